Source: an optimization exercise on an open RTL-to-GDS flow (aim: a short achievable clock period and few clock cycles). Production flows keep margins and buffers that such runs may drop.
At most, simulation tests tie the RTL to the original design; equivalence was not proved.
Runs are listed by start time; runs that overlapped did not see each other's results, and the first one shown may already differ from the original design.
Some runs may be left out. An edit can pass the tests and still lose a function that they never use.
For runs 1 and 2, only the layout was checked, not whether the RTL still works.
No activity file was given, so power comes from the tool's default toggle rates.

$ cat config.mk
export PLATFORM = sky130hd
export DESIGN_NAME = mjmux_rx
export DESIGN_NICKNAME = mjmux_rx
export VERILOG_FILES = /design/flow/design.v
export SDC_FILE = /design/flow/constraint.sdc
export NUM_CORES = 4
export LEC_CHECK = 0
export CAP_MARGIN = 20
export CORE_MARGIN = 2
export CORE_UTILIZATION = 40
export SLEW_MARGIN = 20
$ cat constraint.sdc
create_clock -name core_clock -period 10.0 [get_ports {clk}]
set_input_delay 2.0000 -clock core_clock [delete_from_list [all_inputs] [get_ports {clk}]]
set_output_delay 2.0000 -clock core_clock [all_outputs]
set_load 0.01 [all_outputs]
$ cat design.v
module mjmux_rx #(
    parameter integer BUFFER_SIZE = 128,
    parameter [6:0]   DEFAULT_ID  = 7'd1,
    parameter integer DEPTH       = 136
) (
    input  wire        clk,
    input  wire        rst,           
    input  wire        rx_valid,
    input  wire [7:0]  rx_data,
    output wire        rx_ready,
    input  wire        rx_close,      
    input  wire        cfg_we,
    input  wire [7:0]  cfg_wdata,
    output wire [6:0]  node_id,
    output wire        out_valid,
    output wire [7:0]  out_data,
    output wire        out_last,
    input  wire        out_ready,
    output wire [15:0] stat_wrong_id,
    output wire [15:0] stat_checksum,
    output wire [15:0] stat_overrun
);
    localparam integer PW = 8;      
    localparam [15:0] CRC_INIT = 16'hFFFF;
    localparam [15:0] CRC_POLY = 16'h1021;
    function [15:0] crc_step;
        input [15:0] c_in;
        input [7:0]  b;
        integer i;
        reg [15:0] c;
        begin
            c = c_in ^ {b, 8'h00};
            for (i = 0; i < 8; i = i + 1) begin
                if (c[15])
                    c = (c << 1) ^ CRC_POLY;
                else
                    c = c << 1;
            end
            crc_step = c;
        end
    endfunction
    function [PW-1:0] ptr_inc;
        input [PW-1:0] p;
        begin
            ptr_inc = (p == DEPTH - 1) ? {PW{1'b0}} : p + 1'b1;
        end
    endfunction
    localparam [15:0] CRC_54 = crc_step(CRC_INIT, 8'h54);
    reg        st_h0, st_h1, st_src, st_dst, st_len, st_pay, st_crc0, st_crc1;
    reg [6:0]  id_q;
    reg [7:0]  src_q;
    reg        dst_ok;
    reg [2:0]  len_n;
    reg [7:0]  len8;           
    reg        len_hi;         
    reg [7:0]  rem;            
    reg [7:0]  lo_q;           
    reg [15:0] cnt_wrong_id;
    reg [15:0] cnt_checksum;
    reg [15:0] cnt_overrun;
    reg        rdy_q;
    reg [7:0]  d_q;
    reg        crc_en_q, crc_ld_q;
    reg [15:0] crc_q;
    reg        w_en_q;
    reg [8:0]  w_q;
    reg        cm_q, rb_q;
    reg [8:0]    mem [0:DEPTH-1];
    reg [PW-1:0] wr_ptr, cm_ptr, rd_ptr;
    reg [DEPTH-1:0] rd_oh;
    reg [PW-1:0] occ;          
    reg [PW-1:0] spec_n;       
    reg        ov_q, sk_v;
    reg [8:0]  o_q, sk_q;
    wire take  = rx_valid && rdy_q;
    wire close = rx_close && rdy_q;
    wire [7:0] b = rx_data;
    assign rx_ready      = rdy_q;
    assign node_id       = id_q;
    assign out_valid     = ov_q;
    assign out_data      = o_q[7:0];
    assign out_last      = o_q[8];
    assign stat_wrong_id = cnt_wrong_id;
    assign stat_checksum = cnt_checksum;
    assign stat_overrun  = cnt_overrun;
    reg [7:0] ln8;
    reg       lnhi;
    always @(*) begin
        ln8  = len8;
        lnhi = len_hi;
        case (len_n)
            3'd0: ln8 = {1'b0, b[6:0]};
            3'd1: begin ln8 = {b[0], len8[6:0]}; lnhi = |b[6:1]; end
            3'd4: lnhi = len_hi | (|b[3:0]);
            default: lnhi = len_hi | (|b[6:0]);
        endcase
    end
    wire len_cont  = b[7];
    wire len_big   = lnhi || (ln8[7] && (|ln8[6:0]));
    wire len_zero  = (ln8 == 8'd0);           
    wire len_ovr   = len_cont ? (len_n == 3'd4) : len_big;
    wire len_done  = !len_cont && !len_big;   
    wire [15:0] crc_zz = crc_step(crc_step(crc_q, 8'h00), 8'h00);
    wire        lo_eq  = (lo_q == crc_zz[7:0]);
    wire        hi_eq  = (b == crc_zz[15:8]);
    wire        crc_ok = lo_eq && hi_eq;
    wire end_frame = take && st_crc1;
    wire inc_ck    = end_frame && !crc_ok;
    wire inc_wid   = end_frame && crc_ok && !dst_ok;
    wire accept    = end_frame && crc_ok && dst_ok;
    wire inc_ov    = take && st_len && len_ovr;
    wire [15:0] ck_n  = (cnt_checksum == 16'hFFFF) ? cnt_checksum : cnt_checksum + 16'd1;
    wire [15:0] wid_n = (cnt_wrong_id == 16'hFFFF) ? cnt_wrong_id : cnt_wrong_id + 16'd1;
    wire [15:0] ov_n  = (cnt_overrun  == 16'hFFFF) ? cnt_overrun  : cnt_overrun  + 16'd1;
    wire is54 = (b == 8'h54);
    wire isAB = (b == 8'hAB);
    always @(posedge clk) begin
        if (rst) begin
            id_q <= DEFAULT_ID;
        end else if (cfg_we) begin
            id_q <= cfg_wdata[6:0];
        end
    end
    always @(posedge clk) begin
        if (rst) begin
            {st_h0, st_h1, st_src, st_dst, st_len, st_pay, st_crc0, st_crc1} <= 8'b1000_0000;
        end else if (close) begin
            {st_h0, st_h1, st_src, st_dst, st_len, st_pay, st_crc0, st_crc1} <= 8'b1000_0000;
        end else if (take) begin
            st_h0   <= ((st_h0 || st_h1) && !is54 && !(st_h1 && isAB)) ||
                       (st_len && len_ovr) || st_crc1;
            st_h1   <= (st_h0 || st_h1) && is54;
            st_src  <= st_h1 && isAB;
            st_dst  <= st_src;
            st_len  <= st_dst || (st_len && len_cont && !len_ovr);
            st_pay  <= (st_len && len_done && !len_zero) || (st_pay && rem != 8'd1);
            st_crc0 <= (st_len && len_done && len_zero) || (st_pay && rem == 8'd1);
            st_crc1 <= st_crc0;
        end
    end
    always @(posedge clk) begin
        if (take) begin
            if (st_src) src_q <= b;
            if (st_dst) begin
                dst_ok <= (b == {1'b0, id_q});
                len_n  <= 3'd0;
                len8   <= 8'd0;
                len_hi <= 1'b0;
            end
            if (st_len) begin
                len_n  <= len_n + 3'd1;
                len8   <= ln8;
                len_hi <= lnhi;
                rem    <= ln8;
            end
            if (st_pay) rem <= rem - 8'd1;
            if (st_crc0) lo_q <= b;
        end
    end
    always @(posedge clk) begin
        if (rst) begin
            cnt_wrong_id <= 16'd0;
            cnt_checksum <= 16'd0;
            cnt_overrun  <= 16'd0;
        end else begin
            if (inc_ck)  cnt_checksum <= ck_n;
            if (inc_wid) cnt_wrong_id <= wid_n;
            if (inc_ov)  cnt_overrun  <= ov_n;
        end
    end
    always @(posedge clk) begin
        if (take) d_q <= b;
        if (rst) begin
            crc_en_q <= 1'b0;
            crc_ld_q <= 1'b0;
        end else begin
            crc_ld_q <= take && (st_h0 || st_h1) && is54;
            crc_en_q <= take && (st_h1 || st_src || st_dst || st_len || st_pay);
        end
        if (crc_ld_q)
            crc_q <= CRC_54;
        else if (crc_en_q)
            crc_q <= crc_step(crc_q, d_q);
    end
    wire res = take && ((st_len && len_done) || st_pay);
    always @(posedge clk) begin
        if (rst) begin
            w_en_q <= 1'b0;
            cm_q   <= 1'b0;
            rb_q   <= 1'b0;
        end else begin
            w_en_q <= res;
            cm_q   <= accept;
            rb_q   <= (end_frame && !(crc_ok && dst_ok)) || close;
        end
        if (st_len) w_q <= {len_zero, src_q};
        else        w_q <= {rem == 8'd1, b};
    end
    genvar gi;
    generate
        for (gi = 0; gi < DEPTH; gi = gi + 1) begin : g_mem
            always @(posedge clk) begin
                if (w_en_q && wr_ptr == gi)
                    mem[gi] <= w_q;
            end
        end
    endgenerate
    wire avail = (rd_ptr != cm_ptr);
    wire rd_en = avail && !sk_v;
    reg [8:0] rdata;
    integer k;
    always @(*) begin
        rdata = 9'd0;
        for (k = 0; k < DEPTH; k = k + 1)
            rdata = rdata | ({9{rd_oh[k]}} & mem[k]);
    end
    always @(posedge clk) begin
        if (rst) begin
            wr_ptr <= {PW{1'b0}};
            cm_ptr <= {PW{1'b0}};
            rd_ptr <= {PW{1'b0}};
            rd_oh  <= {{(DEPTH-1){1'b0}}, 1'b1};
            occ    <= {PW{1'b0}};
            spec_n <= {PW{1'b0}};
            rdy_q  <= 1'b1;
        end else begin
            if (rb_q)
                wr_ptr <= cm_ptr;
            else if (w_en_q)
                wr_ptr <= ptr_inc(wr_ptr);
            if (cm_q)
                cm_ptr <= wr_ptr;
            if (cm_q || rb_q)
                spec_n <= {PW{1'b0}};
            else if (w_en_q)
                spec_n <= spec_n + 1'b1;
            if (rd_en) begin
                rd_ptr <= ptr_inc(rd_ptr);
                rd_oh  <= {rd_oh[DEPTH-2:0], rd_oh[DEPTH-1]};
            end
            occ   <= occ + w_en_q - rd_en - (rb_q ? spec_n : {PW{1'b0}});
            rdy_q <= (occ + w_en_q + 2'd2 <= DEPTH);
        end
    end
    wire pop = ov_q && out_ready;
    always @(posedge clk) begin
        if (rst) begin
            ov_q <= 1'b0;
            sk_v <= 1'b0;
        end else if (!ov_q || pop) begin
            if (sk_v) begin
                o_q  <= sk_q;
                ov_q <= 1'b1;
                sk_v <= 1'b0;
            end else if (rd_en) begin
                o_q  <= rdata;
                ov_q <= 1'b1;
            end else begin
                ov_q <= 1'b0;
            end
        end else if (rd_en) begin
            sk_q <= rdata;
            sk_v <= 1'b1;
        end
    end
endmodule
$ cat run.sh
#!/bin/bash
# synth_recipe.tcl (not shown) runs the flow's synth.tcl, then flattens the netlist and writes it again
# the make line also repeats each setting of config.mk as NAME=value (left out here)
make -C /OpenROAD-flow-scripts/flow DESIGN_CONFIG=/design/flow/config.mk WORK_HOME=/design/flow/orfs CLKGATE_MAP_FILE= SYNTH_SCRIPT=/design/flow/synth_recipe.tcl finish
==> results of run 1 <==
-- power by group through the flow --
stage / logic (mW) / registers (mW) / clock network (mW)
floorplan: 0.630 / 7.29 / 0
global placement: 0.866 / 7.31 / 0
detailed placement: 0.873 / 7.32 / 0
CTS: 0.881 / 7.18 / 5.97
global route: 0.951 / 7.19 / 6.23
finish: 0.886 / 7.18 / 5.98
-- metal layers --
| layer | global-route usage (%) | part of all wire (%) | vias to the layer above |
|---|---|---|---|
| met5 | 0 | 0.054 | - |
| met4 | 26.2 | 9.2 | 14 |
| met3 | 13.1 | 15 | 829 |
| met2 | 48.6 | 41 | 3754 |
| met1 | 43.3 | 34 | 20929 |
| li1 | - | - | 15899 |
-- state kept, by name, summed over array words and instances (netlist names), 9 cells and up --
register and flops:
mem 1224, rd_oh 136, cnt_checksum 16, cnt_overrun 16, cnt_wrong_id 16, crc_q 16, o_q 9, sk_q 9
w_q 9
-- cell type report --
cell class,instances,area [um2]
clock buffers,227,4440
diodes,11,27.5
clock inverters,68,722
flip-flops and latches,1559,44100
multi-input cells,2095,13800
well taps,1917,2400
repair buffers,310,2580
inverters,32,125
fillers,12617,77400
-- metrics by stage --
step / hold WS [ps] / worst slack, ps / instance area, um2 / std cells / utilization [%]
finish: 466 / 5180 / 68200 / 6219 / 46.9
global route: 486 / 4900 / 68200 / 6208 / 46.8
CTS: 463 / 5070 / 68100 / 6205 / 46.8
detailed placement: 454 / 4510 / 63000 / 5910 / 43.3
global placement: 443 / 4460 / 62900 / 5907 / 43.2
floorplan: 445 / 5630 / 58600 / 3935 / -
-- logic make-up after synthesis --
group | count (synthesis)
adders and majority gates | 35
AOI/OAI and AO/OA | 895
buffers and inverters | 281
xor gates and xnor gates | 112
and+or+nand+nor | 994
muxes | 59
DFF | 1559
-- critical path, cell delays in order (launching register included) --
cell and delay, ps:
dfxtp_1 470, xor2_1 170, nor2_1 90, a41oi_4 240, buf_12 590, inv_6 360, fa_1 550, fa_1 470
ha_1 240, fa_1 470, a21o_1 170, a21o_1 200, a21o_1 180, a21oi_1 170, xnor2_1 130, nor2_1 50
-- synthesized netlist by cell type, drive strengths merged, types with 5 or more instances --
library cell | number | area, um2
a211oi | 14 | 105
a21o | 9 | 67.6
a21oi | 187 | 936
a221oi | 147 | 1290
a22o | 144 | 1260
a22oi | 333 | 2500
a31o | 6 | 52.6
and2 | 13 | 81.3
and3 | 12 | 75.1
buf | 18 | 95.1
clkbuf | 231 | 867
dfxtp | 272 | 5450
edfxtp | 1287 | 38600
ha | 32 | 400
inv | 31 | 116
mux2 | 29 | 327
mux2i | 30 | 300
nand2 | 342 | 1280
nand2b | 5 | 31.3
nand3 | 78 | 390
nand4 | 132 | 826
nor2 | 247 | 927
nor2b | 38 | 238
nor3 | 43 | 215
nor4 | 31 | 194
o21ai | 14 | 70.1
o31ai | 14 | 105
or2 | 9 | 56.3
or3 | 9 | 56.3
or4 | 20 | 150
xnor2 | 67 | 602
xnor3 | 6 | 136
xor2 | 39 | 342
-- placed cells by master, fill, tap and decap left out, types with 77 or more instances in the layout --
cell             instances
a21oi_1                187
a221oi_1               147
a22o_1                 144
a22oi_1                333
buf_4                  218
clkbuf_16              164
clkdlybuf4s50_1         85
dfxtp_1                263
edfxtp_1              1287
nand2_1                341
nand3_1                 77
nand4_1                132
nor2_1                 155
nor2_2                  81
-- worst max path at each step --
stage / from / end / slack, ps / depth (start not counted)
global placement: rx_data[4] / cnt_overrun[1]$_SDFFE_PP0P_ / 4460 / 8
CTS: rd_ptr[3]$_SDFFE_PP0P_ / occ[7]$_SDFF_PP0_ / 5070 / 15
global route: rd_ptr[3]$_SDFFE_PP0P_ / occ[7]$_SDFF_PP0_ / 4900 / 15
finish: rd_ptr[3]$_SDFFE_PP0P_ / occ[7]$_SDFF_PP0_ / 5180 / 15
detailed placement: rx_data[4] / cnt_overrun[0]$_SDFFE_PP0P_ / 4510 / 8
floorplan: rx_data[6] / cnt_wrong_id[7]$_SDFFE_PP0P_ / 5630 / 8
==> parameters.txt, run 1 <==
Parameter                              Value

CTS
  Worst-case clock buffer depth ... 3
  Clock transition at the registers of the reported paths ... 60 ps
  Number of gates resized after CTS ... 0
  Root buffer cell ... clkbuf_16
  TritonCTS clock tree ... done
  Num CTS Buffers ... 160
  Clock net sink count ... 1559
  CTS H-tree depth ... 4
  Insertion delay to the later sink of the worst-skew pair ... 820 ps
  Number of post-CTS setup repair buffers ... 0
  Post-CTS Hold Fix Bufs ... 0

Pwr
  Combinational Power Share ... 6.3%
  Switching Share ... 22.9%
  Part of the power in the clock network ... 42.6%
  Worst IR drop on VDD ... 171 uV
  Pint ... 10.8 mW
  Power Dens Cells ... 206 nW/um2
  Total power consumption of the routed design ... 14.0 mW
  Net switching power of the design ... 3.22 mW
  Leakage power total ... 21.3 nW
  Reg power frac ... 51.1%

Detailed routing
  Average wire per standard cell ... 42.4 um
  Antenna Nets Post-Route ... 0
  Drt via density ... 6.66
  Detailed Routing Iterations Pass 1 ... 8
  DRT iter0 DRCs ... 7629
  DRC viols ... 0
  Total wire length ... 264000 um
  Overall via count from detail_route ... 41425

Floorplan
  Area of the die ... 150000 um2
  Number of core rows ... 140
  Starting Density ... 40.3%
  Number of ports placed on the die boundary ... 88
  Die width ... 387 um
  Vertical die dimension ... 387 um
  Core Region ... 146000 um2

Critical path
  Launching point of the worst reg2reg path ... rd_ptr[3]$_SDFFE_PP0P_
  Crit start category ... register
  Crit Reg-Reg Endpoint ... occ[7]$_SDFF_PP0_
  Critical setup path kind ... register to register
  Cell count of the worst reg-to-reg path ... 15
  Largest fanout of any net on the critical path ... 141
  Reg2Reg Setup Slack ... 5180 ps
  CP arrival ... 5460 ps
  Required time of the critical path ... 10640 ps
  Sort of element at the end of the critical path ... register

STA
  Setup_tns ... 0 ps
  Unrepaired setup endpoints after global routing ... false
  Clock Skews ... 44.8 ps
  Crit path time final ... 4820 ps
  Measured slew at the worst slew-check pin ... 1330 ps
  Maximum frequency from static timing analysis ... 208 MHz
  Final-report hold violation count ... 0
  Final max-slew violation count ... 0
  Final setup vio count ... 0
  Relative slew slack ... 11.1%
  Share of the clock period used by the worst path after layout ... 48.2%

Synthesis
  Fraction of synthesized area in multiplexers ... 1.07%
  Main combinational cell family by area after synthesis ... compound AO/OA/AOI/OAI gates
  Adder-cell share of the synthesized area ... 0.786%
  Top_reg_cell synth ... edfxtp_1
  Syn Std Cell Area ... 58600 um2
  Total of warnings raised by yosys ... 2
  XOR/XNOR share of the synthesized area ... 1.84%
  Synthesized flop and latch total ... 1559
  Compound-gate portion of the synthesized area ... 11.3%
  Synthesized Nets ... 3992
  Async set-or-reset flop fraction in the synthesized netlist ... 0%
  Cell count after synthesis ... 3935
  Seq/Total Area, Yosys ... 75.2%
  Count of cell types in the netlist ... 70
  Number of enable flip-flop cells after synthesis ... 1287
  Avg Cell Area, Syn ... 14.9 um2
  Area fraction in and, or, nand and nor cells after synthesis ... 7.94%

GRT
  Vias in the first global route ... 37369
  First-pass GRT wire length ... 344000 um
  Pin count of the biggest net entering global routing ... 142
  Antenna violations before repair ... 20
  Tot GR Track Use ... 34.6%
  Total global routing overflow ... 0

Run status
  Outcome ... no timing/DRC/antenna violations

Hold path
  Hold Path Class ... register to register
  Hold Path Depth ... 2
  Hold_sp ... rd_oh[91]$_SDFFE_PP0P_
  Terminating pin of the worst hold path ... rd_oh[91]$_SDFFE_PP0P_

Placed design
  Final HPWL from detailed placement ... 171000 um
  Buffers on Ports ... 86
  Final Wtd Congestion ... 1.08

Final layout
  Ratio of cells with drive above 1 in the final layout ... 13.7%
  Number of nets in the final layout ... 4215
  Layout overhead on the synthesized area ... 16.4%

Job
  # Max-Cap Violations ... 0
==> inputs of run 2 (changes only) <==
--- a/design.v
+++ b/design.v
@@ -47,2 +47,8 @@
     endfunction
+    function [15:0] sat_inc;
+        input [15:0] v;
+        begin
+            sat_inc = (v == 16'hFFFF) ? v : v + 16'd1;
+        end
+    endfunction
     localparam [15:0] CRC_54 = crc_step(CRC_INIT, 8'h54);
@@ -52,10 +58,14 @@
     reg        dst_ok;
-    reg [2:0]  len_n;
-    reg [7:0]  len8;           
-    reg        len_hi;         
+    reg [4:0]  ln;             
+    reg [6:0]  l0;             
+    reg        l0nz;           
+    reg        l7;             
+    reg        lbig;           
     reg [7:0]  rem;            
-    reg [7:0]  lo_q;           
-    reg [15:0] cnt_wrong_id;
-    reg [15:0] cnt_checksum;
-    reg [15:0] cnt_overrun;
+    reg        rem1;           
+    reg        lo_eq;          
+    reg [7:0]  zz_hi;          
+    reg [15:0] cnt_wrong_id, cnt_wrong_id_n;
+    reg [15:0] cnt_checksum, cnt_checksum_n;
+    reg [15:0] cnt_overrun,  cnt_overrun_n;
     reg        rdy_q;
@@ -70,3 +80,2 @@
     reg [DEPTH-1:0] rd_oh;
-    reg [PW-1:0] occ;          
     reg [PW-1:0] spec_n;       
@@ -85,31 +94,18 @@
     assign stat_overrun  = cnt_overrun;
-    reg [7:0] ln8;
-    reg       lnhi;
-    always @(*) begin
-        ln8  = len8;
-        lnhi = len_hi;
-        case (len_n)
-            3'd0: ln8 = {1'b0, b[6:0]};
-            3'd1: begin ln8 = {b[0], len8[6:0]}; lnhi = |b[6:1]; end
-            3'd4: lnhi = len_hi | (|b[3:0]);
-            default: lnhi = len_hi | (|b[6:0]);
-        endcase
-    end
-    wire len_cont  = b[7];
-    wire len_big   = lnhi || (ln8[7] && (|ln8[6:0]));
-    wire len_zero  = (ln8 == 8'd0);           
-    wire len_ovr   = len_cont ? (len_n == 3'd4) : len_big;
-    wire len_done  = !len_cont && !len_big;   
-    wire [15:0] crc_zz = crc_step(crc_step(crc_q, 8'h00), 8'h00);
-    wire        lo_eq  = (lo_q == crc_zz[7:0]);
-    wire        hi_eq  = (b == crc_zz[15:8]);
-    wire        crc_ok = lo_eq && hi_eq;
+    wire len_cont = b[7];
+    wire len_big  = (ln[1] && ((|b[6:1]) || (b[0] && l0nz))) ||
+                    ((ln[2] || ln[3]) && (lbig || (|b[6:0]))) ||
+                    (ln[4] && (lbig || (|b[3:0])));
+    wire len_zero = (ln[0] && (b[6:0] == 7'd0)) ||
+                    (ln[1] && !l0nz && !b[0]) ||
+                    ((ln[2] || ln[3] || ln[4]) && !l0nz && !l7);
+    wire [7:0] len8 = ln[0] ? {1'b0, b[6:0]} : {ln[1] ? b[0] : l7, l0};
+    wire len_ovr  = len_cont ? ln[4] : len_big;
+    wire len_done = !len_cont && !len_big;   
     wire end_frame = take && st_crc1;
-    wire inc_ck    = end_frame && !crc_ok;
-    wire inc_wid   = end_frame && crc_ok && !dst_ok;
-    wire accept    = end_frame && crc_ok && dst_ok;
+    wire hi_eq     = (b == zz_hi);
+    wire inc_ck    = end_frame && !(lo_eq && hi_eq);
+    wire inc_wid   = end_frame && lo_eq && hi_eq && !dst_ok;
+    wire accept    = end_frame && lo_eq && hi_eq && dst_ok;
     wire inc_ov    = take && st_len && len_ovr;
-    wire [15:0] ck_n  = (cnt_checksum == 16'hFFFF) ? cnt_checksum : cnt_checksum + 16'd1;
-    wire [15:0] wid_n = (cnt_wrong_id == 16'hFFFF) ? cnt_wrong_id : cnt_wrong_id + 16'd1;
-    wire [15:0] ov_n  = (cnt_overrun  == 16'hFFFF) ? cnt_overrun  : cnt_overrun  + 16'd1;
     wire is54 = (b == 8'h54);
@@ -135,4 +131,4 @@
             st_len  <= st_dst || (st_len && len_cont && !len_ovr);
-            st_pay  <= (st_len && len_done && !len_zero) || (st_pay && rem != 8'd1);
-            st_crc0 <= (st_len && len_done && len_zero) || (st_pay && rem == 8'd1);
+            st_pay  <= (st_len && len_done && !len_zero) || (st_pay && !rem1);
+            st_crc0 <= (st_len && len_done && len_zero) || (st_pay && rem1);
             st_crc1 <= st_crc0;
@@ -145,27 +141,52 @@
                 dst_ok <= (b == {1'b0, id_q});
-                len_n  <= 3'd0;
-                len8   <= 8'd0;
-                len_hi <= 1'b0;
+                ln     <= 5'b00001;
             end
             if (st_len) begin
-                len_n  <= len_n + 3'd1;
-                len8   <= ln8;
-                len_hi <= lnhi;
-                rem    <= ln8;
-            end
-            if (st_pay) rem <= rem - 8'd1;
-            if (st_crc0) lo_q <= b;
-        end
-    end
-    always @(posedge clk) begin
-        if (rst) begin
-            cnt_wrong_id <= 16'd0;
-            cnt_checksum <= 16'd0;
-            cnt_overrun  <= 16'd0;
-        end else begin
-            if (inc_ck)  cnt_checksum <= ck_n;
-            if (inc_wid) cnt_wrong_id <= wid_n;
-            if (inc_ov)  cnt_overrun  <= ov_n;
-        end
-    end
+                ln   <= {ln[3:0], 1'b0};
+                rem  <= len8;
+                rem1 <= (len8 == 8'd1);
+                if (ln[0]) begin
+                    l0   <= b[6:0];
+                    l0nz <= |b[6:0];
+                    l7   <= 1'b0;
+                    lbig <= 1'b0;
+                end
+                if (ln[1]) begin
+                    l7   <= b[0];
+                    lbig <= (|b[6:1]) || (b[0] && l0nz);
+                end
+                if (ln[2] || ln[3])
+                    lbig <= lbig || (|b[6:0]);
+            end
+            if (st_pay) begin
+                rem  <= rem - 8'd1;
+                rem1 <= (rem == 8'd2);
+            end
+        end
+    end
+    always @(posedge clk) begin
+        if (rst) begin
+            cnt_wrong_id   <= 16'd0;
+            cnt_checksum   <= 16'd0;
+            cnt_overrun    <= 16'd0;
+            cnt_wrong_id_n <= 16'd1;
+            cnt_checksum_n <= 16'd1;
+            cnt_overrun_n  <= 16'd1;
+        end else begin
+            if (inc_ck) begin
+                cnt_checksum   <= cnt_checksum_n;
+                cnt_checksum_n <= sat_inc(cnt_checksum_n);
+            end
+            if (inc_wid) begin
+                cnt_wrong_id   <= cnt_wrong_id_n;
+                cnt_wrong_id_n <= sat_inc(cnt_wrong_id_n);
+            end
+            if (inc_ov) begin
+                cnt_overrun    <= cnt_overrun_n;
+                cnt_overrun_n  <= sat_inc(cnt_overrun_n);
+            end
+        end
+    end
+    wire [15:0] crc_d  = crc_ld_q ? CRC_54 : (crc_en_q ? crc_step(crc_q, d_q) : crc_q);
+    wire [15:0] crc_zz = crc_step(crc_step(crc_d, 8'h00), 8'h00);
     always @(posedge clk) begin
@@ -179,6 +200,7 @@
         end
-        if (crc_ld_q)
-            crc_q <= CRC_54;
-        else if (crc_en_q)
-            crc_q <= crc_step(crc_q, d_q);
+        crc_q <= crc_d;
+        if (take && st_crc0) begin
+            lo_eq <= (b == crc_zz[7:0]);
+            zz_hi <= crc_zz[15:8];
+        end
     end
@@ -193,6 +215,6 @@
             cm_q   <= accept;
-            rb_q   <= (end_frame && !(crc_ok && dst_ok)) || close;
+            rb_q   <= (end_frame && !(lo_eq && hi_eq && dst_ok)) || close;
         end
         if (st_len) w_q <= {len_zero, src_q};
-        else        w_q <= {rem == 8'd1, b};
+        else        w_q <= {rem1, b};
     end
@@ -207,4 +229,5 @@
     endgenerate
-    wire avail = (rd_ptr != cm_ptr);
-    wire rd_en = avail && !sk_v;
+    reg avail_q;
+    reg [PW-1:0] occ_c;        
+    wire rd_en = avail_q && !sk_v;
     reg [8:0] rdata;
@@ -216,11 +239,16 @@
     end
-    always @(posedge clk) begin
-        if (rst) begin
-            wr_ptr <= {PW{1'b0}};
-            cm_ptr <= {PW{1'b0}};
-            rd_ptr <= {PW{1'b0}};
-            rd_oh  <= {{(DEPTH-1){1'b0}}, 1'b1};
-            occ    <= {PW{1'b0}};
-            spec_n <= {PW{1'b0}};
-            rdy_q  <= 1'b1;
+    wire [PW-1:0] rd_ptr_inc = ptr_inc(rd_ptr);
+    wire [PW-1:0] cm_ptr_n   = cm_q ? wr_ptr : cm_ptr;
+    wire          av0        = (rd_ptr != cm_ptr_n);
+    wire          av1        = (rd_ptr_inc != cm_ptr_n);
+    always @(posedge clk) begin
+        if (rst) begin
+            wr_ptr  <= {PW{1'b0}};
+            cm_ptr  <= {PW{1'b0}};
+            rd_ptr  <= {PW{1'b0}};
+            rd_oh   <= {{(DEPTH-1){1'b0}}, 1'b1};
+            occ_c   <= {PW{1'b0}};
+            spec_n  <= {PW{1'b0}};
+            avail_q <= 1'b0;
+            rdy_q   <= 1'b1;
         end else begin
@@ -230,4 +258,3 @@
                 wr_ptr <= ptr_inc(wr_ptr);
-            if (cm_q)
-                cm_ptr <= wr_ptr;
+            cm_ptr <= cm_ptr_n;
             if (cm_q || rb_q)
@@ -237,7 +264,8 @@
             if (rd_en) begin
-                rd_ptr <= ptr_inc(rd_ptr);
+                rd_ptr <= rd_ptr_inc;
                 rd_oh  <= {rd_oh[DEPTH-2:0], rd_oh[DEPTH-1]};
             end
-            occ   <= occ + w_en_q - rd_en - (rb_q ? spec_n : {PW{1'b0}});
-            rdy_q <= (occ + w_en_q + 2'd2 <= DEPTH);
+            avail_q <= rd_en ? av1 : av0;
+            occ_c   <= occ_c + (cm_q ? spec_n : {PW{1'b0}}) - rd_en;
+            rdy_q   <= ({1'b0, occ_c} + {1'b0, spec_n} + w_en_q + 2'd2 <= DEPTH);
         end
@@ -249,2 +277,3 @@
             sk_v <= 1'b0;
+            o_q  <= 9'd0;
         end else if (!ov_q || pop) begin
==> flow/run.sh (new file) <==
#!/bin/bash
set -euo pipefail
bash standard.sh SETUP_SLACK_MARGIN=6.8 "BUFFER_PORTS_ARGS=-buffer_cell sky130_fd_sc_hd__buf_4" finish > standard_flow.log 2>&1
==> standard.sh (new file) <==
#!/bin/bash
# synth_recipe.tcl (not shown) runs the flow's synth.tcl, then flattens the netlist and writes it again
# the make line also repeats each setting of config.mk as NAME=value (left out here)
make -C /OpenROAD-flow-scripts/flow DESIGN_CONFIG=/design/flow/config.mk WORK_HOME=/design/flow/orfs CLKGATE_MAP_FILE= SYNTH_SCRIPT=/design/flow/synth_recipe.tcl "${@:-finish}"
--- a/config.mk
+++ b/config.mk
@@ -7,5 +7,6 @@
 export LEC_CHECK = 0
+export ABC_CLOCK_PERIOD_IN_PS = 3000
 export CAP_MARGIN = 20
 export CORE_MARGIN = 2
-export CORE_UTILIZATION = 40
+export CORE_UTILIZATION = 55
 export SLEW_MARGIN = 20
removed: run.sh
==> parameters.txt, run 2 <==
Parameter                              Value

Critical path
  Crit Reg-Reg Endpoint ... mem[61][0]$_DFFE_PP_ (was occ[7]$_SDFF_PP0_)
  CP arrival ... 4020 ps (was 5460 ps)
  Reg2Reg Setup Slack ... 6350 ps (was 5180 ps)
  Largest fanout of any net on the critical path ... 14 (was 141)
  Critical setup path kind ... register to register (unchanged)
  Launching point of the worst reg2reg path ... wr_ptr[2]$_SDFFE_PP0P_ (was rd_ptr[3]$_SDFFE_PP0P_)
  Sort of element at the end of the critical path ... register (unchanged)
  Cell count of the worst reg-to-reg path ... 3 (was 15)
  Required time of the critical path ... 10380 ps (was 10640 ps)
  Crit start category ... register (unchanged)

Final layout
  Ratio of cells with drive above 1 in the final layout ... 21.0% (was 13.7%)
  Final core area utilization ... 65.6% (was 46.9%)
  Layout overhead on the synthesized area ... 18.1% (was 16.4%)
  Commonest non-fill, non-tap cell in the layout ... edfxtp_1 (unchanged)
  Top Registers ... mem: 1224 flops, rd_oh: 136 flops (unchanged)
  Register bank with the most flops ... mem (unchanged)
  Commonest non-fill, non-tap cells in the layout ... 1283 x edfxtp_1, 354 x nand2_1, 262 x a22oi_1 (was 1287 x edfxtp_1, 341 x nand2_1, 333 x a22oi_1)
  Flip-flop count of the largest register after layout ... 1224 (unchanged)
  Layout Cells excl Fill ... 6019 (was 6219)
  Number of nets in the final layout ... 4455 (was 4215)

GRT
  Antenna violations before repair ... 20 (unchanged)
  Vias in the first global route ... 38058 (was 37369)
  First-pass GRT wire length ... 339000 um (was 344000 um)
  Tot GR Track Use ... 45.9% (was 34.6%)
  Total global routing overflow ... 0 (unchanged)
  Pin count of the biggest net entering global routing ... 98 (was 142)

Synthesis
  Most frequent cell after synthesis ... edfxtp_1 (unchanged)
  Synthesized flop and latch total ... 1613 (was 1559)
  Cell count after synthesis ... 4132 (was 3935)
  Post-synth top cells ... 1283 x edfxtp_1, 358 x nand2_1, 330 x dfxtp_1 (was 1287 x edfxtp_1, 342 x nand2_1, 333 x a22oi_1)
  Synth top area cells ... edfxtp_1 64%, dfxtp_1 11%, a22oi_1 3.4%, a221oi_1 2.5%, a22o_1 2.5% (was edfxtp_1 66%, dfxtp_1 9.3%, a22oi_1 4.3%, a221oi_1 2.2%, nand2_1 2.2%)
  Top_reg_cell synth ... edfxtp_1 (unchanged)
  Synthesized Nets ... 4196 (was 3992)
  Cell taking the most area after synthesis ... edfxtp_1 (unchanged)
  Number of enable flip-flop cells after synthesis ... 1283 (was 1287)
  Seq/Total Area, Yosys ... 74.4% (was 75.2%)
  Syn Std Cell Area ... 60700 um2 (was 58600 um2)
  Async set-or-reset flop fraction in the synthesized netlist ... 0% (unchanged)
  Total of warnings raised by yosys ... 2 (unchanged)
  Count of cell types in the netlist ... 64 (was 70)
  Avg Cell Area, Syn ... 14.7 um2 (was 14.9 um2)
  Area share of the largest cell type after synthesis ... 63.5% (was 65.9%)

Run status
  Outcome ... no timing/DRC/antenna violations (unchanged)

Detailed routing
  Total wire length ... 260000 um (was 264000 um)
  DRC viols ... 0 (unchanged)
  Overall via count from detail_route ... 42799 (was 41425)
  DRT iter0 DRCs ... 7330 (was 7629)
  Average wire per standard cell ... 43.2 um (was 42.4 um)
  Antenna Nets Post-Route ... 0 (unchanged)
  Drt via density ... 7.11 (was 6.66)
  Detailed Routing Iterations Pass 1 ... 8 (unchanged)

Hold path
  Terminating pin of the worst hold path ... rd_oh[52]$_SDFFE_PP0P_ (was rd_oh[91]$_SDFFE_PP0P_)
  Hold Path Class ... register to register (unchanged)
  Hold Path Depth ... 2 (unchanged)
  Hold_sp ... rd_oh[51]$_SDFFE_PP0P_ (was rd_oh[91]$_SDFFE_PP0P_)

CTS
  Root buffer cell ... clkbuf_16 (unchanged)
  Post-CTS Hold Fix Bufs ... 0 (unchanged)
  Clock net sink count ... 1613 (was 1559)
  Worst-case clock buffer depth ... 3 (unchanged)
  Clock transition at the registers of the reported paths ... 60 ps (about the same)
  TritonCTS clock tree ... done (unchanged)
  CTS H-tree depth ... 4 (unchanged)
  Num CTS Buffers ... 162 (was 160)
  Insertion delay to the later sink of the worst-skew pair ... 790 ps (was 820 ps)

Floorplan
  Starting Density ... 55.6% (was 40.3%)
  Number of ports placed on the die boundary ... 88 (unchanged)
  Core Region ... 109000 um2 (was 146000 um2)
  Vertical die dimension ... 336 um (was 387 um)
  Die width ... 336 um (was 387 um)
  Number of core rows ... 121 (was 140)
  Area of the die ... 113000 um2 (was 150000 um2)

Placed design
  Final Wtd Congestion ... 1.08 (about the same)
  Place WS ... 4870 ps (was 4510 ps)
  Final HPWL from detailed placement ... 166000 um (was 171000 um)
  Buffers on Ports ... 86 (unchanged)
  Total placed cells including tap cells ... 5638 (was 5910)

Job
  # Max-Cap Violations ... 0 (unchanged)

Pwr
  Power Dens Cells ... 213 nW/um2 (was 206 nW/um2)
  Leakage power total ... 23.5 nW (was 21.3 nW)
  Worst IR drop on VDD ... 165 uV (was 171 uV)

STA
  Relative slew slack ... 11.6% (was 11.1%)
  Clock Skews ... 34.7 ps (was 44.8 ps)
  Final-report hold violation count ... 0 (unchanged)
  Share of the clock period used by the worst path after layout ... 36.5% (was 48.2%)
  Final max-slew violation count ... 0 (unchanged)
  Setup_tns ... 0 ps (unchanged)
  Crit path time final ... 3650 ps (was 4820 ps)
  Measured slew at the worst slew-check pin ... 1320 ps (was 1330 ps)
  Final setup vio count ... 0 (unchanged)
  Min setup slack post-route ... 6350 ps (was 5180 ps)
  Unrepaired setup endpoints after global routing ... true (was false)
  Maximum frequency from static timing analysis ... 274 MHz (was 208 MHz)
## run 2: final cells by class
type	instances	area (um2)
Sequential cell	1613	45300
Fill cell	7913	37500
Multi-Input combinational cell	2213	15800
Clock buffer	248	4770
Timing Repair Buffer	346	3100
Tap cell	1476	1850
Clock inverter	53	517
Inverter	53	233
Antenna cell	15	37.5
Timing Repair inverter	2	16.3
## run 2: worst max-delay path by stage
stage / from / endpoint / slack [ps] / cells past startpoint
2_1_floorplan: rx_data[2] / cnt_checksum_n[15]$_SDFFE_PP0P_ / 6040 / 13
3_3_place_gp: rx_valid / cnt_overrun_n[13]$_SDFFE_PP0P_ / 4880 / 10
3_5_place_dp: rx_valid / cnt_checksum_n[15]$_SDFFE_PP0P_ / 4870 / 11
4_1_cts: wr_ptr[2]$_SDFFE_PP0P_ / mem[61][4]$_DFFE_PP_ / 6670 / 3
5_1_grt: wr_ptr[2]$_SDFFE_PP0P_ / mem[61][5]$_DFFE_PP_ / 6600 / 3
6_report: wr_ptr[2]$_SDFFE_PP0P_ / mem[61][0]$_DFFE_PP_ / 6350 / 3
## run 2: timing repair
item                       4_1_cts  5_1_grt
setup buffers                   36       25
cloned                           2        2
setup endpoints to repair      395      326
pin swaps                       26       46
gates resized for setup        295      114
## run 2: logic make-up after synthesis
kind of cell | after synthesis | share of synthesized area, %
flops | 1613 | 74.4
compound gates | 889 | 10.9
simple gates | 1041 | 7.88
fa+ha+maj | 43 | 0.920
buf+inv | 307 | 1.92
xor+xnor | 155 | 2.57
mux | 84 | 1.40
## run 2: per-stage QoR
step	instance area, um2	hold WS (ps)	power, mW
final	71600	448	15.2
after global routing	71600	477	15.6
after CTS	70800	449	15.1
after detailed placement	64100	440	9.08
after global placement	64100	430	9.06
after floorplan	60900	422	8.62
## run 2: worst max-delay path, cell delays in order, from the launching register on
cell,delay (ps)
dfxtp_1,860
and2_1,430
nand3_1,680
nor2_2,1250
## run 2: routing by layer
layer,share of wire [%],track usage [%]
met1,34,58.5
met2,41,63.3
met3,16,19.5
met4,8.8,32.2
met5,0.058,0
## run 2: power by group
group,internal [mW],switching (mW)
registers,7.33,0.120
clock network,3.54,2.58
logic,0.651,1.01
total,11.5,3.70
==> inputs of run 3 (changes only) <==
--- a/design.v
+++ b/design.v
@@ -47,8 +47,2 @@
     endfunction
-    function [15:0] sat_inc;
-        input [15:0] v;
-        begin
-            sat_inc = (v == 16'hFFFF) ? v : v + 16'd1;
-        end
-    endfunction
     localparam [15:0] CRC_54 = crc_step(CRC_INIT, 8'h54);
@@ -58,14 +52,10 @@
     reg        dst_ok;
-    reg [4:0]  ln;             
-    reg [6:0]  l0;             
-    reg        l0nz;           
-    reg        l7;             
-    reg        lbig;           
+    reg [2:0]  len_n;
+    reg [7:0]  len8;           
+    reg        len_hi;         
     reg [7:0]  rem;            
-    reg        rem1;           
-    reg        lo_eq;          
-    reg [7:0]  zz_hi;          
-    reg [15:0] cnt_wrong_id, cnt_wrong_id_n;
-    reg [15:0] cnt_checksum, cnt_checksum_n;
-    reg [15:0] cnt_overrun,  cnt_overrun_n;
+    reg [7:0]  lo_q;           
+    reg [15:0] cnt_wrong_id;
+    reg [15:0] cnt_checksum;
+    reg [15:0] cnt_overrun;
     reg        rdy_q;
@@ -94,18 +84,31 @@
     assign stat_overrun  = cnt_overrun;
-    wire len_cont = b[7];
-    wire len_big  = (ln[1] && ((|b[6:1]) || (b[0] && l0nz))) ||
-                    ((ln[2] || ln[3]) && (lbig || (|b[6:0]))) ||
-                    (ln[4] && (lbig || (|b[3:0])));
-    wire len_zero = (ln[0] && (b[6:0] == 7'd0)) ||
-                    (ln[1] && !l0nz && !b[0]) ||
-                    ((ln[2] || ln[3] || ln[4]) && !l0nz && !l7);
-    wire [7:0] len8 = ln[0] ? {1'b0, b[6:0]} : {ln[1] ? b[0] : l7, l0};
-    wire len_ovr  = len_cont ? ln[4] : len_big;
-    wire len_done = !len_cont && !len_big;   
+    reg [7:0] ln8;
+    reg       lnhi;
+    always @(*) begin
+        ln8  = len8;
+        lnhi = len_hi;
+        case (len_n)
+            3'd0: ln8 = {1'b0, b[6:0]};
+            3'd1: begin ln8 = {b[0], len8[6:0]}; lnhi = |b[6:1]; end
+            3'd4: lnhi = len_hi | (|b[3:0]);
+            default: lnhi = len_hi | (|b[6:0]);
+        endcase
+    end
+    wire len_cont  = b[7];
+    wire len_big   = lnhi || (ln8[7] && (|ln8[6:0]));
+    wire len_zero  = (ln8 == 8'd0);           
+    wire len_ovr   = len_cont ? (len_n == 3'd4) : len_big;
+    wire len_done  = !len_cont && !len_big;   
+    wire [15:0] crc_zz = crc_step(crc_step(crc_q, 8'h00), 8'h00);
+    wire        lo_eq  = (lo_q == crc_zz[7:0]);
+    wire        hi_eq  = (b == crc_zz[15:8]);
+    wire        crc_ok = lo_eq && hi_eq;
     wire end_frame = take && st_crc1;
-    wire hi_eq     = (b == zz_hi);
-    wire inc_ck    = end_frame && !(lo_eq && hi_eq);
-    wire inc_wid   = end_frame && lo_eq && hi_eq && !dst_ok;
-    wire accept    = end_frame && lo_eq && hi_eq && dst_ok;
+    wire inc_ck    = end_frame && !crc_ok;
+    wire inc_wid   = end_frame && crc_ok && !dst_ok;
+    wire accept    = end_frame && crc_ok && dst_ok;
     wire inc_ov    = take && st_len && len_ovr;
+    wire [15:0] ck_n  = (cnt_checksum == 16'hFFFF) ? cnt_checksum : cnt_checksum + 16'd1;
+    wire [15:0] wid_n = (cnt_wrong_id == 16'hFFFF) ? cnt_wrong_id : cnt_wrong_id + 16'd1;
+    wire [15:0] ov_n  = (cnt_overrun  == 16'hFFFF) ? cnt_overrun  : cnt_overrun  + 16'd1;
     wire is54 = (b == 8'h54);
@@ -131,4 +134,4 @@
             st_len  <= st_dst || (st_len && len_cont && !len_ovr);
-            st_pay  <= (st_len && len_done && !len_zero) || (st_pay && !rem1);
-            st_crc0 <= (st_len && len_done && len_zero) || (st_pay && rem1);
+            st_pay  <= (st_len && len_done && !len_zero) || (st_pay && rem != 8'd1);
+            st_crc0 <= (st_len && len_done && len_zero) || (st_pay && rem == 8'd1);
             st_crc1 <= st_crc0;
@@ -141,52 +144,27 @@
                 dst_ok <= (b == {1'b0, id_q});
-                ln     <= 5'b00001;
+                len_n  <= 3'd0;
+                len8   <= 8'd0;
+                len_hi <= 1'b0;
             end
             if (st_len) begin
-                ln   <= {ln[3:0], 1'b0};
-                rem  <= len8;
-                rem1 <= (len8 == 8'd1);
-                if (ln[0]) begin
-                    l0   <= b[6:0];
-                    l0nz <= |b[6:0];
-                    l7   <= 1'b0;
-                    lbig <= 1'b0;
-                end
-                if (ln[1]) begin
-                    l7   <= b[0];
-                    lbig <= (|b[6:1]) || (b[0] && l0nz);
-                end
-                if (ln[2] || ln[3])
-                    lbig <= lbig || (|b[6:0]);
-            end
-            if (st_pay) begin
-                rem  <= rem - 8'd1;
-                rem1 <= (rem == 8'd2);
-            end
-        end
-    end
-    always @(posedge clk) begin
-        if (rst) begin
-            cnt_wrong_id   <= 16'd0;
-            cnt_checksum   <= 16'd0;
-            cnt_overrun    <= 16'd0;
-            cnt_wrong_id_n <= 16'd1;
-            cnt_checksum_n <= 16'd1;
-            cnt_overrun_n  <= 16'd1;
-        end else begin
-            if (inc_ck) begin
-                cnt_checksum   <= cnt_checksum_n;
-                cnt_checksum_n <= sat_inc(cnt_checksum_n);
-            end
-            if (inc_wid) begin
-                cnt_wrong_id   <= cnt_wrong_id_n;
-                cnt_wrong_id_n <= sat_inc(cnt_wrong_id_n);
-            end
-            if (inc_ov) begin
-                cnt_overrun    <= cnt_overrun_n;
-                cnt_overrun_n  <= sat_inc(cnt_overrun_n);
-            end
-        end
-    end
-    wire [15:0] crc_d  = crc_ld_q ? CRC_54 : (crc_en_q ? crc_step(crc_q, d_q) : crc_q);
-    wire [15:0] crc_zz = crc_step(crc_step(crc_d, 8'h00), 8'h00);
+                len_n  <= len_n + 3'd1;
+                len8   <= ln8;
+                len_hi <= lnhi;
+                rem    <= ln8;
+            end
+            if (st_pay) rem <= rem - 8'd1;
+            if (st_crc0) lo_q <= b;
+        end
+    end
+    always @(posedge clk) begin
+        if (rst) begin
+            cnt_wrong_id <= 16'd0;
+            cnt_checksum <= 16'd0;
+            cnt_overrun  <= 16'd0;
+        end else begin
+            if (inc_ck)  cnt_checksum <= ck_n;
+            if (inc_wid) cnt_wrong_id <= wid_n;
+            if (inc_ov)  cnt_overrun  <= ov_n;
+        end
+    end
     always @(posedge clk) begin
@@ -200,7 +178,6 @@
         end
-        crc_q <= crc_d;
-        if (take && st_crc0) begin
-            lo_eq <= (b == crc_zz[7:0]);
-            zz_hi <= crc_zz[15:8];
-        end
+        if (crc_ld_q)
+            crc_q <= CRC_54;
+        else if (crc_en_q)
+            crc_q <= crc_step(crc_q, d_q);
     end
@@ -215,6 +192,6 @@
             cm_q   <= accept;
-            rb_q   <= (end_frame && !(lo_eq && hi_eq && dst_ok)) || close;
+            rb_q   <= (end_frame && !(crc_ok && dst_ok)) || close;
         end
         if (st_len) w_q <= {len_zero, src_q};
-        else        w_q <= {rem1, b};
+        else        w_q <= {rem == 8'd1, b};
     end
@@ -277,3 +254,2 @@
             sk_v <= 1'b0;
-            o_q  <= 9'd0;
         end else if (!ov_q || pop) begin
==> parameters.txt, run 3 <==
Parameter                              Value

Run status
  Outcome ... no timing/DRC/antenna violations (unchanged)

STA
  Clock Skews ... 40.5 ps (was 34.7 ps)
  Relative slew slack ... 9.98% (was 11.6%)
  Setup_tns ... 0 ps (unchanged)
  Final setup vio count ... 0 (unchanged)
  Crit path time final ... 3650 ps (about the same)
  Maximum frequency from static timing analysis ... 274 MHz (about the same)
  Final max-slew violation count ... 0 (unchanged)
  Measured slew at the worst slew-check pin ... 1350 ps (was 1320 ps)
  Share of the clock period used by the worst path after layout ... 36.5% (about the same)
  Hold WS ... 460 ps (was 448 ps)
  Unrepaired setup endpoints after global routing ... true (unchanged)
  Final-report hold violation count ... 0 (unchanged)

Floorplan
  Starting Density ... 55.6% (about the same)
  Number of ports placed on the die boundary ... 88 (unchanged)
  Die width ... 331 um (was 336 um)
  Core Region ... 106000 um2 (was 109000 um2)
  Number of core rows ... 119 (was 121)
  Vertical die dimension ... 331 um (was 336 um)
  Area of the die ... 109000 um2 (was 113000 um2)

Final layout
  Final core area utilization ... 65.9% (was 65.6%)
  Commonest non-fill, non-tap cell in the layout ... edfxtp_1 (unchanged)
  Flip-flop count of the largest register after layout ... 1224 (unchanged)
  Commonest non-fill, non-tap cells in the layout ... 1287 x edfxtp_1, 349 x nand2_1, 345 x a22oi_1 (was 1283 x edfxtp_1, 354 x nand2_1, 262 x a22oi_1)
  Register bank with the most flops ... mem (unchanged)
  Ratio of cells with drive above 1 in the final layout ... 21.4% (was 21.0%)
  Top Registers ... mem: 1224 flops, rd_oh: 136 flops (unchanged)
  Layout overhead on the synthesized area ... 18.5% (was 18.1%)
  Cell area after layout ... 69600 um2 (was 71600 um2)
  Number of nets in the final layout ... 4326 (was 4455)

Synthesis
  Most frequent cell after synthesis ... edfxtp_1 (unchanged)
  Area fraction in and, or, nand and nor cells after synthesis ... 7.77% (was 7.88%)
  XOR/XNOR share of the synthesized area ... 1.80% (was 2.57%)
  Async set-or-reset flop fraction in the synthesized netlist ... 0% (unchanged)
  Synthesized Nets ... 4016 (was 4196)
  Seq/Total Area, Yosys ... 75.2% (was 74.4%)
  Cell taking the most area after synthesis ... edfxtp_1 (unchanged)
  Number of enable flip-flop cells after synthesis ... 1287 (was 1283)
  Synthesized flop and latch total ... 1560 (was 1613)
  Adder-cell share of the synthesized area ... 0.998% (was 0.920%)
  Synth top area cells ... edfxtp_1 66%, dfxtp_1 9.3%, a22oi_1 4.5%, nand2_1 2.2%, a221oi_1 2.0% (was edfxtp_1 64%, dfxtp_1 11%, a22oi_1 3.4%, a221oi_1 2.5%, a22o_1 2.5%)
  Total of warnings raised by yosys ... 2 (unchanged)
  Top_reg_cell synth ... edfxtp_1 (unchanged)
  Area share of the largest cell type after synthesis ... 65.8% (was 63.5%)
  Count of cell types in the netlist ... 61 (was 64)
  Main combinational cell family by area after synthesis ... compound AO/OA/AOI/OAI gates (unchanged)
  Fraction of synthesized area in multiplexers ... 0.989% (was 1.40%)
  Syn Std Cell Area ... 58700 um2 (was 60700 um2)
  Post-synth top cells ... 1287 x edfxtp_1, 351 x a22oi_1, 350 x nand2_1 (was 1283 x edfxtp_1, 358 x nand2_1, 330 x dfxtp_1)
  Compound-gate portion of the synthesized area ... 11.3% (was 10.9%)
  Avg Cell Area, Syn ... 14.9 um2 (was 14.7 um2)
  Cell count after synthesis ... 3949 (was 4132)

GRT
  First-pass GRT wire length ... 340000 um (was 339000 um)
  Tot GR Track Use ... 47.6% (was 45.9%)
  Total global routing overflow ... 0 (unchanged)
  Vias in the first global route ... 39130 (was 38058)
  Antenna violations before repair ... 13 (was 20)
  Pin count of the biggest net entering global routing ... 101 (was 98)

Critical path
  Largest fanout of any net on the critical path ... 8 (was 14)
  Critical Path Max Stage Delay ... 520 ps (was 1250 ps)
  Sort of element at the end of the critical path ... register (unchanged)
  Cell with the largest stage delay on the worst path ... or4_1 (was nor2_2)
  Cell breakdown of the critical path ... buf_12 -> xor2_2 -> xnor2_1 -> or4_1 -> a222oi_1 -> buf_4 -> buf_4 -> nand3_4 -> or4_1 -> a21oi_1 (was and2_1 -> nand3_1 -> nor2_2)
  Critical setup path kind ... input pin to register (was register to register)
  Reg2Reg Setup Slack ... 6520 ps (was 6350 ps)
  Crit start category ... input pin (was register)
  CP arrival ... 4330 ps (was 4020 ps)
  Required time of the critical path ... 10680 ps (was 10380 ps)

CTS
  Root buffer cell ... clkbuf_16 (unchanged)
  Num CTS Buffers ... 159 (was 162)
  Insertion delay to the later sink of the worst-skew pair ... 800 ps (was 790 ps)
  Clock net sink count ... 1560 (was 1613)
  TritonCTS clock tree ... done (unchanged)
  CTS H-tree depth ... 4 (unchanged)
  Clock transition at the registers of the reported paths ... 60 ps (about the same)
  Worst-case clock buffer depth ... 3 (unchanged)

Detailed routing
  DRC viols ... 0 (unchanged)
  Antenna Nets Post-Route ... 0 (unchanged)
  Total wire length ... 259000 um (was 260000 um)
  DRT iter0 DRCs ... 7961 (was 7330)
  Drt via density ... 7.39 (was 7.11)
  Average wire per standard cell ... 44.8 um (was 43.2 um)
  Detailed Routing Iterations Pass 1 ... 6 (was 8)
  Overall via count from detail_route ... 42825 (was 42799)

Placed design
  Buffers on Ports ... 86 (unchanged)
  Final HPWL from detailed placement ... 163000 um (was 166000 um)
  Post-place instance area ... 62100 um2 (was 64100 um2)
  Final Wtd Congestion ... 1.09 (was 1.08)

Pwr
  Total power consumption of the routed design ... 14.6 mW (was 15.2 mW)
  Power Dens Cells ... 209 nW/um2 (was 213 nW/um2)
  Worst IR drop on VDD ... 143 uV (was 165 uV)
  Leakage power total ... 22.3 nW (was 23.5 nW)

Hold path
  Hold Path Class ... register to register (unchanged)

Job
  # Max-Cap Violations ... 0 (unchanged)
## run 3: logic make-up after synthesis
logic type      Yosys count
flops                  1560
simple gates            972
mux                      55
fa+ha+maj                45
xor+xnor                109
buf+inv                 298
compound gates          910
## run 3: final cells by class
cell class / count / area (um2)
diodes: 16 / 40.0
clock buffers: 223 / 4540
clock inverters: 64 / 629
fillers: 7509 / 36000
inverters: 47 / 185
multi-input cells: 2097 / 14700
flip-flops and latches: 1560 / 44300
well taps: 1391 / 1740
repair buffers: 393 / 3480
repair inverters: 1 / 5.00
## run 3: path summary, 6_finish.rpt
kind / start / endpoint / depth (start not counted)
setup / recovery: rx_data[6] / cnt_wrong_id[8]$_SDFFE_PP0P_ / 10
hold / removal: rd_oh[42]$_SDFFE_PP0P_ / rd_oh[42]$_SDFFE_PP0P_ / 2
setup reg to reg: rd_oh[81]$_SDFFE_PP0P_ / o_q[2]$_DFFE_PP_ / 6
hold reg to reg: rd_oh[42]$_SDFFE_PP0P_ / rd_oh[42]$_SDFFE_PP0P_ / 2
## run 3: where the power goes
part	internal, mW	switching, mW	total (mW)
sequential	7.09	0.126	7.21
combinational	0.495	0.873	1.37
clock	3.47	2.51	5.97
## run 3: timing repair
| item | CTS | global route |
|---|---|---|
| hold buffers | 0 | 0 |
| pin swaps | 34 | 36 |
| setup endpoints to repair | 334 | 273 |
| setup buffers | 61 | 41 |
| gates resized for setup | 220 | 87 |
| gates cloned | 9 | 0 |
## run 3: per-layer routing
layer	vias up	share of wire, %	global-route usage, %
met3	1127	17	21.8
li1	16138	-	-
met1	21248	32	57.9
met4	14	9.8	35.5
met5	-	0.071	0
met2	4298	41	66.3
## run 3: critical path, delay by kind of cell
family,cells,cell delay [ps]
buf+inv,3,510
compound gates,2,480
xor+xnor,2,290
simple gates,3,1030
## run 3: metrics by stage
step | setup WS (ps) | instances
4_1_cts | 6410 | 5732
3_5_place_dp | 4490 | 5375
3_3_place_gp | 4640 | 5374
2_1_floorplan | 5660 | 3949
6_report | 6350 | 5792
5_1_grt | 6290 | 5777
Testbench counts for the RTL of run 3, summed over its fixed seeds: cycles 70,518.
==> inputs of run 4 (changes only) <==
--- a/design.v
+++ b/design.v
@@ -47,2 +47,8 @@
     endfunction
+    function [15:0] sat_inc;
+        input [15:0] v;
+        begin
+            sat_inc = (v == 16'hFFFF) ? v : v + 16'd1;
+        end
+    endfunction
     localparam [15:0] CRC_54 = crc_step(CRC_INIT, 8'h54);
@@ -52,10 +58,14 @@
     reg        dst_ok;
-    reg [2:0]  len_n;
-    reg [7:0]  len8;           
-    reg        len_hi;         
+    reg [4:0]  ln;             
+    reg [6:0]  l0;             
+    reg        l7;             
+    reg [6:0]  lm, zm;
+    reg        lk, zk;
     reg [7:0]  rem;            
-    reg [7:0]  lo_q;           
-    reg [15:0] cnt_wrong_id;
-    reg [15:0] cnt_checksum;
-    reg [15:0] cnt_overrun;
+    reg        rem1;           
+    reg        lo_eq;          
+    reg [7:0]  zz_hi;          
+    reg [15:0] cnt_wrong_id, cnt_wrong_id_n;
+    reg [15:0] cnt_checksum, cnt_checksum_n;
+    reg [15:0] cnt_overrun,  cnt_overrun_n;
     reg        rdy_q;
@@ -71,4 +81,4 @@
     reg [PW-1:0] spec_n;       
-    reg        ov_q, sk_v;
-    reg [8:0]  o_q, sk_q;
+    reg        ov_q;
+    reg [8:0]  o_q;
     wire take  = rx_valid && rdy_q;
@@ -84,31 +94,14 @@
     assign stat_overrun  = cnt_overrun;
-    reg [7:0] ln8;
-    reg       lnhi;
-    always @(*) begin
-        ln8  = len8;
-        lnhi = len_hi;
-        case (len_n)
-            3'd0: ln8 = {1'b0, b[6:0]};
-            3'd1: begin ln8 = {b[0], len8[6:0]}; lnhi = |b[6:1]; end
-            3'd4: lnhi = len_hi | (|b[3:0]);
-            default: lnhi = len_hi | (|b[6:0]);
-        endcase
-    end
-    wire len_cont  = b[7];
-    wire len_big   = lnhi || (ln8[7] && (|ln8[6:0]));
-    wire len_zero  = (ln8 == 8'd0);           
-    wire len_ovr   = len_cont ? (len_n == 3'd4) : len_big;
-    wire len_done  = !len_cont && !len_big;   
-    wire [15:0] crc_zz = crc_step(crc_step(crc_q, 8'h00), 8'h00);
-    wire        lo_eq  = (lo_q == crc_zz[7:0]);
-    wire        hi_eq  = (b == crc_zz[15:8]);
-    wire        crc_ok = lo_eq && hi_eq;
+    wire len_cont = b[7];
+    wire len_big  = lk || (|(b[6:0] & lm));
+    wire len_zero = zk && ((b[6:0] & zm) == 7'd0);
+    wire [7:0] len8 = ln[0] ? {1'b0, b[6:0]} : {ln[1] ? b[0] : l7, l0};
+    wire len_ovr  = len_cont ? ln[4] : len_big;
+    wire len_done = !len_cont && !len_big;   
     wire end_frame = take && st_crc1;
-    wire inc_ck    = end_frame && !crc_ok;
-    wire inc_wid   = end_frame && crc_ok && !dst_ok;
-    wire accept    = end_frame && crc_ok && dst_ok;
+    wire hi_eq     = (b == zz_hi);
+    wire inc_ck    = end_frame && !(lo_eq && hi_eq);
+    wire inc_wid   = end_frame && lo_eq && hi_eq && !dst_ok;
+    wire accept    = end_frame && lo_eq && hi_eq && dst_ok;
     wire inc_ov    = take && st_len && len_ovr;
-    wire [15:0] ck_n  = (cnt_checksum == 16'hFFFF) ? cnt_checksum : cnt_checksum + 16'd1;
-    wire [15:0] wid_n = (cnt_wrong_id == 16'hFFFF) ? cnt_wrong_id : cnt_wrong_id + 16'd1;
-    wire [15:0] ov_n  = (cnt_overrun  == 16'hFFFF) ? cnt_overrun  : cnt_overrun  + 16'd1;
     wire is54 = (b == 8'h54);
@@ -134,4 +127,4 @@
             st_len  <= st_dst || (st_len && len_cont && !len_ovr);
-            st_pay  <= (st_len && len_done && !len_zero) || (st_pay && rem != 8'd1);
-            st_crc0 <= (st_len && len_done && len_zero) || (st_pay && rem == 8'd1);
+            st_pay  <= (st_len && len_done && !len_zero) || (st_pay && !rem1);
+            st_crc0 <= (st_len && len_done && len_zero) || (st_pay && rem1);
             st_crc1 <= st_crc0;
@@ -144,27 +137,55 @@
                 dst_ok <= (b == {1'b0, id_q});
-                len_n  <= 3'd0;
-                len8   <= 8'd0;
-                len_hi <= 1'b0;
+                ln     <= 5'b00001;
+                lm     <= 7'h00;
+                lk     <= 1'b0;
+                zm     <= 7'h7F;
+                zk     <= 1'b1;
             end
             if (st_len) begin
-                len_n  <= len_n + 3'd1;
-                len8   <= ln8;
-                len_hi <= lnhi;
-                rem    <= ln8;
+                ln   <= {ln[3:0], 1'b0};
+                rem  <= len8;
+                rem1 <= (len8 == 8'd1);
+                lk   <= len_big;
+                zk   <= len_zero;
+                lm   <= ln[0] ? {6'h3F, |b[6:0]} : (ln[3] ? 7'h0F : 7'h7F);
+                zm   <= ln[0] ? 7'h01 : 7'h00;
+                if (ln[0]) begin
+                    l0 <= b[6:0];
+                    l7 <= 1'b0;
+                end
+                if (ln[1])
+                    l7 <= b[0];
+            end
+            if (st_pay) begin
+                rem  <= rem - 8'd1;
+                rem1 <= (rem == 8'd2);
             end
-            if (st_pay) rem <= rem - 8'd1;
-            if (st_crc0) lo_q <= b;
         end
     end
+    reg inc_ck_q, inc_wid_q, inc_ov_q;
     always @(posedge clk) begin
         if (rst) begin
-            cnt_wrong_id <= 16'd0;
-            cnt_checksum <= 16'd0;
-            cnt_overrun  <= 16'd0;
+            cnt_wrong_id   <= 16'd0;
+            cnt_checksum   <= 16'd0;
+            cnt_overrun    <= 16'd0;
+            cnt_wrong_id_n <= 16'd1;
+            cnt_checksum_n <= 16'd1;
+            cnt_overrun_n  <= 16'd1;
+            inc_ck_q       <= 1'b0;
+            inc_wid_q      <= 1'b0;
+            inc_ov_q       <= 1'b0;
         end else begin
-            if (inc_ck)  cnt_checksum <= ck_n;
-            if (inc_wid) cnt_wrong_id <= wid_n;
-            if (inc_ov)  cnt_overrun  <= ov_n;
+            if (inc_ck)  cnt_checksum <= cnt_checksum_n;
+            if (inc_wid) cnt_wrong_id <= cnt_wrong_id_n;
+            if (inc_ov)  cnt_overrun  <= cnt_overrun_n;
+            inc_ck_q  <= inc_ck;
+            inc_wid_q <= inc_wid;
+            inc_ov_q  <= inc_ov;
+            if (inc_ck_q)  cnt_checksum_n <= sat_inc(cnt_checksum_n);
+            if (inc_wid_q) cnt_wrong_id_n <= sat_inc(cnt_wrong_id_n);
+            if (inc_ov_q)  cnt_overrun_n  <= sat_inc(cnt_overrun_n);
         end
     end
+    wire [15:0] crc_d  = crc_ld_q ? CRC_54 : (crc_en_q ? crc_step(crc_q, d_q) : crc_q);
+    wire [15:0] crc_zz = crc_step(crc_step(crc_d, 8'h00), 8'h00);
     always @(posedge clk) begin
@@ -178,6 +199,7 @@
         end
-        if (crc_ld_q)
-            crc_q <= CRC_54;
-        else if (crc_en_q)
-            crc_q <= crc_step(crc_q, d_q);
+        crc_q <= crc_d;
+        if (take && st_crc0) begin
+            lo_eq <= (b == crc_zz[7:0]);
+            zz_hi <= crc_zz[15:8];
+        end
     end
@@ -192,7 +214,9 @@
             cm_q   <= accept;
-            rb_q   <= (end_frame && !(crc_ok && dst_ok)) || close;
+            rb_q   <= (end_frame && !(lo_eq && hi_eq && dst_ok)) || close;
         end
         if (st_len) w_q <= {len_zero, src_q};
-        else        w_q <= {rem == 8'd1, b};
+        else        w_q <= {rem1, b};
     end
+    wire [PW-1:0] wr_ptr_n = rb_q ? cm_ptr : (w_en_q ? ptr_inc(wr_ptr) : wr_ptr);
+    reg [DEPTH-1:0] wsel;
     genvar gi;
@@ -201,3 +225,7 @@
             always @(posedge clk) begin
-                if (w_en_q && wr_ptr == gi)
+                if (rst)
+                    wsel[gi] <= (gi == 0);
+                else
+                    wsel[gi] <= (wr_ptr_n == gi);
+                if (w_en_q && wsel[gi])
                     mem[gi] <= w_q;
@@ -206,11 +234,41 @@
     endgenerate
+    localparam integer BANK_N = 17;
+    localparam integer BANKS  = (DEPTH + BANK_N - 1) / BANK_N;
     reg avail_q;
+    reg iss_ok;
     reg [PW-1:0] occ_c;        
-    wire rd_en = avail_q && !sk_v;
-    reg [8:0] rdata;
-    integer k;
+    wire rd_en = avail_q && iss_ok;
+    reg [8:0]       bq   [0:BANKS-1];
+    reg [BANKS-1:0] bsel;
+    reg             a_v;
+    integer m;
+    always @(posedge clk) begin
+        for (m = 0; m < BANKS; m = m + 1) begin
+            bq[m]   <= bq_or(m);
+            bsel[m] <= bsel_or(m);
+        end
+    end
+    function bsel_or;
+        input integer bank;
+        integer t;
+        begin
+            bsel_or = 1'b0;
+            for (t = bank * BANK_N; t < (bank + 1) * BANK_N && t < DEPTH; t = t + 1)
+                bsel_or = bsel_or | rd_oh[t];
+        end
+    endfunction
+    function [8:0] bq_or;
+        input integer bank;
+        integer t;
+        begin
+            bq_or = 9'd0;
+            for (t = bank * BANK_N; t < (bank + 1) * BANK_N && t < DEPTH; t = t + 1)
+                bq_or = bq_or | ({9{rd_oh[t]}} & mem[t]);
+        end
+    endfunction
+    reg [8:0] land;
     always @(*) begin
-        rdata = 9'd0;
-        for (k = 0; k < DEPTH; k = k + 1)
-            rdata = rdata | ({9{rd_oh[k]}} & mem[k]);
+        land = 9'd0;
+        for (m = 0; m < BANKS; m = m + 1)
+            land = land | ({9{bsel[m]}} & bq[m]);
     end
@@ -231,6 +289,3 @@
         end else begin
-            if (rb_q)
-                wr_ptr <= cm_ptr;
-            else if (w_en_q)
-                wr_ptr <= ptr_inc(wr_ptr);
+            wr_ptr <= wr_ptr_n;
             cm_ptr <= cm_ptr_n;
@@ -249,22 +304,39 @@
     end
-    wire pop = ov_q && out_ready;
+    localparam integer LQ = 2;
+    reg [8:0] lq [0:LQ-1];
+    reg       lq_rp, lq_wp;
+    reg [1:0] lq_n;
+    wire pop  = ov_q && out_ready;
+    wire load = !ov_q || pop;
+    wire lq_take = load && (lq_n != 2'd0);
+    wire lq_put  = a_v && !(load && (lq_n == 2'd0));
+    wire [2:0] held = ov_q + lq_n + a_v + rd_en;
     always @(posedge clk) begin
         if (rst) begin
-            ov_q <= 1'b0;
-            sk_v <= 1'b0;
-        end else if (!ov_q || pop) begin
-            if (sk_v) begin
-                o_q  <= sk_q;
-                ov_q <= 1'b1;
-                sk_v <= 1'b0;
-            end else if (rd_en) begin
-                o_q  <= rdata;
-                ov_q <= 1'b1;
-            end else begin
-                ov_q <= 1'b0;
-            end
-        end else if (rd_en) begin
-            sk_q <= rdata;
-            sk_v <= 1'b1;
+            ov_q   <= 1'b0;
+            o_q    <= 9'd0;
+            a_v    <= 1'b0;
+            lq_rp  <= 1'b0;
+            lq_wp  <= 1'b0;
+            lq_n   <= 2'd0;
+            iss_ok <= 1'b1;
+        end else begin
+            a_v <= rd_en;
+            if (load) begin
+                if (lq_n != 2'd0) begin
+                    o_q  <= lq[lq_rp];
+                    ov_q <= 1'b1;
+                end else if (a_v) begin
+                    o_q  <= land;
+                    ov_q <= 1'b1;
+                end else begin
+                    ov_q <= 1'b0;
+                end
+            end
+            if (lq_take) lq_rp <= ~lq_rp;
+            if (lq_put)  lq_wp <= ~lq_wp;
+            lq_n <= lq_n + lq_put - lq_take;
+            iss_ok <= pop ? (held <= 3'd3) : (held <= 3'd2);
         end
+        if (lq_put) lq[lq_wp] <= land;
     end
--- a/config.mk
+++ b/config.mk
@@ -10,3 +10,5 @@
 export CORE_MARGIN = 2
-export CORE_UTILIZATION = 55
+export CORE_UTILIZATION = 70
+export CTS_CLUSTER_DIAMETER = 100
+export CTS_CLUSTER_SIZE = 30
 export SLEW_MARGIN = 20
==> parameters.txt, run 4 <==
Parameter                              Value

Critical path
  Crit start category ... input pin (unchanged)
  CP arrival ... 3760 ps (was 4330 ps)
  Cell count of the worst reg-to-reg path ... 10 (was 6)
  Reg2Reg Setup Slack ... 6950 ps (was 6520 ps)
  Critical setup path kind ... input pin to register (unchanged)
  Largest fanout of any net on the critical path ... 93 (was 8)
  Sort of element at the end of the critical path ... register (unchanged)
  Required time of the critical path ... 10590 ps (was 10680 ps)
  Timing endpoint of the critical path ... wsel[107]$_SDFF_PP0_ (was cnt_wrong_id[8]$_SDFFE_PP0P_)
  Launching point of the worst reg2reg path ... wr_ptr[0]$_SDFF_PP0_ (was rd_oh[81]$_SDFFE_PP0P_)
  Crit Reg-Reg Endpoint ... wsel[24]$_SDFF_PP0_ (was o_q[2]$_DFFE_PP_)
  Startpoint of the worst setup timing path ... rst (was rx_data[6])

STA
  Final-report hold violation count ... 0 (unchanged)
  Maximum frequency from static timing analysis ... 315 MHz (was 274 MHz)
  Min setup slack post-route ... 6830 ps (was 6350 ps)
  Unrepaired setup endpoints after global routing ... true (unchanged)
  Final max-slew violation count ... 0 (unchanged)
  Share of the clock period used by the worst path after layout ... 31.7% (was 36.5%)
  Relative slew slack ... 26.1% (was 9.98%)
  Clock Skews ... 29.2 ps (was 40.5 ps)
  Final setup vio count ... 0 (unchanged)
  Crit path time final ... 3170 ps (was 3650 ps)
  Measured slew at the worst slew-check pin ... 1110 ps (was 1350 ps)
  Setup_tns ... 0 ps (unchanged)

Run status
  Outcome ... no timing/DRC/antenna violations (unchanged)

Final layout
  Top Registers ... mem: 1224 flops, rd_oh: 136 flops, wsel: 136 flops (was mem: 1224 flops, rd_oh: 136 flops)
  Flip-flop count of the largest register after layout ... 1224 (unchanged)
  Final core area utilization ... 74.8% (was 65.9%)
  Ratio of cells with drive above 1 in the final layout ... 6.49% (was 21.4%)
  Number of nets in the final layout ... 4745 (was 4326)
  Layout overhead on the synthesized area ... 5.91% (was 18.5%)
  Commonest non-fill, non-tap cells in the layout ... 1296 x edfxtp_1, 513 x dfxtp_1, 473 x a22oi_1 (was 1287 x edfxtp_1, 349 x nand2_1, 345 x a22oi_1)
  Layout Cells excl Fill ... 5996 (was 5792)
  Commonest non-fill, non-tap cell in the layout ... edfxtp_1 (unchanged)
  Register bank with the most flops ... mem (unchanged)

Pwr
  Leakage power total ... 23.1 nW (was 22.3 nW)
  Pint ... 10.3 mW (was 11.1 mW)
  Switching Share ... 24.0% (was 24.1%)
  Net switching power of the design ... 3.26 mW (was 3.51 mW)
  Part of the power in the clock network ... 26.3% (was 41.0%)
  Power Dens Cells ... 191 nW/um2 (was 209 nW/um2)
  Combinational Power Share ... 11.5% (was 9.4%)
  Worst IR drop on VDD ... 317 uV (was 143 uV)
  Reg power frac ... 62.2% (was 49.6%)

Job
  # Max-Cap Violations ... 0 (unchanged)

Floorplan
  Area of the die ... 98300 um2 (was 109000 um2)
  Number of core rows ... 113 (was 119)
  Die width ... 314 um (was 331 um)
  Vertical die dimension ... 314 um (was 331 um)
  Starting Density ... 70.6% (was 55.6%)
  Core Region ... 95000 um2 (was 106000 um2)
  Number of ports placed on the die boundary ... 88 (unchanged)

Synthesis
  Synth top area cells ... edfxtp_1 58%, dfxtp_1 17%, a22oi_1 5.3%, nand2_1 2.7%, nor2_1 2.2% (was edfxtp_1 66%, dfxtp_1 9.3%, a22oi_1 4.5%, nand2_1 2.2%, a221oi_1 2.0%)
  Synthesized flop and latch total ... 1851 (was 1560)
  Total of warnings raised by yosys ... 3 (was 2)
  Synthesized Nets ... 4818 (was 4016)
  Post-synth top cells ... 1296 x edfxtp_1, 555 x dfxtp_1, 479 x nand2_1 (was 1287 x edfxtp_1, 351 x a22oi_1, 350 x nand2_1)
  Syn Std Cell Area ... 67100 um2 (was 58700 um2)
  Seq/Total Area, Yosys ... 74.6% (was 75.2%)
  Most frequent cell after synthesis ... edfxtp_1 (unchanged)
  Number of enable flip-flop cells after synthesis ... 1296 (was 1287)
  Cell count after synthesis ... 4752 (was 3949)
  Area share of the largest cell type after synthesis ... 58.0% (was 65.8%)
  Avg Cell Area, Syn ... 14.1 um2 (was 14.9 um2)
  Top_reg_cell synth ... edfxtp_1 (unchanged)
  Cell taking the most area after synthesis ... edfxtp_1 (unchanged)
  Async set-or-reset flop fraction in the synthesized netlist ... 0% (unchanged)
  Count of cell types in the netlist ... 69 (was 61)

Placed design
  Place WS ... 5370 ps (was 4490 ps)
  Buffers on Ports ... 86 (unchanged)
  Final Wtd Congestion ... 0.893 (was 1.09)
  Total placed cells including tap cells ... 5855 (was 5375)
  Final HPWL from detailed placement ... 98800 um (was 163000 um)

GRT
  Tot GR Track Use ... 33.1% (was 47.6%)
  Antenna violations before repair ... 3 (was 13)
  Pin count of the biggest net entering global routing ... 107 (was 101)
  First-pass GRT wire length ... 241000 um (was 340000 um)
  Vias in the first global route ... 38314 (was 39130)
  Total global routing overflow ... 0 (unchanged)

Detailed routing
  Total wire length ... 162000 um (was 259000 um)
  Average wire per standard cell ... 27.1 um (was 44.8 um)
  Drt via density ... 6.65 (was 7.39)
  Antenna Nets Post-Route ... 0 (unchanged)
  Overall via count from detail_route ... 39872 (was 42825)
  DRC viols ... 0 (unchanged)
  Detailed Routing Iterations Pass 1 ... 8 (was 6)
  DRT iter0 DRCs ... 5595 (was 7961)

CTS
  TritonCTS clock tree ... done (unchanged)
  CTS H-tree depth ... 3 (was 4)
  Worst-case clock buffer depth ... 3 (unchanged)
  Root buffer cell ... clkbuf_16 (unchanged)
  Clock transition at the registers of the reported paths ... 110 ps (was 60 ps)
  Insertion delay to the later sink of the worst-skew pair ... 680 ps (was 800 ps)
  Clock net sink count ... 1851 (was 1560)
  Num CTS Buffers ... 71 (was 159)

Hold path
  Hold Path Class ... register to register (unchanged)
-- run 4: kinds of logic (layout without fill, tap and decap cells) --
logic type | Yosys count | in the layout | synth area share [%]
buffers and inverters | 324 | 302 | 1.82
AOI/OAI and AO/OA | 913 | 913 | 9.85
muxes | 73 | 73 | 1.12
DFF | 1851 | 1851 | 74.6
xor gates and xnor gates | 154 | 154 | 2.24
and+or+nand+nor | 1393 | 1393 | 9.52
other | 0 | 1 | 0
adders and majority gates | 44 | 44 | 0.876
-- run 4: worst min-delay path by stage --
stage	from	end	slack [ps]	cells after the start
5_1_grt	cnt_wrong_id[1]$_SDFFE_PP0P_	cnt_wrong_id[1]$_SDFFE_PP0P_	480	2
2_1_floorplan	src_q[0]$_DFFE_PP_	w_q[0]$_DFF_P_	420	2
3_3_place_gp	src_q[6]$_DFFE_PP_	w_q[6]$_DFF_P_	430	2
6_report	mem[97][2]$_DFFE_PP_	bq[5][2]$_DFF_P_	450	2
3_5_place_dp	src_q[0]$_DFFE_PP_	w_q[0]$_DFF_P_	440	2
4_1_cts	mem[97][2]$_DFFE_PP_	bq[5][2]$_DFF_P_	460	2
-- run 4: final cells by class --
| cell class | count | area, um2 |
|---|---|---|
| diodes | 1 | 2.50 |
| clock buffers | 123 | 2010 |
| clock inverters | 1 | 11.3 |
| fillers | 5982 | 24000 |
| inverters | 55 | 219 |
| multi-input cells | 2577 | 16100 |
| flip-flops and latches | 1851 | 50100 |
| well taps | 1265 | 1580 |
| repair buffers | 123 | 1060 |
-- run 4: critical path, stage by stage --
cell and delay, ps:
buf_8 200, nor3_1 630, nand2_1 540, nor2_1 270
-- run 4: power by group through the flow --
| stage | Clock [mW] | Sequential, mW | Combinational (mW) |
|---|---|---|---|
| 2_1_floorplan | 0 | 8.60 | 1.12 |
| 3_3_place_gp | 0 | 8.62 | 1.48 |
| 3_5_place_dp | 0 | 8.62 | 1.50 |
| 4_1_cts | 3.60 | 8.45 | 1.53 |
| 5_1_grt | 3.85 | 8.47 | 1.70 |
| 6_report | 3.58 | 8.45 | 1.56 |
-- run 4: what timing repair did --
action / CTS / global route
setup endpoints to repair: 252 / 152
hold buffers: 0 / 0
resized for setup: 31 / 41
pin swaps: 2 / 3
setup buffers: 11 / 4
gates cloned: 1 / 0
-- run 4: metrics by stage --
step	total power [mW]	hold slack (ps)	instance area, um2
final	13.6	449	71100
after global routing	14.0	479	71100
after CTS	13.6	456	70900
after detailed placement	10.1	437	68700
after global placement	10.1	433	68600
after floorplan	9.72	422	67400
-- run 4: layer usage --
| metal | wire (um) | GRT usage [%] | up-vias |
|---|---|---|---|
| li1 | - | - | 17635 |
| met1 | 62500 | 47.0 | 19800 |
| met2 | 78200 | 53.6 | 2133 |
| met3 | 15800 | 4.68 | 304 |
| met4 | 6020 | 11.2 | 0 |
| met5 | 0 | 0 | - |
Testbench counts for the RTL of run 4, summed over its fixed seeds: cycles 70,526.
==> inputs of run 5 (changes only) <==
==> flow/run.sh (replaced) <==
#!/bin/bash
set -euo pipefail
bash standard.sh SETUP_SLACK_MARGIN=7.0 "BUFFER_PORTS_ARGS=-buffer_cell sky130_fd_sc_hd__buf_4" finish > standard_flow.log 2>&1
--- a/config.mk
+++ b/config.mk
@@ -10,3 +10,3 @@
 export CORE_MARGIN = 2
-export CORE_UTILIZATION = 70
+export CORE_UTILIZATION = 80
 export CTS_CLUSTER_DIAMETER = 100
==> parameters.txt, run 5 <==
Parameter                              Value

Run status
  Outcome ... no timing/DRC/antenna violations (unchanged)

Final layout
  Layout overhead on the synthesized area ... 6.82% (was 5.91%)
  Register bank with the most flops ... mem (unchanged)
  Top Registers ... mem: 1224 flops, rd_oh: 136 flops, wsel: 136 flops (unchanged)
  Commonest non-fill, non-tap cell in the layout ... edfxtp_1 (unchanged)
  Filler Cells Inserted ... 3851 (was 5982)
  Register area ... 50200 um2 (was 50100 um2)
  Flip-flop count of the largest register after layout ... 1224 (unchanged)
  Total area of multi-input combinational cells ... 16300 um2 (was 16100 um2)
  Commonest non-fill, non-tap cells in the layout ... 1296 x edfxtp_1, 473 x a22oi_1, 473 x dfxtp_1 (was 1296 x edfxtp_1, 513 x dfxtp_1, 473 x a22oi_1)
  Number of nets in the final layout ... 4774 (was 4745)
  Ratio of cells with drive above 1 in the final layout ... 8.52% (was 6.49%)

Floorplan
  Starting Density ... 80.6% (was 70.6%)
  Number of core rows ... 106 (was 113)
  Area of the die ... 86200 um2 (was 98300 um2)
  Vertical die dimension ... 294 um (was 314 um)
  Core Region ... 83300 um2 (was 95000 um2)
  Number of ports placed on the die boundary ... 88 (unchanged)
  Die width ... 294 um (was 314 um)

Detailed routing
  Antenna Nets Post-Route ... 0 (unchanged)
  Overall via count from detail_route ... 41554 (was 39872)
  Drt via density ... 7.11 (was 6.65)
  Average wire per standard cell ... 28.5 um (was 27.1 um)
  DRT iter0 DRCs ... 6530 (was 5595)
  Total wire length ... 167000 um (was 162000 um)
  DRC viols ... 0 (unchanged)
  Detailed Routing Iterations Pass 1 ... 19 (was 8)

Synthesis
  Cell taking the most area after synthesis ... edfxtp_1 (unchanged)
  Total of warnings raised by yosys ... 3 (unchanged)
  Syn Std Cell Area ... 67100 um2 (unchanged)
  Number of enable flip-flop cells after synthesis ... 1296 (unchanged)
  Top_reg_cell synth ... edfxtp_1 (unchanged)
  Most frequent cell after synthesis ... edfxtp_1 (unchanged)
  Synth top area cells ... edfxtp_1 58%, dfxtp_1 17%, a22oi_1 5.3%, nand2_1 2.7%, nor2_1 2.2% (unchanged)
  Async set-or-reset flop fraction in the synthesized netlist ... 0% (unchanged)
  Seq/Total Area, Yosys ... 74.6% (unchanged)
  Synthesized Nets ... 4818 (unchanged)
  Synthesized flop and latch total ... 1851 (unchanged)
  Cell count after synthesis ... 4752 (unchanged)
  Avg Cell Area, Syn ... 14.1 um2 (unchanged)
  Post-synth top cells ... 1296 x edfxtp_1, 555 x dfxtp_1, 479 x nand2_1 (unchanged)
  Count of cell types in the netlist ... 69 (unchanged)
  Area share of the largest cell type after synthesis ... 58.0% (unchanged)

CTS
  Clock net sink count ... 1851 (unchanged)
  CTS H-tree depth ... 3 (unchanged)
  Insertion delay to the later sink of the worst-skew pair ... 690 ps (was 680 ps)
  Root buffer cell ... clkbuf_16 (unchanged)
  Clock transition at the registers of the reported paths ... 110 ps (about the same)
  Worst-case clock buffer depth ... 3 (unchanged)
  Num CTS Buffers ... 71 (unchanged)
  Post-CTS Hold Fix Bufs ... 0 (unchanged)
  TritonCTS clock tree ... done (unchanged)

STA
  Share of the clock period used by the worst path after layout ... 31.7% (about the same)
  Final setup vio count ... 0 (unchanged)
  Setup_tns ... 0 ps (unchanged)
  Measured slew at the worst slew-check pin ... 1100 ps (was 1110 ps)
  Maximum frequency from static timing analysis ... 316 MHz (was 315 MHz)
  Unrepaired setup endpoints after global routing ... true (unchanged)
  Final max-slew violation count ... 0 (unchanged)
  Clock Skews ... 32.0 ps (was 29.2 ps)
  Crit path time final ... 3170 ps (about the same)
  Final-report hold violation count ... 0 (unchanged)
  Relative slew slack ... 26.6% (was 26.1%)

Placed design
  Final Wtd Congestion ... 0.910 (was 0.893)
  Buffers on Ports ... 86 (unchanged)
  Final HPWL from detailed placement ... 99600 um (was 98800 um)

Critical path
  Critical Path Max Stage Delay ... 370 ps (was 630 ps)
  Crit start category ... register (was input pin)
  Cell breakdown of the critical path ... buf_6 (was buf_8 -> nor3_1 -> nand2_1 -> nor2_1)
  Crit path buffers/inverters ... 1 (unchanged)
  Critical setup path kind ... register to output port (was input pin to register)
  Largest fanout of any net on the critical path ... 2 (was 93)
  Sort of element at the end of the critical path ... output port (was register)
  Dominant delay contributor by cell family on the critical path ... flip-flops (was simple AND/OR/NAND/NOR gates)
  Cell with the largest stage delay on the worst path ... dfxtp_2 (was nor3_1)
  CP arrival ... 1170 ps (was 3760 ps)
  Required time of the critical path ... 8000 ps (was 10590 ps)

GRT
  Pin count of the biggest net entering global routing ... 104 (was 107)
  Antenna violations before repair ... 4 (was 3)
  Tot GR Track Use ... 38.5% (was 33.1%)
  Total global routing overflow ... 0 (unchanged)
  First-pass GRT wire length ... 245000 um (was 241000 um)
  Vias in the first global route ... 39348 (was 38314)

Pwr
  Leakage power total ... 23.4 nW (was 23.1 nW)
  Total power consumption of the routed design ... 13.8 mW (was 13.6 mW)
  Worst IR drop on VDD ... 321 uV (was 317 uV)
  Power Dens Cells ... 193 nW/um2 (was 191 nW/um2)

Hold path
  Hold Path Class ... register to register (unchanged)

Job
  # Max-Cap Violations ... 0 (unchanged)
==> run 5: timing repair <==
item / in CTS / in global routing
setup buffers: 20 / 17
gates cloned: 3 / 4
pin swaps: 5 / 13
gates resized for setup: 175 / 51
setup endpoints to repair: 323 / 235
==> run 5: worst paths after layout <==
kind | startpoint | end | slack, ps | cells past startpoint
worst max-delay path | cnt_overrun[2]$_SDFFE_PP0P_ | stat_overrun[2] | 6830 | 1
worst min-delay path | src_q[1]$_DFFE_PP_ | w_q[1]$_DFF_P_ | 460 | 2
worst max register to register | d_q[4]$_DFFE_PP_ | lo_eq$_DFFE_PP_ | 7010 | 9
worst min register to register | src_q[1]$_DFFE_PP_ | w_q[1]$_DFF_P_ | 460 | 2
==> run 5: cell type report <==
class	count	share of cell area [%]
flip-flops and latches	1851	70.0
multi-input cells	2580	22.7
clock buffers	125	2.82
repair buffers	149	2.18
well taps	1080	1.89
inverters	55	0.316
clock inverters	5	0.0646
diodes	1	0.00349
==> run 5: cells by family (layout without fill, tap and decap cells) <==
logic type / count (synthesis) / after routing / synth area share, %
DFF: 1851 / 1851 / 74.6
and+or+nand+nor: 1393 / 1396 / 9.52
AOI/OAI and AO/OA: 913 / 913 / 9.85
buffers and inverters: 324 / 334 / 1.82
xor gates and xnor gates: 154 / 154 / 2.24
muxes: 73 / 73 / 1.12
adders and majority gates: 44 / 44 / 0.876
other: 0 / 1 / 0
==> run 5: layer usage <==
metal  part of all wire (%)  vias up  GRT usage (%)
li1                       -    17699              -
met2                     47     3224           60.4
met4                    4.9        4           15.7
met1                     35    20105           54.6
met3                     13      522           7.20
met5                  0.016        -              0
==> run 5: through the flow <==
step                      hold slack (ps)  std cells  utilization [%]  setup WS [ps]  area [um2]
after floorplan                       422       4752                -           6640       67400
after global placement                430       5670             82.2           5550       68400
after detailed placement              439       5670             82.2           5530       68400
after CTS                             464       5823             85.5           6800       71200
after global routing                  486       5845             86.0           6800       71700
final                                 464       5846             86.0           6830       71700
==> run 5: worst register-to-register path: stages (launching register included) <==
cell	delay, ps
edfxtp_1	450
xnor2_2	210
xnor2_2	290
xor2_1	170
a211oi_1	500
mux2i_4	190
xor2_2	210
nand3b_1	190
a211o_1	310
a2111oi_2	280
==> run 5: report_power, final <==
part           internal (mW)  total, mW  switching [mW]
Clock                   1.41       3.61            2.20
Combinational          0.676       1.71            1.03
Sequential              8.32       8.48           0.164
==> inputs of run 6 (changes only) <==
--- a/design.v
+++ b/design.v
@@ -71,2 +71,3 @@
     reg        rdy_q;
+    reg        rst_q;          
     reg [7:0]  d_q;
@@ -166,2 +167,3 @@
     always @(posedge clk) begin
+        rst_q <= rst;
         if (rst) begin
@@ -170,5 +172,2 @@
             cnt_overrun    <= 16'd0;
-            cnt_wrong_id_n <= 16'd1;
-            cnt_checksum_n <= 16'd1;
-            cnt_overrun_n  <= 16'd1;
             inc_ck_q       <= 1'b0;
@@ -183,2 +182,8 @@
             inc_ov_q  <= inc_ov;
+        end
+        if (rst_q) begin
+            cnt_wrong_id_n <= 16'd1;
+            cnt_checksum_n <= 16'd1;
+            cnt_overrun_n  <= 16'd1;
+        end else begin
             if (inc_ck_q)  cnt_checksum_n <= sat_inc(cnt_checksum_n);
@@ -225,6 +230,3 @@
             always @(posedge clk) begin
-                if (rst)
-                    wsel[gi] <= (gi == 0);
-                else
-                    wsel[gi] <= (wr_ptr_n == gi);
+                wsel[gi] <= (wr_ptr_n == gi);
                 if (w_en_q && wsel[gi])
@@ -279,2 +281,8 @@
     always @(posedge clk) begin
+        if (rst_q)
+            rd_oh <= {{(DEPTH-1){1'b0}}, 1'b1};
+        else if (rd_en)
+            rd_oh <= {rd_oh[DEPTH-2:0], rd_oh[DEPTH-1]};
+    end
+    always @(posedge clk) begin
         if (rst) begin
@@ -283,3 +291,2 @@
             rd_ptr  <= {PW{1'b0}};
-            rd_oh   <= {{(DEPTH-1){1'b0}}, 1'b1};
             occ_c   <= {PW{1'b0}};
@@ -295,6 +302,4 @@
                 spec_n <= spec_n + 1'b1;
-            if (rd_en) begin
+            if (rd_en)
                 rd_ptr <= rd_ptr_inc;
-                rd_oh  <= {rd_oh[DEPTH-2:0], rd_oh[DEPTH-1]};
-            end
             avail_q <= rd_en ? av1 : av0;
==> flow/run.sh (replaced) <==
#!/bin/bash
set -euo pipefail
bash standard.sh SETUP_SLACK_MARGIN=6.8 "BUFFER_PORTS_ARGS=-buffer_cell sky130_fd_sc_hd__buf_4" finish > standard_flow.log 2>&1
--- a/config.mk
+++ b/config.mk
@@ -10,3 +10,3 @@
 export CORE_MARGIN = 2
-export CORE_UTILIZATION = 80
+export CORE_UTILIZATION = 70
 export CTS_CLUSTER_DIAMETER = 100
==> parameters.txt, run 6 <==
Parameter                              Value

Run status
  Outcome ... no timing/DRC/antenna violations (unchanged)

Synthesis
  Count of cell types in the netlist ... 70 (was 69)
  Total of warnings raised by yosys ... 3 (unchanged)
  Most frequent cell after synthesis ... edfxtp_1 (unchanged)
  Area share of the largest cell type after synthesis ... 57.9% (was 58.0%)
  Syn Std Cell Area ... 67300 um2 (was 67100 um2)
  Top_reg_cell synth ... edfxtp_1 (unchanged)
  Synthesized Nets ... 4817 (was 4818)
  Post-synth top cells ... 1296 x edfxtp_1, 556 x dfxtp_1, 501 x a22oi_1 (was 1296 x edfxtp_1, 555 x dfxtp_1, 479 x nand2_1)
  Synth top area cells ... edfxtp_1 58%, dfxtp_1 17%, a22oi_1 5.6%, nand2_1 2.5%, nor2_1 2.3% (was edfxtp_1 58%, dfxtp_1 17%, a22oi_1 5.3%, nand2_1 2.7%, nor2_1 2.2%)
  Synthesized flop and latch total ... 1852 (was 1851)
  Cell taking the most area after synthesis ... edfxtp_1 (unchanged)
  Seq/Total Area, Yosys ... 74.4% (was 74.6%)
  Cell count after synthesis ... 4751 (was 4752)
  Async set-or-reset flop fraction in the synthesized netlist ... 0% (unchanged)
  Avg Cell Area, Syn ... 14.2 um2 (was 14.1 um2)
  Number of enable flip-flop cells after synthesis ... 1296 (unchanged)

Final layout
  Number of nets in the final layout ... 4734 (was 4774)
  Final core area utilization ... 74.9% (was 86.0%)
  Commonest non-fill, non-tap cell in the layout ... edfxtp_1 (unchanged)
  Layout overhead on the synthesized area ... 6.03% (was 6.82%)
  Register bank with the most flops ... mem (unchanged)
  Ratio of cells with drive above 1 in the final layout ... 7.17% (was 8.52%)
  Flip-flop count of the largest register after layout ... 1224 (unchanged)
  Top Registers ... mem: 1224 flops, rd_oh: 136 flops, wsel: 136 flops (unchanged)
  Cell area after layout ... 71300 um2 (was 71700 um2)
  Filler Cells Inserted ... 5935 (was 3851)
  Commonest non-fill, non-tap cells in the layout ... 1296 x edfxtp_1, 501 x a22oi_1, 480 x dfxtp_1 (was 1296 x edfxtp_1, 473 x a22oi_1, 473 x dfxtp_1)

Pwr
  Pint ... 10.5 mW (was 10.4 mW)
  Power Dens Cells ... 193 nW/um2 (about the same)
  Net switching power of the design ... 3.30 mW (was 3.39 mW)
  Leakage power total ... 23.2 nW (was 23.4 nW)
  Part of the power in the clock network ... 26.5% (was 26.1%)
  Worst IR drop on VDD ... 269 uV (was 321 uV)
  Total power consumption of the routed design ... 13.8 mW (about the same)
  Switching Share ... 24.0% (was 24.6%)
  Combinational Power Share ... 11.6% (was 12.4%)
  Reg power frac ... 61.9% (was 61.5%)

CTS
  Post-CTS Hold Fix Bufs ... 0 (unchanged)
  Insertion delay to the later sink of the worst-skew pair ... 700 ps (was 690 ps)
  Root buffer cell ... clkbuf_16 (unchanged)
  Worst-case clock buffer depth ... 3 (unchanged)
  Clock transition at the registers of the reported paths ... 110 ps (about the same)
  CTS H-tree depth ... 3 (unchanged)
  TritonCTS clock tree ... done (unchanged)
  Clock net sink count ... 1852 (was 1851)
  Num CTS Buffers ... 71 (unchanged)

STA
  Share of the clock period used by the worst path after layout ... 33.1% (was 31.7%)
  Final setup vio count ... 0 (unchanged)
  Setup_tns ... 0 ps (unchanged)
  Relative slew slack ... 24.9% (was 26.6%)
  Unrepaired setup endpoints after global routing ... true (unchanged)
  Hold WS ... 465 ps (was 464 ps)
  Final max-slew violation count ... 0 (unchanged)
  Final-report hold violation count ... 0 (unchanged)
  Crit path time final ... 3310 ps (was 3170 ps)
  Maximum frequency from static timing analysis ... 302 MHz (was 316 MHz)
  Clock Skews ... 34.6 ps (was 32.0 ps)
  Measured slew at the worst slew-check pin ... 1130 ps (was 1100 ps)

Critical path
  Largest fanout of any net on the critical path ... 22 (was 2)
  Reg2Reg Setup Slack ... 6690 ps (was 7010 ps)
  Timing endpoint of the critical path ... wsel[1]$_DFF_P_ (was stat_overrun[2])
  CP arrival ... 3890 ps (was 1170 ps)
  Cell count of the worst reg-to-reg path ... 5 (was 9)
  Required time of the critical path ... 10580 ps (was 8000 ps)
  Sort of element at the end of the critical path ... register (was output port)
  Launching point of the worst reg2reg path ... rb_q$_SDFF_PP0_ (was d_q[4]$_DFFE_PP_)
  Startpoint of the worst setup timing path ... rb_q$_SDFF_PP0_ (was cnt_overrun[2]$_SDFFE_PP0P_)
  Crit Reg-Reg Endpoint ... wsel[1]$_DFF_P_ (was lo_eq$_DFFE_PP_)
  Crit start category ... register (unchanged)
  Critical setup path kind ... register to register (was register to output port)

Detailed routing
  Overall via count from detail_route ... 40048 (was 41554)
  Antenna Nets Post-Route ... 0 (unchanged)
  Average wire per standard cell ... 27.2 um (was 28.5 um)
  Detailed Routing Iterations Pass 1 ... 9 (was 19)
  DRC viols ... 0 (unchanged)
  Total wire length ... 163000 um (was 167000 um)
  DRT iter0 DRCs ... 5560 (was 6530)
  Drt via density ... 6.68 (was 7.11)

Placed design
  Buffers on Ports ... 86 (unchanged)
  Post-place instance area ... 68700 um2 (was 68400 um2)
  Final Wtd Congestion ... 0.878 (was 0.910)
  Final HPWL from detailed placement ... 99500 um (was 99600 um)

Floorplan
  Number of ports placed on the die boundary ... 88 (unchanged)
  Number of core rows ... 113 (was 106)
  Vertical die dimension ... 314 um (was 294 um)
  Core Region ... 95200 um2 (was 83300 um2)
  Starting Density ... 70.7% (was 80.6%)
  Die width ... 314 um (was 294 um)
  Area of the die ... 98600 um2 (was 86200 um2)

GRT
  Antenna violations before repair ... 3 (was 4)
  Vias in the first global route ... 37623 (was 39348)
  Total global routing overflow ... 0 (unchanged)
  Tot GR Track Use ... 32.9% (was 38.5%)
  Pin count of the biggest net entering global routing ... 101 (was 104)
  First-pass GRT wire length ... 240000 um (was 245000 um)

Hold path
  Hold Path Depth ... 2 (unchanged)
  Hold Path Class ... register to register (unchanged)

Job
  # Max-Cap Violations ... 0 (unchanged)
run 6: changes by cell type in the layout (fill, tap and decap cells not counted), sizes merged, moves of 9 or more:
| cell | change |
|---|---|
| nand4 | +15 |
| buf | -19 |
| mux2i | +19 |
| xor2 | +13 |
| a22o | -9 |
| nand3 | -29 |
| nor2 | +17 |
| a221oi | -17 |
| a22oi | +28 |
| a21oi | -10 |
| xnor2 | -17 |
| nand2 | -27 |
run 6: timing repair:
item | CTS | global route
resized for setup | 87 | 38
cloned | 1 | 0
endpoints found under the setup margin | 181 | 129
pin swaps | 3 | 0
setup buffers | 13 | 5
run 6: metal layers:
layer / global-route usage (%) / part of all wire, % / up-vias
met5: 0 / 0 / -
met4: 9.44 / 2.9 / 0
met3: 5.86 / 11 / 290
met2: 51.3 / 47 / 2195
met1: 48.4 / 39 / 19944
li1: - / - / 17619
run 6: worst max-delay path, stage by stage (launching register included):
cell	delay (ps)
dfxtp_1	910
nor2_1	120
a21oi_1	370
nor2b_1	620
nand2_1	850
nor2_1	310
run 6: cells by family after synthesis:
family | share of synthesized area [%]
buffers and inverters | 1.89
AOI/OAI and AO/OA | 9.58
adders and majority gates | 0.874
muxes | 1.42
xor gates and xnor gates | 2.45
and+or+nand+nor | 9.37
DFF | 74.4
run 6: area by class of cell:
| cell class | instances | area [um2] | area share, % |
|---|---|---|---|
| Antenna cell | 3 | 7.51 | 0.0105 |
| Clock buffer | 125 | 2040 | 2.87 |
| Clock inverter | 5 | 68.8 | 0.0965 |
| Inverter | 53 | 208 | 0.291 |
| Multi-Input combinational cell | 2562 | 16100 | 22.5 |
| Sequential cell | 1852 | 50200 | 70.4 |
| Tap cell | 1265 | 1580 | 2.22 |
| Timing Repair Buffer | 127 | 1140 | 1.60 |
| Timing Repair inverter | 1 | 5.00 | 0.00702 |
run 6: worst min path at each step:
| stage | start | endpoint |
|---|---|---|
| 2_1_floorplan | src_q[6]$_DFFE_PP_ | w_q[6]$_DFF_P_ |
| 3_3_place_gp | mem[31][8]$_DFFE_PP_ | bq[1][8]$_DFF_P_ |
| 3_5_place_dp | mem[65][4]$_DFFE_PP_ | bq[3][4]$_DFF_P_ |
| 4_1_cts | mem[131][5]$_DFFE_PP_ | bq[7][5]$_DFF_P_ |
| 5_1_grt | mem[63][2]$_DFFE_PP_ | bq[3][2]$_DFF_P_ |
| 6_report | mem[131][5]$_DFFE_PP_ | bq[7][5]$_DFF_P_ |
run 6: stage by stage:
step	instances	setup slack, ps
floorplan	4751	6270
global placement	5841	5190
detailed placement	5841	5090
CTS	5985	6750
global route	5990	6690
finish	5993	6690
run 6: power groups by stage:
stage          Clock [mW]  Sequential, mW  Combinational, mW
5_1_grt              3.92            8.53               1.74
3_3_place_gp            0            8.66               1.51
4_1_cts              3.67            8.51               1.57
2_1_floorplan           0            8.60               1.16
3_5_place_dp            0            8.67               1.55
6_report             3.65            8.51               1.59
Testbench counts for the RTL of run 6, summed over its fixed seeds: cycles 70,526.
==> inputs of run 7 (changes only) <==
==> flow/run.sh (replaced) <==
#!/bin/bash
set -euo pipefail
bash standard.sh SETUP_SLACK_MARGIN=7.0 "BUFFER_PORTS_ARGS=-buffer_cell sky130_fd_sc_hd__buf_4" finish > standard_flow.log 2>&1
--- a/config.mk
+++ b/config.mk
@@ -10,3 +10,3 @@
 export CORE_MARGIN = 2
-export CORE_UTILIZATION = 70
+export CORE_UTILIZATION = 80
 export CTS_CLUSTER_DIAMETER = 100
==> parameters.txt, run 7 <==
Parameter                              Value

Pwr
  Net switching power of the design ... 3.35 mW (was 3.30 mW)
  Pint ... 10.5 mW (about the same)
  Power Dens Cells ... 193 nW/um2 (about the same)
  Part of the power in the clock network ... 26.2% (was 26.5%)
  Leakage power total ... 23.5 nW (was 23.2 nW)
  Switching Share ... 24.1% (was 24.0%)
  Reg power frac ... 61.5% (was 61.9%)
  Combinational Power Share ... 12.3% (was 11.6%)
  Worst IR drop on VDD ... 236 uV (was 269 uV)

Synthesis
  Area share of the largest cell type after synthesis ... 57.9% (unchanged)
  Top_reg_cell synth ... edfxtp_1 (unchanged)
  Cell taking the most area after synthesis ... edfxtp_1 (unchanged)
  Async set-or-reset flop fraction in the synthesized netlist ... 0% (unchanged)
  Count of cell types in the netlist ... 70 (unchanged)
  Post-synth top cells ... 1296 x edfxtp_1, 556 x dfxtp_1, 501 x a22oi_1 (unchanged)
  Most frequent cell after synthesis ... edfxtp_1 (unchanged)
  Total of warnings raised by yosys ... 3 (unchanged)
  Seq/Total Area, Yosys ... 74.4% (unchanged)
  Syn Std Cell Area ... 67300 um2 (unchanged)
  Avg Cell Area, Syn ... 14.2 um2 (unchanged)
  Synthesized flop and latch total ... 1852 (unchanged)
  Cell count after synthesis ... 4751 (unchanged)
  Number of enable flip-flop cells after synthesis ... 1296 (unchanged)
  Synthesized Nets ... 4817 (unchanged)
  Synth top area cells ... edfxtp_1 58%, dfxtp_1 17%, a22oi_1 5.6%, nand2_1 2.5%, nor2_1 2.3% (unchanged)

Detailed routing
  Antenna Nets Post-Route ... 0 (unchanged)
  Total wire length ... 168000 um (was 163000 um)
  Average wire per standard cell ... 28.7 um (was 27.2 um)
  Overall via count from detail_route ... 41497 (was 40048)
  Detailed Routing Iterations Pass 1 ... 10 (was 9)
  DRC viols ... 0 (unchanged)
  Drt via density ... 7.10 (was 6.68)
  DRT iter0 DRCs ... 6725 (was 5560)

Floorplan
  Die width ... 294 um (was 314 um)
  Core Region ... 83400 um2 (was 95200 um2)
  Number of core rows ... 106 (was 113)
  Starting Density ... 80.6% (was 70.7%)
  Vertical die dimension ... 294 um (was 314 um)
  Area of the die ... 86400 um2 (was 98600 um2)
  Number of ports placed on the die boundary ... 88 (unchanged)

STA
  Setup_tns ... 0 ps (unchanged)
  Final max-slew violation count ... 0 (unchanged)
  Unrepaired setup endpoints after global routing ... true (unchanged)
  Measured slew at the worst slew-check pin ... 1230 ps (was 1130 ps)
  Share of the clock period used by the worst path after layout ... 31.8% (was 33.1%)
  Final setup vio count ... 0 (unchanged)
  Relative slew slack ... 17.7% (was 24.9%)
  Crit path time final ... 3180 ps (was 3310 ps)
  Final-report hold violation count ... 0 (unchanged)
  Maximum frequency from static timing analysis ... 314 MHz (was 302 MHz)
  Min setup slack post-route ... 6820 ps (was 6690 ps)
  Clock Skews ... 30.9 ps (was 34.6 ps)

Final layout
  Filler Cells Inserted ... 3815 (was 5935)
  Cell area after layout ... 71800 um2 (was 71300 um2)
  Commonest non-fill, non-tap cell in the layout ... edfxtp_1 (unchanged)
  Final core area utilization ... 86.0% (was 74.9%)
  Commonest non-fill, non-tap cells in the layout ... 1296 x edfxtp_1, 501 x a22oi_1, 473 x dfxtp_1 (was 1296 x edfxtp_1, 501 x a22oi_1, 480 x dfxtp_1)
  Layout overhead on the synthesized area ... 6.73% (was 6.03%)
  Number of nets in the final layout ... 4768 (was 4734)
  Top Registers ... mem: 1224 flops, rd_oh: 136 flops, wsel: 136 flops (unchanged)
  Flip-flop count of the largest register after layout ... 1224 (unchanged)
  Register bank with the most flops ... mem (unchanged)
  Layout Cells excl Fill ... 5841 (was 5993)
  N_diodes ... 0 (was 3)
  Ratio of cells with drive above 1 in the final layout ... 8.36% (was 7.17%)

GRT
  Total global routing overflow ... 0 (unchanged)
  Tot GR Track Use ... 38.6% (was 32.9%)
  Pin count of the biggest net entering global routing ... 106 (was 101)
  First-pass GRT wire length ... 246000 um (was 240000 um)
  Vias in the first global route ... 39438 (was 37623)
  Antenna violations before repair ... 2 (was 3)

CTS
  Clock transition at the registers of the reported paths ... 110 ps (about the same)
  Insertion delay to the later sink of the worst-skew pair ... 670 ps (was 700 ps)
  Root buffer cell ... clkbuf_16 (unchanged)
  Worst-case clock buffer depth ... 3 (unchanged)
  CTS H-tree depth ... 3 (unchanged)
  Num CTS Buffers ... 71 (unchanged)
  TritonCTS clock tree ... done (unchanged)
  Post-CTS Hold Fix Bufs ... 0 (unchanged)
  Clock net sink count ... 1852 (unchanged)

Placed design
  Place WS ... 5130 ps (was 5090 ps)
  Buffers on Ports ... 86 (unchanged)
  Total placed cells including tap cells ... 5652 (was 5841)
  Final Wtd Congestion ... 0.921 (was 0.878)
  Final HPWL from detailed placement ... 99400 um (was 99500 um)
  Post-place instance area ... 68500 um2 (was 68700 um2)

Critical path
  Cell with the largest stage delay on the worst path ... dfxtp_4 (was dfxtp_1)
  Largest fanout of any net on the critical path ... 2 (was 22)
  Crit path buffers/inverters ... 1 (was 0)
  Cell breakdown of the critical path ... buf_6 (was nor2_1 -> a21oi_1 -> nor2b_1 -> nand2_1 -> nor2_1)
  Required time of the critical path ... 8000 ps (was 10580 ps)
  Critical Path Max Stage Delay ... 410 ps (was 910 ps)
  Critical setup path kind ... register to output port (was register to register)
  Crit start category ... register (unchanged)
  CP arrival ... 1180 ps (was 3890 ps)
  Dominant delay contributor by cell family on the critical path ... flip-flops (was simple AND/OR/NAND/NOR gates)
  Sort of element at the end of the critical path ... output port (was register)

Run status
  Outcome ... no timing/DRC/antenna violations (unchanged)

Hold path
  Hold Path Class ... register to register (unchanged)

Job
  # Max-Cap Violations ... 0 (unchanged)
[run 7: worst min-delay path, stage by stage, from the launching register on]
cell and delay, ps:
edfxtp_1 340, a222oi_1 60, nand2_1 60
[run 7: worst paths after layout]
| path | start | cells after the start | end | slack, ps |
|---|---|---|---|---|
| max | o_q[7]$_SDFFE_PP0P_ | 1 | out_data[7] | 6820 |
| min | mem[131][3]$_DFFE_PP_ | 2 | bq[7][3]$_DFF_P_ | 470 |
| max reg2reg | wr_ptr[0]$_SDFF_PP0_ | 8 | wsel[50]$_DFF_P_ | 7040 |
| min reg2reg | mem[131][3]$_DFFE_PP_ | 2 | bq[7][3]$_DFF_P_ | 470 |
[run 7: repair_timing]
action | in CTS | in global routing
gates resized for setup | 177 | 30
setup endpoints to repair | 332 | 192
pin swaps | 7 | 16
cloned | 5 | 1
setup buffers | 25 | 25
[run 7: logic make-up (layout without fill, tap and decap cells)]
family / count (synthesis) / count (layout) / share of synthesized area (%)
XOR/XNOR: 161 / 161 / 2.45
AO/OA/AOI/OAI: 898 / 898 / 9.58
buffers and inverters: 337 / 344 / 1.89
flip-flops: 1852 / 1852 / 74.4
adder cells (fa/ha/maj): 44 / 44 / 0.874
multiplexers: 93 / 93 / 1.42
AND/OR/NAND/NOR: 1366 / 1369 / 9.37
[run 7: area by class of cell]
cell class              count  area (um2)  area share [%]
clock inverters             4        36.3          0.0505
well taps                1080        1350            1.88
repair inverters            2        16.3          0.0227
inverters                  53         229           0.319
multi-input cells        2565       16300            22.6
flip-flops and latches   1852       50200            69.9
clock buffers             128        2100            2.92
repair buffers            157        1590            2.22
[run 7: power by group through the flow]
stage | logic, mW | registers, mW | clock network (mW)
finish | 1.70 | 8.53 | 3.64
global route | 1.84 | 8.54 | 3.87
CTS | 1.60 | 8.52 | 3.61
global placement | 1.48 | 8.66 | 0
floorplan | 1.17 | 8.60 | 0
detailed placement | 1.54 | 8.66 | 0
[run 7: routing by layer]
metal | GRT usage [%] | wire, um
met1 | 55.0 | 58900
met3 | 7.38 | 21800
met4 | 14.8 | 7480
met5 | 0 | 0
met2 | 60.5 | 79600
[run 7: per-stage QoR]
step,hold slack [ps],power (mW)
after floorplan,422,9.77
after global placement,441,10.1
after detailed placement,450,10.2
after CTS,469,13.7
after global routing,491,14.2
final,474,13.9

separate check: timing with driven ports:
In the flow no input, the clock included, has a driving cell. The finished layouts below were timed again as built, in two steps.
Step 1 (the two cells are an assumption about what drives the block):
set clk [get_ports {clk}]
set_driving_cell -lib_cell sky130_fd_sc_hd__clkbuf_16 $clk
set_driving_cell -lib_cell sky130_fd_sc_hd__buf_2 [delete_from_list [all_inputs] $clk]
Step 2 adds t to the input delays and takes it off the output delays; t is the mean of the earliest and latest rising clock arrival at the registers after step 1. Input paths then give back, and output paths get back, about the clock's delay inside the block.
a / b / c = no drivers / after step 1 / after step 2; a / b = the first two.
| run | shift t [ns] | slack for setup (ns) | worst setup path at the end | slew at the worst register clock pin (ns) | worst slew at a driven data input, ns |
|---|---|---|---|---|---|
| run 1 | 0.871 | 5.182 / 5.182 / 4.479 | input to register | 0.07 / 0.07 | 0.08 |
| run 2 | 0.845 | 6.353 / 6.353 / 5.892 | input to register | 0.07 / 0.07 | 0.08 |
| run 3 | 0.861 | 6.349 / 6.380 / 5.519 | input to register | 0.07 / 0.07 | 0.06 |
| run 4 | 0.743 | 6.829 / 6.770 / 6.119 | input to register | 0.12 / 0.12 | 0.05 |
| run 5 | 0.747 | 6.833 / 6.764 / 6.237 | input to register | 0.12 / 0.12 | 0.07 |
| run 6 | 0.759 | 6.693 / 6.693 / 6.140 | input to register | 0.12 / 0.12 | 0.04 |
| run 7 | 0.737 | 6.817 / 6.743 / 6.178 | input to register | 0.12 / 0.12 | 0.06 |
After both steps setup and hold are still met in every run listed. For run 3, which loses most, drivers alone change the setup slack by +0.031 ns; drivers and shift together by -0.830 ns.
